This is an optimization exercise on Yosys and OpenROAD, whose aim is small area, a short achievable clock period and few clock cycles per item, not a production implementation. Only simulation tests tie the RTL to the original design; equivalence was not proved. Runs are listed by start time; runs that overlapped did not see each other's results, and the first one shown may already differ from the original design. Some runs may be left out. An edit can pass the tests and still lose a function that they never use. Power and IR drop assume default switching activity.

<file path="design/flow/design.v">
module lux_conv (
    input  wire        clk,
    input  wire        rst,         
    input  wire        start,
    input  wire [15:0] vis,         
    input  wire [15:0] ir,          
    input  wire [1:0]  gain_sel,    
    input  wire [2:0]  itime_sel,   
    output wire        ready,
    output reg         done,
    output reg  [34:0] lux_int,
    output reg  [19:0] lux_frac
);
    localparam [63:0] SCALE  = 64'd1000000;
    localparam [63:0] LUX_DF = 64'd408;
    localparam [2:0] S_IDLE     = 3'd0,
                     S_DIV_Q    = 3'd1,
                     S_MUL      = 3'd2,
                     S_DIV_INT  = 3'd3,
                     S_DIV_FRAC = 3'd4;
    reg  [2:0]  state;
    reg  [15:0] v_r;
    reg  [15:0] i_r;
    reg  [63:0] cpl_r;
    reg  [15:0] gain_mult;
    reg  [15:0] integ_ms;
    always @(*) begin
        case (gain_sel)
            2'd0:    gain_mult = 16'd1;
            2'd1:    gain_mult = 16'd25;
            2'd2:    gain_mult = 16'd400;
            default: gain_mult = 16'd9200;
        endcase
        case (itime_sel)
            3'd0:    integ_ms = 16'd100;
            3'd1:    integ_ms = 16'd200;
            3'd2:    integ_ms = 16'd300;
            3'd3:    integ_ms = 16'd400;
            3'd4:    integ_ms = 16'd500;
            default: integ_ms = 16'd600;
        endcase
    end
    wire [63:0] cpl_w = {48'd0, integ_ms} * {48'd0, gain_mult} * SCALE;
    reg  [63:0] div_num;
    reg  [63:0] div_den;
    reg  [63:0] div_rem;
    reg  [6:0]  div_cnt;
    wire [64:0] rem_shift = {div_rem, div_num[63]};
    wire [64:0] rem_sub   = rem_shift - {1'b0, div_den};
    wire        q_bit     = ~rem_sub[64];
    wire [63:0] rem_next  = q_bit ? rem_sub[63:0] : rem_shift[63:0];
    wire [63:0] num_next  = {div_num[62:0], q_bit};
    wire        div_last  = (div_cnt == 7'd63);
    wire signed [17:0] diff     = $signed({2'b00, v_r}) - $signed({2'b00, i_r});
    wire signed [63:0] one_m_q  = $signed(SCALE) - $signed(div_num);
    wire signed [63:0] strength = diff * one_m_q * $signed(LUX_DF);
    wire [63:0] frac_num = rem_next * SCALE;
    assign ready = (state == S_IDLE);
    always @(posedge clk) begin
        if (rst) begin
            state <= S_IDLE;
            done  <= 1'b0;
        end else begin
            done <= 1'b0;
            case (state)
                S_IDLE: begin
                    if (start) begin
                        v_r   <= vis;
                        i_r   <= ir;
                        cpl_r <= cpl_w;
                        if (vis == 16'd0) begin
                            lux_int  <= 35'd0;
                            lux_frac <= 20'd0;
                            done     <= 1'b1;
                        end else begin
                            div_num <= {48'd0, ir} * SCALE;
                            div_den <= {48'd0, vis};
                            div_rem <= 64'd0;
                            div_cnt <= 7'd0;
                            state   <= S_DIV_Q;
                        end
                    end
                end
                S_DIV_Q: begin
                    div_num <= num_next;
                    div_rem <= rem_next;
                    div_cnt <= div_cnt + 7'd1;
                    if (div_last)
                        state <= S_MUL;
                end
                S_MUL: begin
                    div_num <= strength;
                    div_den <= cpl_r;
                    div_rem <= 64'd0;
                    div_cnt <= 7'd0;
                    state   <= S_DIV_INT;
                end
                S_DIV_INT: begin
                    div_cnt <= div_cnt + 7'd1;
                    if (div_last) begin
                        lux_int <= num_next[34:0];
                        div_num <= frac_num;
                        div_rem <= 64'd0;
                        div_cnt <= 7'd0;
                        state   <= S_DIV_FRAC;
                    end else begin
                        div_num <= num_next;
                        div_rem <= rem_next;
                    end
                end
                S_DIV_FRAC: begin
                    div_num <= num_next;
                    div_rem <= rem_next;
                    div_cnt <= div_cnt + 7'd1;
                    if (div_last) begin
                        lux_frac <= num_next[19:0];
                        done     <= 1'b1;
                        state    <= S_IDLE;
                    end
                end
                default: state <= S_IDLE;
            endcase
        end
    end
endmodule
</file>
<file path="design/flow/run.sh">
#!/bin/bash
# synth_recipe.tcl (not shown) runs the flow's synth.tcl, then flattens the netlist and writes it again
# the make line also repeats each setting of config.mk as NAME=value (left out here)
make -C /OpenROAD-flow-scripts/flow DESIGN_CONFIG=/design/flow/config.mk WORK_HOME=/design/flow/orfs CLKGATE_MAP_FILE= SYNTH_SCRIPT=/design/flow/synth_recipe.tcl finish
</file>
<file path="design/flow/config.mk">
export PLATFORM = sky130hd
export DESIGN_NAME = lux_conv
export DESIGN_NICKNAME = lux_conv
export VERILOG_FILES = /design/flow/design.v
export SDC_FILE = /design/flow/constraint.sdc
export NUM_CORES = 4
export LEC_CHECK = 0
export CAP_MARGIN = 20
export CORE_MARGIN = 2
export CORE_UTILIZATION = 40
export PLACE_DENSITY = 0.6
export SLEW_MARGIN = 20
</file>
<file path="design/flow/constraint.sdc">
create_clock -name core_clock -period 14.0 [get_ports {clk}]
set_input_delay 2.8000 -clock core_clock [delete_from_list [all_inputs] [get_ports {clk}]]
set_output_delay 2.8000 -clock core_clock [all_outputs]
set_load 0.01 [all_outputs]
</file>
==> impl_metrics.json, run 1 <==
{
  "antenna_found_initial": 1,
  "vias_per_cell": 5.21,
  "initial_utilization": 0.403,
  "setup_viol": 0,
  "clkSlewWorstSetupHoldPaths_ns": 0.06,
  "reg2reg_to": "div_num[61]",
  "numCtsBuffers": 39,
  "dr.pass1.iters": 6,
  "synth.avg_cell_area_um2": 9.36,
  "dp_slack_ns": 0.366,
  "drt_iter0_drc": 3526,
  "cp-end-kind": "flip-flop",
  "final_cell_mix": "inv_1 (1674), fa_1 (1268), nor2_1 (880)",
  "grt_pass1_vias": 57100,
  "layout_commonest_cell": "inv_1",
  "tritoncts": "done",
  "min_to": "div_den[13]",
  "die_y_um": 425,
  "worstPathMaxFanout": 16,
  "drv_cap": 0,
  "finalWirelength_mm": 201,
  "max_freq_mhz": 74.8,
  "outcome": "no timing/DRC/antenna violations",
  "gp_congestion": 0.957,
  "vias": 52800,
  "drc": 0,
  "finalMaxSlewViolations": 0,
  "gr-total-overflow": 0,
  "routedWlPerCell_um": 19.8,
  "grt_pass1_wl_mm": 325,
  "synth_fp_nets": 9736,
  "yosysWarnings": 1,
  "area_growth_pct": 9.71,
  "fin_setup_tns_ns": 0,
  "postLayoutCoreUtil": 0.442,
  "core_um2": 176000,
  "arrival_ns": 13.71,
  "rrSetupSlack_ns": 0.63,
  "cts_max_level": 2,
  "clock_sinks": 312,
  "synth_edf_count": 308,
  "worstHoldPathType": "reg2reg",
  "max_stage_delay_ns": 0.54,
  "critical_path_required_ns": 14.34,
  "finClkSkew_ns": 0.0339,
  "die_area_um2": 181000,
  "min_delay_path_depth": 2,
  "die_width_um": 425,
  "clockBufferDepth": 3,
  "port_buffers": 96,
  "synthArstFlopShare": 0,
  "rows": 154,
  "cp-start-kind": "flip-flop",
  "ys_ff_latch": 312,
  "cpMostUsedCell": "fa_1",
  "yosysSeqAreaShare": 0.132,
  "yosys_most_used_dff": "edfxtp_1",
  "cts_root_buf": "clkbuf_16",
  "fin_crit_sh": 0.955,
  "io_pins": 97,
  "worstSkewPairLatency_ns": 0.63,
  "drive_gt1_frac": 0.0574,
  "place_hpwl_mm": 168,
  "grt_max_degree": 72,
  "hold_start": "cpl_r[13]",
  "r2r_cells": 51,
  "tightest_slew_ns": 1.16,
  "ys_types": 94,
  "period_needed_ns": 13.37,
  "path_class": "reg2reg",
  "syn_inst": 7576,
  "grt_usage": 0.230,
  "holdWs_ns": 0.504,
  "hold_violations": 0,
  "syn_area_um2": 70900,
  "finalWorstSetupSlack_ns": 0.635,
  "r2r-start": "i_r[0]",
  "antenna_left": 0,
  "nNetsFinal": 9937,
  "relSlewSlack": 0.227,
  "crit_slowest_cell": "fa_1"
}
[worst max-delay path, delay by kind of cell, from the launching register on]
family	cells	cell delay, ns
xor+xnor	2	0.46
buf+inv	7	1.04
fa+ha+maj	14	5.78
flops	1	0.43
simple gates	4	0.56
compound gates	24	4.80
[timing repair]
action	CTS	global route
endpoints found under the setup margin	0	8
setup buffers	0	3
resized for setup	0	24
hold buffers	0	0
[flip-flops by register name (all words and copies together) (netlist names)]
signal,flops
cpl_r,39
lux_int,35
i_r,16
state,3
div_cnt,7
lux_frac,20
div_num,64
v_r,16
div_rem,64
done,1
div_den,47
[worst max path at each step]
stage               startpoint     endpoint  slack [ns]
global route            v_r[2]  div_num[63]       -0.02
finish                  i_r[0]  div_num[61]        0.63
detailed placement      v_r[0]  div_num[61]        0.37
floorplan              vis[14]   div_cnt[0]        0.24
CTS                     i_r[0]  div_num[61]        0.32
global placement        i_r[0]  div_num[63]        0.45
[layer usage]
layer / up-vias / share of wire / track usage
li1: 24300 / - / -
met1: 26800 / 0.43 / 0.306
met2: 1480 / 0.49 / 0.394
met3: 322 / 0.052 / 0.0230
met4: 0 / 0.036 / 0.0728
met5: - / 0 / 0
[synthesized netlist by cell type (7+ instances only)]
| master | instances | area, um^2 |
|---|---|---|
| a22oi_1 | 22 | 165 |
| fa_1 | 1269 | 25400 |
| clkbuf_1 | 204 | 766 |
| a211o_1 | 7 | 61.3 |
| o221ai_1 | 14 | 123 |
| a211oi_1 | 25 | 188 |
| o31ai_1 | 13 | 97.6 |
| buf_1 | 10 | 37.5 |
| xor2_1 | 150 | 1310 |
| o21bai_1 | 59 | 443 |
| a31oi_1 | 21 | 131 |
| edfxtp_1 | 308 | 9250 |
| a21boi_0 | 8 | 60.1 |
| nand2b_1 | 53 | 332 |
| ha_1 | 851 | 10600 |
| and2_1 | 94 | 588 |
| a2111oi_0 | 9 | 78.8 |
| nor3b_1 | 13 | 97.6 |
| and3_1 | 64 | 400 |
| mux2i_1 | 20 | 200 |
| a221oi_1 | 11 | 96.3 |
| or2_2 | 22 | 138 |
| nand3_1 | 63 | 315 |
| o41ai_1 | 7 | 61.3 |
| nor2b_1 | 43 | 269 |
| o21a_1 | 38 | 285 |
| or4_1 | 11 | 82.6 |
| o21ai_0 | 174 | 871 |
| nor4_1 | 24 | 150 |
| nor2_1 | 882 | 3310 |
| xnor2_1 | 252 | 2210 |
| inv_1 | 1674 | 6280 |
| nand2_1 | 444 | 1670 |
| o211ai_1 | 15 | 113 |
| a222oi_1 | 15 | 150 |
| nor3_1 | 62 | 310 |
| a21o_1 | 154 | 1160 |
| nand4_1 | 22 | 138 |
| a21oi_1 | 291 | 1460 |
| or3_1 | 25 | 156 |
| nand3b_1 | 7 | 52.6 |
[kinds of logic after synthesis]
kind of cell	count (synthesis)	synth area share
buf+inv	1894	0.100
fa+ha+maj	2120	0.508
mux	25	0.00362
xor+xnor	409	0.0516
flops	312	0.132
compound gates	956	0.0874
simple gates	1860	0.117
[area by class of cell]
cell class	count	area, um^2
diodes	3	7.51
clock buffers	43	991
clock inverters	25	279
fillers	17100	98300
inverters	1674	6280
multi-input cells	5370	54900
flip-flops and latches	312	9330
well taps	2340	2930
repair buffers	380	3150
[per-stage QoR]
stage	instances	instance area, um^2
6_report	10100	77800
5_1_grt	10100	77800
4_1_cts	10100	77700
3_5_place_dp	10100	76400
3_3_place_gp	10100	76400
2_1_floorplan	7576	70900
Testbench counts, summed over its fixed seeds: cycles 310,408, items 1,600.
Power of run 1 is left out: the tool's default activity adds up to more than one toggle a clock period on the data nets, which glitch-free logic cannot reach.
==> inputs of run 2 (changes only) <==
==> design/flow/design.v (replaced) <==
module lux_conv (
    input  wire        clk,
    input  wire        rst,         
    input  wire        start,
    input  wire [15:0] vis,         
    input  wire [15:0] ir,          
    input  wire [1:0]  gain_sel,    
    input  wire [2:0]  itime_sel,   
    output wire        ready,
    output reg         done,
    output wire [34:0] lux_int,
    output wire [19:0] lux_frac
);
    localparam [2:0] S_IDLE = 3'd0,
                     S_SET  = 3'd1,
                     S_A    = 3'd2,
                     S_B    = 3'd3,
                     S_C    = 3'd4;
    localparam [19:0] MBITS = 20'd1000000;
    reg  [2:0]  state;
    reg  [5:0]  cnt;
    reg         rdy;
    reg         shortp;      
    reg  [15:0] v_r;
    reg  [21:0] x_r;         
    reg  [4:0]  sel_r;       
    reg  [40:0] rem;
    reg  [35:0] w;           
    reg  [19:0] frac;
    reg  [40:0] cc, cm;
    always @(*) begin
        case (sel_r)
            5'd0: begin cc = 41'd26214400; cm = 41'd25000000; end
            5'd1: begin cc = 41'd52428800; cm = 41'd50000000; end
            5'd2: begin cc = 41'd78643200; cm = 41'd75000000; end
            5'd3: begin cc = 41'd104857600; cm = 41'd100000000; end
            5'd4: begin cc = 41'd131072000; cm = 41'd125000000; end
            5'd5: begin cc = 41'd157286400; cm = 41'd150000000; end
            5'd6: begin cc = 41'd157286400; cm = 41'd150000000; end
            5'd7: begin cc = 41'd157286400; cm = 41'd150000000; end
            5'd8: begin cc = 41'd655360000; cm = 41'd625000000; end
            5'd9: begin cc = 41'd1310720000; cm = 41'd1250000000; end
            5'd10: begin cc = 41'd1966080000; cm = 41'd1875000000; end
            5'd11: begin cc = 41'd2621440000; cm = 41'd2500000000; end
            5'd12: begin cc = 41'd3276800000; cm = 41'd3125000000; end
            5'd13: begin cc = 41'd3932160000; cm = 41'd3750000000; end
            5'd14: begin cc = 41'd3932160000; cm = 41'd3750000000; end
            5'd15: begin cc = 41'd3932160000; cm = 41'd3750000000; end
            5'd16: begin cc = 41'd10485760000; cm = 41'd10000000000; end
            5'd17: begin cc = 41'd20971520000; cm = 41'd20000000000; end
            5'd18: begin cc = 41'd31457280000; cm = 41'd30000000000; end
            5'd19: begin cc = 41'd41943040000; cm = 41'd40000000000; end
            5'd20: begin cc = 41'd52428800000; cm = 41'd50000000000; end
            5'd21: begin cc = 41'd62914560000; cm = 41'd60000000000; end
            5'd22: begin cc = 41'd62914560000; cm = 41'd60000000000; end
            5'd23: begin cc = 41'd62914560000; cm = 41'd60000000000; end
            5'd24: begin cc = 41'd241172480000; cm = 41'd230000000000; end
            5'd25: begin cc = 41'd482344960000; cm = 41'd460000000000; end
            5'd26: begin cc = 41'd723517440000; cm = 41'd690000000000; end
            5'd27: begin cc = 41'd964689920000; cm = 41'd920000000000; end
            5'd28: begin cc = 41'd1205862400000; cm = 41'd1150000000000; end
            5'd29: begin cc = 41'd1447034880000; cm = 41'd1380000000000; end
            5'd30: begin cc = 41'd1447034880000; cm = 41'd1380000000000; end
            5'd31: begin cc = 41'd1447034880000; cm = 41'd1380000000000; end
            default: begin cc = 41'd0; cm = 41'd0; end
        endcase
    end
    wire        in_a  = (state == S_A);
    wire        in_b  = (state == S_B);
    wire        in_c  = (state == S_C);
    wire        last  = shortp ? (cnt == 6'd19) : (cnt == 6'd35);
    wire        lastc = (cnt == 6'd19);
    wire        mbit  = (cnt < 6'd20) ? MBITS[5'd19 - cnt[4:0]] : 1'b0;
    wire        pbit  = shortp ? w[19] : w[35];
    reg  [22:0] addend;
    reg  [40:0] div;
    always @(*) begin
        addend = 23'd0;
        div    = cc;
        if (in_a) begin
            if (last && shortp)
                addend = {7'd0, v_r - 16'd1};
            else if (mbit)
                addend = {7'd0, x_r[15:0]};
            div = shortp ? {25'd0, v_r} : {9'd0, v_r, 16'd0};
        end else if (in_b) begin
            if (pbit)
                addend = {x_r, 1'b0};
            div = cm;
        end
    end
    wire [41:0] s  = {rem, 1'b0} + {19'd0, addend};
    wire [42:0] t1 = {1'b0, s} - {2'd0, div};
    wire [42:0] t2 = {1'b0, s} - {1'b0, div, 1'b0};
    wire        d2 = ~t2[42];
    wire        d1 = ~t1[42];
    wire [40:0] rem_next = d2 ? t2[40:0] : (d1 ? t1[40:0] : s[40:0]);
    wire        dlo = d1 & ~d2;
    wire [35:0] w_inc  = w + {35'd0, d2};
    wire [35:0] w_next = {w_inc[34:20], w_inc[19] & ~(in_b & shortp), w_inc[18:0], dlo};
    wire [16:0] diff   = {1'b0, v_r} - {1'b0, x_r[15:0]};
    wire [15:0] absd   = diff[16] ? (x_r[15:0] - v_r) : diff[15:0];
    wire [21:0] x51    = {x_r[15:0], 5'd0} + {1'b0, x_r[15:0], 4'd0}
                       + {5'd0, x_r[15:0], 1'b0} + {6'd0, x_r[15:0]};
    assign ready    = rdy;
    assign lux_int  = w[34:0];
    assign lux_frac = frac;
    wire accept = start & rdy;
    always @(posedge clk) begin
        if (rst) begin
            state <= S_IDLE;
            rdy   <= 1'b1;
            done  <= 1'b0;
        end else begin
            done <= in_c & lastc;
            rdy  <= (in_c & (cnt == 6'd18)) | ((in_c & lastc | state == S_IDLE) & ~start);
            if (accept) begin
                state <= S_SET;
            end else begin
                case (state)
                    S_SET: state <= S_A;
                    S_A:   if (last) state <= S_B;
                    S_B:   if (last) state <= S_C;
                    S_C:   if (lastc) state <= S_IDLE;
                    default: state <= S_IDLE;
                endcase
            end
        end
        if (accept) begin
            v_r   <= vis;
            x_r   <= {6'd0, ir};
            sel_r <= {gain_sel, itime_sel};
        end
        case (state)
            S_SET: begin
                x_r    <= (v_r == 16'd0) ? 22'd0 : {6'd0, absd};
                shortp <= ~diff[16];
                rem    <= 41'd0;
                w      <= 36'd0;
                cnt    <= 6'd0;
            end
            S_A: begin
                w   <= w_next;
                cnt <= last ? 6'd0 : cnt + 6'd1;
                rem <= last ? 41'd0 : rem_next;
                if (last)
                    x_r <= x51;
            end
            S_B: begin
                w   <= w_next;
                rem <= rem_next;
                cnt <= last ? 6'd0 : cnt + 6'd1;
            end
            S_C: begin
                frac <= {frac[18:0], dlo | d2};
                rem  <= rem_next;
                cnt  <= cnt + 6'd1;
            end
            default: ;
        endcase
    end
endmodule
==> impl_metrics.json, run 2 <==
{
  "ir_worst_vdd_v": 0.000233,
  "muxShareOfSynthArea": 0.0296,
  "die_width_um": 219,
  "max_flop_register": "rem",
  "drc": 0,
  "drive_gt1_frac": 0.0418,
  "gp_congestion": 0.904,
  "leakage_nw": 8.43,
  "finalWirelength_mm": 57.4,
  "r2r-start": "cnt[2]",
  "crit_end": "w[33]",
  "synth_fa_ha_area_frac": 0.157,
  "dp.cells": 2733,
  "cts_root_buf": "clkbuf_16",
  "die_area_um2": 48000,
  "final_cell_mix": "a21oi_1 (212), nor2_1 (188), ha_1 (184)",
  "worstSkewPairLatency_ns": 0.55,
  "max_stage_delay_ns": 0.50,
  "post_cts_resized": 0,
  "rrSetupSlack_ns": 4.63,
  "layout_commonest_cell": "a21oi_1",
  "finalMaxSlewViolations": 0,
  "cp-end-kind": "flip-flop",
  "synthTopCellsByCount": "a21oi_1 (212), nor2_1 (190), ha_1 (184)",
  "grt_pass1_wl_mm": 88.7,
  "crit_slowest_cell": "and2_1",
  "synth_most_common_cell": "a21oi_1",
  "synth_edf_count": 125,
  "numCtsBuffers": 25,
  "area_growth_pct": 11.8,
  "arrival_ns": 9.63,
  "fin_setup_tns_ns": 0,
  "gr-total-overflow": 0,
  "diodes": 0,
  "power_mw": 3.99,
  "reg2reg_to": "w[33]",
  "die_y_um": 219,
  "initial_utilization": 0.407,
  "place_area_um2": 19700,
  "outcome": "no timing/DRC/antenna violations",
  "postCtsHoldBufs": 0,
  "hold_violations": 0,
  "dr.pass1.iters": 9,
  "relSlewSlack": 0.264,
  "yosysSeqAreaShare": 0.286,
  "ys_ff_latch": 202,
  "rsz0062_at_grt": "no",
  "syn_inst": 2139,
  "finClkSkew_ns": 0.0265,
  "critical_path_required_ns": 14.26,
  "drv_cap": 0,
  "yosys_most_used_dff": "edfxtp_1",
  "period_needed_ns": 9.37,
  "cpMostUsedCell": "ha_1",
  "synth.avg_cell_area_um2": 8.64,
  "postLayoutCoreUtil": 0.454,
  "postCtsSetupBuffers": 0,
  "clkSlewWorstSetupHoldPaths_ns": 0.06,
  "grt_usage": 0.235,
  "antenna_left": 0,
  "largest_register_ffs": 41,
  "cp-startpoint": "cnt[2]",
  "fin_crit_sh": 0.669,
  "synth_comb_area_leader": "compound AO/OA/AOI/OAI gates",
  "synth-simple-area-share": 0.150,
  "synthArstFlopShare": 0,
  "grt_max_degree": 57,
  "layout.cells.non_filler": 2779,
  "max_freq_mhz": 107,
  "synth_compound_area_frac": 0.238,
  "worstPathMaxFanout": 50,
  "r2r_cells": 37,
  "yosysWarnings": 1,
  "syn_area_um2": 18500,
  "clock_sinks": 202,
  "core_um2": 45500,
  "place_hpwl_mm": 44.7,
  "grt_pass1_vias": 15600,
  "nNetsFinal": 2415,
  "vias": 16400,
  "synth_top_area_share": 0.203,
  "synthXorXnorAreaFrac": 0.0876,
  "tritoncts": "done",
  "yosysTopAreaCell": "edfxtp_1",
  "path_class": "reg2reg",
  "clockBufferDepth": 3,
  "worstHoldPathType": "reg2reg",
  "io_pins": 97,
  "setup_viol": 0,
  "tightest_slew_ns": 1.10,
  "num-fill-cells": 4443,
  "synth_fp_nets": 2393,
  "final_area_um2": 20700,
  "port_buffers": 96,
  "antenna_found_initial": 0,
  "cts_max_level": 1,
  "vias_per_cell": 5.91,
  "cp-start-kind": "flip-flop",
  "powerDensity_nw_per_um2": 193,
  "synthTopCellsByArea": "edfxtp_1 (20%), ha_1 (12%), dfxtp_1 (8.3%)",
  "ys_types": 76,
  "drt_iter0_drc": 1546,
  "rows": 78,
  "routedWlPerCell_um": 20.6
}
## run 2: cell count changes after synthesis, sizes merged, moves of 153 or more
cell / change
nand2: -291
ha: -667
inv: -1590
edfxtp: -183
fa: -1239
xnor2: -153
nor2: -694
## run 2: worst min-delay path by stage
stage               cells past startpoint        to  slack, ns     start
global route                            0  frac[17]       0.46  frac[16]
CTS                                     0  frac[19]       0.45  frac[18]
global placement                        0  frac[19]       0.43  frac[18]
floorplan                               2   x_r[16]       0.44   x_r[16]
detailed placement                      0  frac[19]       0.43  frac[18]
finish                                  0  frac[19]       0.45  frac[18]
## run 2: cell type report
type	instances	area (um^2)	share of cell area
clock buffers	32	723	0.0350
clock inverters	13	180	0.00872
inverters	84	315	0.0153
multi-input cells	1736	12300	0.596
flip-flops and latches	202	5300	0.256
well taps	600	751	0.0363
repair buffers	112	1090	0.0529
## run 2: worst max-delay path: cells and delay by family, from the launching register on
family / cells / cell delay, ns
buffers and inverters: 3 / 0.62
DFF: 1 / 0.45
and+or+nand+nor: 13 / 2.92
xor gates and xnor gates: 2 / 0.29
AOI/OAI and AO/OA: 13 / 3.06
adders and majority gates: 6 / 1.76
## run 2: per-stage QoR
step | setup WS, ns | hold WS, ns
floorplan | 6.07 | 0.435
global placement | 4.99 | 0.435
detailed placement | 4.78 | 0.434
CTS | 4.74 | 0.447
global route | 3.87 | 0.462
finish | 4.63 | 0.447
## run 2: power breakdown
part           switching [mW]  internal [mW]
clock                   0.266          0.439
combinational            1.48          0.974
sequential              0.132          0.701
total                    1.88           2.11
## run 2: cells by family (layout without fill, tap and decap cells)
group                    Yosys count  after routing
flip-flops                       202            202
buffers and inverters            201            241
adder cells (fa/ha/maj)          214            214
multiplexers                      54             54
AO/OA/AOI/OAI                    688            688
AND/OR/NAND/NOR                  595            595
XOR/XNOR                         185            185
## run 2: layer usage
metal / global-route usage / share of wire
met1: 0.331 / 0.46
met2: 0.375 / 0.45
met3: 0.0270 / 0.060
met4: 0.0777 / 0.033
met5: 0 / 0
Testbench counts for the RTL of run 2, summed over its fixed seeds: cycles 101,232, items 1,600.
==> inputs of run 3 (changes only) <==
==> design/flow/design.v (replaced) <==
module lux_conv (
    input  wire        clk,
    input  wire        rst,         
    input  wire        start,
    input  wire [15:0] vis,         
    input  wire [15:0] ir,          
    input  wire [1:0]  gain_sel,    
    input  wire [2:0]  itime_sel,   
    output wire        ready,
    output wire        done,
    output wire [34:0] lux_int,
    output wire [19:0] lux_frac
);
    localparam [19:0] MBITS = 20'd1000000;
    localparam [1:0] A_IDLE = 2'd0, A_SET = 2'd1, A_SCALE = 2'd2, A_RUN = 2'd3;
    reg  [1:0]  a_st;
    reg  [16:0] va;          
    reg  [15:0] xa;          
    reg  [4:0]  sela;
    reg         dpos;        
    reg  [4:0]  sa;          
    reg  [16:0] ra;
    reg  [35:0] wa;          
    reg  [5:0]  ca;
    reg         mba;         
    reg         lsa;         
    reg         b_load;      
    reg         b_run;
    reg  [22:0] ab;          
    reg  [4:0]  selb;
    reg  [4:0]  sb;
    reg  [35:0] wb;          
    reg  [40:0] rb;
    reg  [5:0]  cb;
    reg         pb;          
    reg         lsb_;        
    localparam [1:0] C_IDLE = 2'd0, C_RUN = 2'd1, C_OUT = 2'd2;
    reg  [1:0]  c_st;
    reg         c_load;      
    reg  [4:0]  selc;
    reg  [4:0]  sc;
    reg  [20:0] rc;
    reg  [19:0] qc;          
    reg  [34:0] lc;          
    reg  [4:0]  cc;
    wire [40:0] cm_b;
    wire [20:0] c_c;
    assign cm_b =
        (selb == 5'd0) ? 41'd25000000 :
        (selb == 5'd1) ? 41'd50000000 :
        (selb == 5'd2) ? 41'd75000000 :
        (selb == 5'd3) ? 41'd100000000 :
        (selb == 5'd4) ? 41'd125000000 :
        (selb[4:3] == 2'd0) ? 41'd150000000 :
        (selb == 5'd8) ? 41'd625000000 :
        (selb == 5'd9) ? 41'd1250000000 :
        (selb == 5'd10) ? 41'd1875000000 :
        (selb == 5'd11) ? 41'd2500000000 :
        (selb == 5'd12) ? 41'd3125000000 :
        (selb[4:3] == 2'd1) ? 41'd3750000000 :
        (selb == 5'd16) ? 41'd10000000000 :
        (selb == 5'd17) ? 41'd20000000000 :
        (selb == 5'd18) ? 41'd30000000000 :
        (selb == 5'd19) ? 41'd40000000000 :
        (selb == 5'd20) ? 41'd50000000000 :
        (selb[4:3] == 2'd2) ? 41'd60000000000 :
        (selb == 5'd24) ? 41'd230000000000 :
        (selb == 5'd25) ? 41'd460000000000 :
        (selb == 5'd26) ? 41'd690000000000 :
        (selb == 5'd27) ? 41'd920000000000 :
        (selb == 5'd28) ? 41'd1150000000000 :
        41'd1380000000000;
    assign c_c =
        (selc == 5'd0) ? 21'd25 :
        (selc == 5'd1) ? 21'd50 :
        (selc == 5'd2) ? 21'd75 :
        (selc == 5'd3) ? 21'd100 :
        (selc == 5'd4) ? 21'd125 :
        (selc[4:3] == 2'd0) ? 21'd150 :
        (selc == 5'd8) ? 21'd625 :
        (selc == 5'd9) ? 21'd1250 :
        (selc == 5'd10) ? 21'd1875 :
        (selc == 5'd11) ? 21'd2500 :
        (selc == 5'd12) ? 21'd3125 :
        (selc[4:3] == 2'd1) ? 21'd3750 :
        (selc == 5'd16) ? 21'd10000 :
        (selc == 5'd17) ? 21'd20000 :
        (selc == 5'd18) ? 21'd30000 :
        (selc == 5'd19) ? 21'd40000 :
        (selc == 5'd20) ? 21'd50000 :
        (selc[4:3] == 2'd2) ? 21'd60000 :
        (selc == 5'd24) ? 21'd230000 :
        (selc == 5'd25) ? 21'd460000 :
        (selc == 5'd26) ? 21'd690000 :
        (selc == 5'd27) ? 21'd920000 :
        (selc == 5'd28) ? 21'd1150000 :
        21'd1380000;
    wire c_free_next = (c_st == C_RUN) ? (cc == 5'd19) : ~c_load;
    wire b_fin  = b_run & lsb_ & c_free_next;
    wire b_take = ~b_load & (~b_run | b_fin);
    wire a_fin  = (a_st == A_RUN) & lsa & b_take;
    assign ready = (a_st == A_IDLE) | a_fin;
    wire accept  = start & ready;
    wire [16:0] diff_a = {1'b0, va[15:0]} - {1'b0, xa};
    wire [15:0] absd_a = diff_a[16] ? (xa - va[15:0]) : diff_a[15:0];
    wire [16:0] add_a = (lsa & dpos) ? (va - 17'd1) :
                        ((mba | (a_st == A_SCALE)) ? {1'b0, xa} : 17'd0);
    wire [18:0] s_a   = {1'b0, ra, 1'b0} + {2'b0, add_a};
    wire [19:0] t1_a  = {1'b0, s_a} - {3'b0, va};
    wire [19:0] t2_a  = {1'b0, s_a} - {2'b0, va, 1'b0};
    wire        d2_a  = ~t2_a[19];
    wire        d1_a  = ~t1_a[19];
    wire [16:0] rn_a  = d2_a ? t2_a[16:0] : (d1_a ? t1_a[16:0] : s_a[16:0]);
    wire [35:0] wi_a  = wa + 36'd1;
    wire [35:0] wb_a  = d2_a ? wi_a : wa;
    wire [35:0] wn_a  = {wb_a[34:0], d1_a & ~d2_a};
    wire [5:0]  ca1   = ca + 6'd1;
    wire        mb_n  = (ca1 < 6'd20) ? MBITS[5'd19 - ca1[4:0]] : 1'b0;
    wire [21:0] x51   = {1'b0, xa, 5'd0} + {2'd0, xa, 4'd0}
                      + {5'd0, xa, 1'b0} + {6'd0, xa};
    wire [22:0] add_b = pb ? ab : 23'd0;
    wire [41:0] s_b   = {rb, 1'b0} + {19'd0, add_b};
    wire [42:0] t1_b  = {1'b0, s_b} - {2'd0, cm_b};
    wire [42:0] t2_b  = {1'b0, s_b} - {1'b0, cm_b, 1'b0};
    wire        d2_b  = ~t2_b[42];
    wire        d1_b  = ~t1_b[42];
    wire [40:0] rn_b  = d2_b ? t2_b[40:0] : (d1_b ? t1_b[40:0] : s_b[40:0]);
    wire [35:0] wi_b  = wb + 36'd1;
    wire [35:0] wb_b  = d2_b ? wi_b : wb;
    wire [35:0] wn_b  = {wb_b[34:0], d1_b & ~d2_b};
    wire [5:0]  cb1   = cb + 6'd1;
    wire [5:0]  nb    = 6'd19 + {1'b0, sb};      
    wire [35:0] wa_sh = wa >> nb;
    wire [35:0] wb_sh = wb >> (nb - 6'd1);
    wire [21:0] s_c   = {rc, qc[19]};
    wire [22:0] t_c   = {1'b0, s_c} - {2'd0, c_c};
    wire        q_c   = ~t_c[22];
    wire [20:0] rn_c  = q_c ? t_c[20:0] : s_c[20:0];
    wire [15:0] keep_c;
    genvar gi;
    generate
        for (gi = 0; gi < 16; gi = gi + 1) begin : g_keep
            assign keep_c[gi] = (sc > gi);
        end
    endgenerate
    assign done     = (c_st == C_OUT);
    assign lux_int  = lc;
    assign lux_frac = qc;
    always @(posedge clk) begin
        if (rst) begin
            a_st   <= A_IDLE;
            b_load <= 1'b0;
            b_run  <= 1'b0;
            c_st   <= C_IDLE;
            c_load <= 1'b0;
        end else begin
            case (a_st)
                A_IDLE:  if (accept) a_st <= A_SET;
                A_SET:   a_st <= diff_a[16] ? A_SCALE : A_RUN;
                A_SCALE: if (!d1_a) a_st <= A_RUN;
                default: if (a_fin) a_st <= accept ? A_SET : A_IDLE;
            endcase
            b_load <= a_fin;
            if (b_load)
                b_run <= 1'b1;
            else if (b_fin)
                b_run <= 1'b0;
            c_load <= b_fin;
            case (c_st)
                C_IDLE:  if (c_load) c_st <= C_RUN;
                C_RUN:   if (cc == 5'd19) c_st <= C_OUT;
                default: c_st <= c_load ? C_RUN : C_IDLE;
            endcase
        end
        if (accept) begin
            va   <= {1'b0, vis};
            xa   <= ir;
            sela <= {gain_sel, itime_sel};
        end
        case (a_st)
            A_SET: begin
                xa   <= (va[15:0] == 16'd0) ? 16'd0 : absd_a;
                va   <= (va[15:0] == 16'd0) ? 17'd1 : va;
                dpos <= ~diff_a[16];
                sa   <= 5'd0;
                ra   <= 17'd0;
                wa   <= 36'd0;
                ca   <= 6'd0;
                mba  <= 1'b1;
                lsa  <= 1'b0;
            end
            A_SCALE: begin
                if (d1_a) begin
                    va <= {va[15:0], 1'b0};
                    sa <= sa + 5'd1;
                end
            end
            A_RUN: begin
                if (!lsa || b_take) begin
                    ra  <= rn_a;
                    wa  <= wn_a;
                    ca  <= ca1;
                    mba <= mb_n;
                    lsa <= (ca1 == 6'd19 + {1'b0, sa});
                end
            end
            default: ;
        endcase
        if (a_fin) begin
            ab   <= {x51, 1'b0};
            selb <= sela;
            sb   <= sa;
        end
        if (b_load) begin
            wb  <= wa;
            pb  <= wa_sh[0];
            rb  <= 41'd0;
            cb  <= 6'd0;
            lsb_ <= (sb == 5'd0) ? 1'b0 : 1'b0;
        end else if (b_run && (!lsb_ || b_fin)) begin
            wb  <= wn_b;
            rb  <= rn_b;
            pb  <= wb_sh[0];
            cb  <= cb1;
            lsb_ <= (cb1 == nb);
        end
        if (b_fin) begin
            selc <= selb;
            sc   <= sb;
        end
        if (c_load) begin
            rc <= rb[40:20];
            qc <= rb[19:0];
            lc <= {wb[34:20] & keep_c[14:0], wb[19:0]};
            cc <= 5'd0;
        end else if (c_st == C_RUN) begin
            rc <= rn_c;
            qc <= {qc[18:0], q_c};
            cc <= cc + 5'd1;
        end
    end
endmodule
==> impl_metrics.json, run 3 <==
{
  "hold_violations": 0,
  "antenna_found_initial": 1,
  "place_area_um2": 30600,
  "final_area_um2": 32000,
  "min_delay_path_depth": 0,
  "r2r-start": "a_st[0]",
  "antenna_left": 0,
  "gp_congestion": 0.926,
  "die_y_um": 272,
  "cts_max_level": 2,
  "synthArstFlopShare": 0,
  "port_buffers": 96,
  "drt_iter0_drc": 1885,
  "area_growth_pct": 10.8,
  "yosysWarnings": 1,
  "tritoncts": "done",
  "grt_pass1_wl_mm": 131,
  "io_pins": 97,
  "post_cts_resized": 0,
  "finalMaxSlewViolations": 0,
  "fin_crit_sh": 0.533,
  "drc": 0,
  "synthTopCellsByCount": "nand2_1 (281), a21oi_1 (271), edfxtp_1 (260)",
  "clock_sinks": 319,
  "finClkSkew_ns": 0.0186,
  "rows": 98,
  "initial_utilization": 0.403,
  "min_to": "selb[2]",
  "largest_register_ffs": 40,
  "reg2reg_to": "wa[24]",
  "worstPathMaxFanout": 39,
  "crit_slowest_cell": "a2111oi_0",
  "nNetsFinal": 3602,
  "r2r_cells": 28,
  "rsz0062_at_grt": "no",
  "synthTopCellsByArea": "edfxtp_1 (27%), ha_1 (9.8%), xnor2_1 (5.4%)",
  "cp-end-kind": "flip-flop",
  "path_class": "reg2reg",
  "grt_max_degree": 87,
  "final_cell_mix": "nand2_1 (281), a21oi_1 (270), edfxtp_1 (260)",
  "setup_viol": 0,
  "dp_slack_ns": 6.74,
  "drv_cap": 0,
  "fin_setup_tns_ns": 0,
  "synth.avg_cell_area_um2": 8.74,
  "die_width_um": 272,
  "outcome": "no timing/DRC/antenna violations",
  "hold_start": "sela[2]",
  "finalWorstSetupSlack_ns": 6.54,
  "max_flop_register": "rb",
  "vias": 24600,
  "dr.pass1.iters": 6,
  "critical_path_required_ns": 14.32,
  "relSlewSlack": 0.296,
  "worstSkewPairLatency_ns": 0.58,
  "core_um2": 71500,
  "max_stage_delay_ns": 0.87,
  "numCtsBuffers": 41,
  "synth_top_area_share": 0.271,
  "worstHoldPathType": "reg2reg",
  "yosysTopAreaCell": "edfxtp_1",
  "diodes": 0,
  "synth_edf_count": 260,
  "yosys_most_used_dff": "edfxtp_1",
  "layout_commonest_cell": "nand2_1",
  "ys_types": 106,
  "drive_gt1_frac": 0.0609,
  "clkSlewWorstSetupHoldPaths_ns": 0.06,
  "tightest_slew_ns": 1.06,
  "routedWlPerCell_um": 19.2,
  "gr-total-overflow": 0,
  "finalWirelength_mm": 82.4,
  "synth_fp_nets": 3599,
  "period_needed_ns": 7.46,
  "cp-start-kind": "flip-flop",
  "cts_root_buf": "clkbuf_16",
  "syn_inst": 3299,
  "die_area_um2": 74200,
  "rrSetupSlack_ns": 6.54,
  "max_freq_mhz": 134,
  "grt_pass1_vias": 23500,
  "place_hpwl_mm": 60.7,
  "yosysSeqAreaShare": 0.312,
  "ys_ff_latch": 319,
  "synth_most_common_cell": "nand2_1",
  "postCtsHoldBufs": 0,
  "cpMostUsedCell": "o21ai_0",
  "postCtsSetupBuffers": 0,
  "syn_area_um2": 28800,
  "arrival_ns": 7.77,
  "clockBufferDepth": 3,
  "grt_usage": 0.218,
  "vias_per_cell": 5.75
}
==> run 3: metrics by stage <==
step,std cells,utilization,hold WS (ns)
4_1_cts,4284,0.447,0.421
6_report,4284,0.447,0.424
2_1_floorplan,3299,-,0.400
3_5_place_dp,4209,0.428,0.414
5_1_grt,4284,0.447,0.426
3_3_place_gp,4209,0.427,0.407
==> run 3: cell families after synthesis <==
logic type,synth area share
and+or+nand+nor,0.183
muxes,0.0427
DFF,0.312
adders and majority gates,0.123
buffers and inverters,0.0463
AOI/OAI and AO/OA,0.206
xor gates and xnor gates,0.0863
==> run 3: worst max path at each step <==
stage / start / end / slack, ns / depth (start not counted)
floorplan: a_st[0] / ra[2] / 8.15 / 29
global placement: pb / rb[6] / 6.57 / 27
detailed placement: lsa / wa[24] / 6.74 / 26
CTS: pb / rb[6] / 6.65 / 27
global route: lsa / wa[24] / 5.89 / 26
finish: a_st[0] / wa[24] / 6.54 / 28
==> run 3: area by class of cell <==
class,count,area (um^2)
Timing Repair Buffer,121,1150
Fill cell,6885,39500
Clock inverter,23,287
Inverter,177,664
Clock buffer,52,1100
Sequential cell,319,9000
Multi-Input combinational cell,2642,18600
Tap cell,950,1190
==> run 3: critical path: cells and delay by family (launching register included) <==
kind,cells,cell delay (ns)
adder cells (fa/ha/maj),4,1.09
AO/OA/AOI/OAI,12,3.66
XOR/XNOR,1,0.20
AND/OR/NAND/NOR,6,0.83
buffers and inverters,5,1.01
flip-flops,1,0.33
==> run 3: routing by layer <==
layer | track usage | share of wire
met5 | 0 | 0
met2 | 0.355 | 0.46
met3 | 0.0338 | 0.057
met4 | 0.0529 | 0.023
met1 | 0.302 | 0.46
Testbench counts for the RTL of run 3, summed over its fixed seeds: cycles 34,736, items 1,600.
Power of run 3 is not shown: the default activity estimate is doubtful for this run.
==> inputs of run 4 (changes only) <==
--- a/design/flow/design.v
+++ b/design/flow/design.v
@@ -6,8 +6,8 @@
     input  wire [15:0] ir,          
     input  wire [1:0]  gain_sel,    
     input  wire [2:0]  itime_sel,   
-    output wire        ready,
-    output wire        done,
+    output reg         ready,
+    output reg         done,
     output wire [34:0] lux_int,
     output wire [19:0] lux_frac
 );
@@ -32,7 +32,9 @@
     reg  [35:0] wb;          
     reg  [40:0] rb;
     reg  [5:0]  cb;
-    reg         pb;          
+    reg         pa1;         
+    reg         pa2;         
+    reg         ceilb;       
     reg         lsb_;        
     localparam [1:0] C_IDLE = 2'd0, C_RUN = 2'd1, C_OUT = 2'd2;
     reg  [1:0]  c_st;
@@ -95,16 +97,14 @@
         (selc == 5'd27) ? 21'd920000 :
         (selc == 5'd28) ? 21'd1150000 :
         21'd1380000;
-    wire c_free_next = (c_st == C_RUN) ? (cc == 5'd19) : ~c_load;
-    wire b_fin  = b_run & lsb_ & c_free_next;
-    wire b_take = ~b_load & (~b_run | b_fin);
+    wire b_fin  = b_run & lsb_;
+    wire b_take = ~b_load & (~b_run | lsb_);
+    wire a_step = (a_st == A_RUN) & (~lsa | b_take);
     wire a_fin  = (a_st == A_RUN) & lsa & b_take;
-    assign ready = (a_st == A_IDLE) | a_fin;
-    wire accept  = start & ready;
+    wire accept = start & ready;
     wire [16:0] diff_a = {1'b0, va[15:0]} - {1'b0, xa};
     wire [15:0] absd_a = diff_a[16] ? (xa - va[15:0]) : diff_a[15:0];
-    wire [16:0] add_a = (lsa & dpos) ? (va - 17'd1) :
-                        ((mba | (a_st == A_SCALE)) ? {1'b0, xa} : 17'd0);
+    wire [16:0] add_a = (mba | (a_st == A_SCALE)) ? {1'b0, xa} : 17'd0;
     wire [18:0] s_a   = {1'b0, ra, 1'b0} + {2'b0, add_a};
     wire [19:0] t1_a  = {1'b0, s_a} - {3'b0, va};
     wire [19:0] t2_a  = {1'b0, s_a} - {2'b0, va, 1'b0};
@@ -116,10 +116,11 @@
     wire [35:0] wn_a  = {wb_a[34:0], d1_a & ~d2_a};
     wire [5:0]  ca1   = ca + 6'd1;
     wire        mb_n  = (ca1 < 6'd20) ? MBITS[5'd19 - ca1[4:0]] : 1'b0;
+    wire        ls_n  = (ca1 == 6'd19 + {1'b0, sa});
     wire [21:0] x51   = {1'b0, xa, 5'd0} + {2'd0, xa, 4'd0}
                       + {5'd0, xa, 1'b0} + {6'd0, xa};
-    wire [22:0] add_b = pb ? ab : 23'd0;
-    wire [41:0] s_b   = {rb, 1'b0} + {19'd0, add_b};
+    wire [23:0] add_b = pa2 ? {ab, 1'b0} : (pa1 ? {1'b0, ab} : 24'd0);
+    wire [41:0] s_b   = {rb, 1'b0} + {18'd0, add_b};
     wire [42:0] t1_b  = {1'b0, s_b} - {2'd0, cm_b};
     wire [42:0] t2_b  = {1'b0, s_b} - {1'b0, cm_b, 1'b0};
     wire        d2_b  = ~t2_b[42];
@@ -132,47 +133,68 @@
     wire [5:0]  nb    = 6'd19 + {1'b0, sb};      
     wire [35:0] wa_sh = wa >> nb;
     wire [35:0] wb_sh = wb >> (nb - 6'd1);
+    wire        lb_n  = (cb1 == nb);
+    wire        bl_p  = wa_sh[0];                
+    wire        bs_p  = wb_sh[0];
+    wire        cl_n  = lb_n & ceilb;
     wire [21:0] s_c   = {rc, qc[19]};
     wire [22:0] t_c   = {1'b0, s_c} - {2'd0, c_c};
     wire        q_c   = ~t_c[22];
     wire [20:0] rn_c  = q_c ? t_c[20:0] : s_c[20:0];
-    wire [15:0] keep_c;
+    wire [14:0] keep_c;
     genvar gi;
     generate
-        for (gi = 0; gi < 16; gi = gi + 1) begin : g_keep
+        for (gi = 0; gi < 15; gi = gi + 1) begin : g_keep
             assign keep_c[gi] = (sc > gi);
         end
     endgenerate
-    assign done     = (c_st == C_OUT);
     assign lux_int  = lc;
     assign lux_frac = qc;
+    reg  [1:0] a_st_n;
+    reg        lsa_n;
+    always @(*) begin
+        a_st_n = a_st;
+        lsa_n  = lsa;
+        case (a_st)
+            A_IDLE:  if (start) a_st_n = A_SET;
+            A_SET:   begin a_st_n = diff_a[16] ? A_SCALE : A_RUN; lsa_n = 1'b0; end
+            A_SCALE: if (!d1_a) a_st_n = A_RUN;
+            default: begin
+                if (a_fin) a_st_n = start ? A_SET : A_IDLE;
+                if (a_step) lsa_n = ls_n;
+            end
+        endcase
+    end
+    wire b_load_n = a_fin;
+    wire b_run_n  = b_load | (b_run & ~b_fin);
+    wire lsb_n    = b_load ? 1'b0 : (b_run ? lb_n : lsb_);
+    wire ready_n  = (a_st_n == A_IDLE) |
+                    ((a_st_n == A_RUN) & lsa_n & ~b_load_n & (~b_run_n | lsb_n));
     always @(posedge clk) begin
         if (rst) begin
             a_st   <= A_IDLE;
+            ready  <= 1'b1;
             b_load <= 1'b0;
             b_run  <= 1'b0;
             c_st   <= C_IDLE;
             c_load <= 1'b0;
+            done   <= 1'b0;
         end else begin
-            case (a_st)
-                A_IDLE:  if (accept) a_st <= A_SET;
-                A_SET:   a_st <= diff_a[16] ? A_SCALE : A_RUN;
-                A_SCALE: if (!d1_a) a_st <= A_RUN;
-                default: if (a_fin) a_st <= accept ? A_SET : A_IDLE;
-            endcase
-            b_load <= a_fin;
-            if (b_load)
-                b_run <= 1'b1;
-            else if (b_fin)
-                b_run <= 1'b0;
+            a_st   <= a_st_n;
+            ready  <= ready_n;
+            b_load <= b_load_n;
+            b_run  <= b_run_n;
             c_load <= b_fin;
+            done   <= (c_st == C_RUN) & (cc == 5'd19);
             case (c_st)
                 C_IDLE:  if (c_load) c_st <= C_RUN;
                 C_RUN:   if (cc == 5'd19) c_st <= C_OUT;
                 default: c_st <= c_load ? C_RUN : C_IDLE;
             endcase
         end
-        if (accept) begin
+        lsa  <= lsa_n;
+        lsb_ <= lsb_n;
+        if (ready) begin
             va   <= {1'b0, vis};
             xa   <= ir;
             sela <= {gain_sel, itime_sel};
@@ -187,7 +209,6 @@
                 wa   <= 36'd0;
                 ca   <= 6'd0;
                 mba  <= 1'b1;
-                lsa  <= 1'b0;
             end
             A_SCALE: begin
                 if (d1_a) begin
@@ -196,12 +217,11 @@
                 end
             end
             A_RUN: begin
-                if (!lsa || b_take) begin
+                if (a_step) begin
                     ra  <= rn_a;
                     wa  <= wn_a;
                     ca  <= ca1;
                     mba <= mb_n;
-                    lsa <= (ca1 == 6'd19 + {1'b0, sa});
                 end
             end
             default: ;
@@ -212,17 +232,18 @@
             sb   <= sa;
         end
         if (b_load) begin
-            wb  <= wa;
-            pb  <= wa_sh[0];
-            rb  <= 41'd0;
-            cb  <= 6'd0;
-            lsb_ <= (sb == 5'd0) ? 1'b0 : 1'b0;
-        end else if (b_run && (!lsb_ || b_fin)) begin
-            wb  <= wn_b;
-            rb  <= rn_b;
-            pb  <= wb_sh[0];
-            cb  <= cb1;
-            lsb_ <= (cb1 == nb);
+            ceilb <= dpos & (ra != 17'd0);
+            wb    <= wa;
+            pa1   <= bl_p;
+            pa2   <= 1'b0;
+            rb    <= 41'd0;
+            cb    <= 6'd0;
+        end else if (b_run) begin
+            wb    <= wn_b;
+            rb    <= rn_b;
+            pa1   <= bs_p ^ cl_n;
+            pa2   <= bs_p & cl_n;
+            cb    <= cb1;
         end
         if (b_fin) begin
             selc <= selb;
@@ -231,7 +252,7 @@
         if (c_load) begin
             rc <= rb[40:20];
             qc <= rb[19:0];
-            lc <= {wb[34:20] & keep_c[14:0], wb[19:0]};
+            lc <= {wb[34:20] & keep_c, wb[19:0]};
             cc <= 5'd0;
         end else if (c_st == C_RUN) begin
             rc <= rn_c;
==> impl_metrics.json, run 4 <==
{
  "core_um2": 71400,
  "dr.pass1.iters": 6,
  "dp_slack_ns": 5.62,
  "synth.avg_cell_area_um2": 8.76,
  "yosysWarnings": 1,
  "routedWlPerCell_um": 19.8,
  "grt_pass1_wl_mm": 132,
  "synth_fp_nets": 3581,
  "vias": 25200,
  "postLayoutCoreUtil": 0.445,
  "clock_sinks": 323,
  "antenna_left": 0,
  "synthTopCellsByArea": "edfxtp_1 (27%), ha_1 (9.9%), xnor2_1 (5.0%)",
  "grt_pass1_vias": 22900,
  "area_growth_pct": 10.6,
  "drc": 0,
  "max_flop_register": "rb",
  "ir_worst_vdd_v": 0.000200,
  "synth_fa_ha_area_frac": 0.128,
  "clkSlewWorstSetupHoldPaths_ns": 0.06,
  "finalWirelength_mm": 84.2,
  "critical_path_required_ns": 14.49,
  "cts_max_level": 2,
  "muxShareOfSynthArea": 0.0399,
  "path_class": "reg2reg",
  "yosysTopAreaCell": "edfxtp_1",
  "synth_comb_area_leader": "compound AO/OA/AOI/OAI gates",
  "multi_input_area_um2": 18300,
  "outcome": "no timing/DRC/antenna violations",
  "gr-total-overflow": 0,
  "tritoncts": "done",
  "max_stage_delay_ns": 0.81,
  "synthArstFlopShare": 0,
  "postCtsHoldBufs": 0,
  "synth_most_common_cell": "nor2_1",
  "leakage_nw": 12.2,
  "synthXorXnorAreaFrac": 0.0731,
  "syn_inst": 3280,
  "rsz0062_at_grt": "no",
  "clockBufferDepth": 3,
  "relSlewSlack": 0.283,
  "finalWorstSetupSlack_ns": 5.52,
  "drv_cap": 0,
  "nNetsFinal": 3581,
  "max_freq_mhz": 118,
  "synth_top_area_share": 0.272,
  "period_needed_ns": 8.48,
  "cp-end-kind": "flip-flop",
  "synth_compound_area_frac": 0.218,
  "die_area_um2": 74000,
  "hold_violations": 0,
  "drt_iter0_drc": 2554,
  "grt_max_degree": 75,
  "final_cell_mix": "nor2_1 (296), a21oi_1 (262), edfxtp_1 (260)",
  "grt_usage": 0.224,
  "synth-simple-area-share": 0.179,
  "ys_ff_latch": 323,
  "worstSkewPairLatency_ns": 0.60,
  "yosys_most_used_dff": "edfxtp_1",
  "postCtsSetupBuffers": 0,
  "syn_area_um2": 28700,
  "place_hpwl_mm": 62.8,
  "vias_per_cell": 5.90,
  "worstHoldPathType": "reg2reg",
  "rows": 98,
  "finalMaxSlewViolations": 0,
  "numCtsBuffers": 39,
  "regArea_um2": 9080,
  "yosysSeqAreaShare": 0.316,
  "cp-start-kind": "flip-flop",
  "largest_register_ffs": 40,
  "finClkSkew_ns": 0.0362,
  "num-fill-cells": 7071,
  "io_pins": 97,
  "post_cts_resized": 0,
  "antenna_found_initial": 4,
  "worstPathMaxFanout": 74,
  "ys_types": 103,
  "fin_crit_sh": 0.606,
  "setup_viol": 0,
  "fin_setup_tns_ns": 0,
  "crit_slowest_cell": "dfxtp_1",
  "drive_gt1_frac": 0.0631,
  "power_mw": 7.74,
  "powerDensity_nw_per_um2": 244,
  "tightest_slew_ns": 1.07,
  "synth_edf_count": 260,
  "port_buffers": 96,
  "gp_congestion": 0.931,
  "die_width_um": 272,
  "layout_commonest_cell": "nor2_1",
  "arrival_ns": 8.97,
  "die_y_um": 272,
  "initial_utilization": 0.403,
  "cts_root_buf": "clkbuf_16",
  "synthTopCellsByCount": "nor2_1 (296), a21oi_1 (263), edfxtp_1 (260), nand2_1 (260), ha_1 (227)"
}
[run 4: final timing paths]
kind         slack [ns]    start  cells after the start  endpoint
min                0.42  sela[4]                      0   selb[4]
min reg2reg        0.42  sela[4]                      0   selb[4]
max reg2reg        5.52      pa2                     28    rb[22]
max                5.52      pa2                     28    rb[22]
[run 4: through the flow]
stage               std cells  hold slack (ns)  area (um^2)
detailed placement       4188            0.406        30500
finish                   4262            0.422        31800
global route             4261            0.426        31800
global placement         4188            0.402        30500
CTS                      4260            0.421        31800
floorplan                3280            0.400        28700
[run 4: logic make-up after synthesis]
logic type                 Yosys count
buffers and inverters              354
DFF                                323
xor gates and xnor gates           239
AOI/OAI and AO/OA                  945
muxes                               93
adders and majority gates          275
and+or+nand+nor                   1051
[run 4: final cells by class]
type | count | share of cell area
Clock buffer | 51 | 0.0334
Inverter | 186 | 0.0220
Antenna cell | 1 | 0.0000787
Sequential cell | 323 | 0.286
Multi-Input combinational cell | 2603 | 0.577
Timing Repair Buffer | 127 | 0.0376
Clock inverter | 21 | 0.00705
Tap cell | 950 | 0.0374
[run 4: metal layers]
metal	global-route usage	up-vias	wire length (um)
li1	-	12200	-
met1	0.330	11900	39100
met2	0.337	934	36100
met3	0.0374	119	7010
met4	0.0578	0	2030
met5	0	-	0
[run 4: where the power goes]
group / leakage [nW] / internal (mW) / switching, mW / total, mW
Combinational: 8.67 / 2.17 / 2.92 / 5.09
Clock: 0.625 / 0.596 / 0.440 / 1.04
Sequential: 2.96 / 1.36 / 0.253 / 1.61
Total: 12.2 / 4.13 / 3.61 / 7.74
[run 4: worst max-delay path, delay by kind of cell (launching register included)]
kind            cells  cell delay [ns]
buf+inv             3             1.03
simple gates        6             0.96
flops               1             0.81
compound gates     13             3.61
mux                 2             0.58
fa+ha+maj           4             1.35
Testbench counts for the RTL of run 4, summed over its fixed seeds: cycles 34,736, items 1,600.
==> inputs of run 5 (changes only) <==
==> design/flow/design.v (replaced) <==
module lux_conv (
    input  wire        clk,
    input  wire        rst,         
    input  wire        start,
    input  wire [15:0] vis,         
    input  wire [15:0] ir,          
    input  wire [1:0]  gain_sel,    
    input  wire [2:0]  itime_sel,   
    output reg         ready,
    output reg         done,
    output wire [34:0] lux_int,
    output wire [19:0] lux_frac
);
    localparam [19:0] MBITS = 20'd1000000;
    localparam [1:0] A_IDLE = 2'd0, A_SET = 2'd1, A_SCALE = 2'd2, A_RUN = 2'd3;
    reg  [1:0]  a_st;
    reg  [16:0] va;          
    reg  [15:0] xa;          
    reg  [4:0]  sela;
    reg         dpos;        
    reg  [4:0]  sa;          
    reg  [16:0] ra;
    reg  [5:0]  ca;
    reg         mba;         
    reg         lsa;         
    reg         b_act;       
    reg         b_lst;       
    reg         b_done;      
    reg  [1:0]  eb;          
    reg  [22:0] ab;          
    reg  [4:0]  selb;
    reg  [40:0] rb;
    reg  [34:0] lb;          
    localparam [1:0] C_IDLE = 2'd0, C_RUN = 2'd1, C_OUT = 2'd2;
    reg  [1:0]  c_st;
    reg  [4:0]  selc;
    reg  [20:0] rc;
    reg  [19:0] qc;          
    reg  [34:0] lc;          
    reg  [4:0]  cc;
    wire [40:0] cm_b;
    wire [20:0] c_c;
    assign cm_b =
        (selb == 5'd0) ? 41'd25000000 :
        (selb == 5'd1) ? 41'd50000000 :
        (selb == 5'd2) ? 41'd75000000 :
        (selb == 5'd3) ? 41'd100000000 :
        (selb == 5'd4) ? 41'd125000000 :
        (selb[4:3] == 2'd0) ? 41'd150000000 :
        (selb == 5'd8) ? 41'd625000000 :
        (selb == 5'd9) ? 41'd1250000000 :
        (selb == 5'd10) ? 41'd1875000000 :
        (selb == 5'd11) ? 41'd2500000000 :
        (selb == 5'd12) ? 41'd3125000000 :
        (selb[4:3] == 2'd1) ? 41'd3750000000 :
        (selb == 5'd16) ? 41'd10000000000 :
        (selb == 5'd17) ? 41'd20000000000 :
        (selb == 5'd18) ? 41'd30000000000 :
        (selb == 5'd19) ? 41'd40000000000 :
        (selb == 5'd20) ? 41'd50000000000 :
        (selb[4:3] == 2'd2) ? 41'd60000000000 :
        (selb == 5'd24) ? 41'd230000000000 :
        (selb == 5'd25) ? 41'd460000000000 :
        (selb == 5'd26) ? 41'd690000000000 :
        (selb == 5'd27) ? 41'd920000000000 :
        (selb == 5'd28) ? 41'd1150000000000 :
        41'd1380000000000;
    assign c_c =
        (selc == 5'd0) ? 21'd25 :
        (selc == 5'd1) ? 21'd50 :
        (selc == 5'd2) ? 21'd75 :
        (selc == 5'd3) ? 21'd100 :
        (selc == 5'd4) ? 21'd125 :
        (selc[4:3] == 2'd0) ? 21'd150 :
        (selc == 5'd8) ? 21'd625 :
        (selc == 5'd9) ? 21'd1250 :
        (selc == 5'd10) ? 21'd1875 :
        (selc == 5'd11) ? 21'd2500 :
        (selc == 5'd12) ? 21'd3125 :
        (selc[4:3] == 2'd1) ? 21'd3750 :
        (selc == 5'd16) ? 21'd10000 :
        (selc == 5'd17) ? 21'd20000 :
        (selc == 5'd18) ? 21'd30000 :
        (selc == 5'd19) ? 21'd40000 :
        (selc == 5'd20) ? 21'd50000 :
        (selc[4:3] == 2'd2) ? 21'd60000 :
        (selc == 5'd24) ? 21'd230000 :
        (selc == 5'd25) ? 21'd460000 :
        (selc == 5'd26) ? 21'd690000 :
        (selc == 5'd27) ? 21'd920000 :
        (selc == 5'd28) ? 21'd1150000 :
        21'd1380000;
    wire [16:0] diff_a = {1'b0, va[15:0]} - {1'b0, xa};
    wire [15:0] absd_a = diff_a[16] ? (xa - va[15:0]) : diff_a[15:0];
    wire [16:0] add_a = (mba | (a_st == A_SCALE)) ? {1'b0, xa} : 17'd0;
    wire [18:0] s_a   = {1'b0, ra, 1'b0} + {2'b0, add_a};
    wire [19:0] t1_a  = {1'b0, s_a} - {3'b0, va};
    wire [19:0] t2_a  = {1'b0, s_a} - {2'b0, va, 1'b0};
    wire        d2_a  = ~t2_a[19];
    wire        d1_a  = ~t1_a[19];
    wire [16:0] rn_a  = d2_a ? t2_a[16:0] : (d1_a ? t1_a[16:0] : s_a[16:0]);
    wire        gt_a  = ~t1_a[19] & (t1_a[18:0] != 19'd0);
    wire        ce_a  = lsa & dpos;
    wire [1:0]  e_a   = ce_a ? {gt_a, ~gt_a & (ra != 17'd0)}
                             : {d2_a, d1_a & ~d2_a};
    wire [5:0]  ca1   = ca + 6'd1;
    wire        mb_n  = (ca1 < 6'd20) ? MBITS[5'd19 - ca1[4:0]] : 1'b0;
    wire        ls_n  = (ca1 == 6'd19 + {1'b0, sa});
    wire [21:0] x51   = {1'b0, xa, 5'd0} + {2'd0, xa, 4'd0}
                      + {5'd0, xa, 1'b0} + {6'd0, xa};
    wire [23:0] add_b = eb[1] ? {ab, 1'b0} : (eb[0] ? {1'b0, ab} : 24'd0);
    wire [42:0] xb    = {1'b0, rb, 1'b0};
    wire [42:0] yb    = {19'd0, add_b};
    wire [42:0] z1b   = ~{2'd0, cm_b};
    wire [42:0] z2b   = ~{1'b0, cm_b, 1'b0};
    wire [42:0] u1b   = xb ^ yb ^ z1b;
    wire [42:0] v1b   = (xb & yb) | (xb & z1b) | (yb & z1b);
    wire [42:0] u2b   = xb ^ yb ^ z2b;
    wire [42:0] v2b   = (xb & yb) | (xb & z2b) | (yb & z2b);
    wire [42:0] t1_b  = u1b + {v1b[41:0], 1'b1};
    wire [42:0] t2_b  = u2b + {v2b[41:0], 1'b1};
    wire [41:0] s_b   = {rb, 1'b0} + {18'd0, add_b};
    wire        d2_b  = ~t2_b[42];
    wire        d1_b  = ~t1_b[42];
    wire [40:0] rn_b  = d2_b ? t2_b[40:0] : (d1_b ? t1_b[40:0] : s_b[40:0]);
    wire [34:0] li_b  = lb + 35'd1;
    wire [34:0] lm_b  = d2_b ? li_b : lb;
    wire [34:0] ln_b  = {lm_b[33:0], d1_b & ~d2_b};
    wire [21:0] s_c   = {rc, qc[19]};
    wire [22:0] t_c   = {1'b0, s_c} - {2'd0, c_c};
    wire        q_c   = ~t_c[22];
    wire [20:0] rn_c  = q_c ? t_c[20:0] : s_c[20:0];
    assign lux_int  = lc;
    assign lux_frac = qc;
    wire a_step = (a_st == A_RUN);
    wire a_fin  = a_step & lsa;
    reg  [1:0] a_st_n;
    reg        lsa_n;
    always @(*) begin
        a_st_n = a_st;
        lsa_n  = 1'b0;
        case (a_st)
            A_IDLE:  if (start) a_st_n = A_SET;
            A_SET:   a_st_n = diff_a[16] ? A_SCALE : A_RUN;
            A_SCALE: if (!d1_a) a_st_n = A_RUN;
            default: begin
                if (lsa) a_st_n = start ? A_SET : A_IDLE;
                lsa_n = ls_n;
            end
        endcase
    end
    wire ready_n = (a_st_n == A_IDLE) | ((a_st_n == A_RUN) & lsa_n);
    always @(posedge clk) begin
        if (rst) begin
            a_st   <= A_IDLE;
            ready  <= 1'b1;
            b_act  <= 1'b0;
            b_lst  <= 1'b0;
            b_done <= 1'b0;
            c_st   <= C_IDLE;
            done   <= 1'b0;
        end else begin
            a_st   <= a_st_n;
            ready  <= ready_n;
            b_act  <= a_step;
            b_lst  <= a_fin;
            b_done <= b_lst;
            done   <= (c_st == C_RUN) & (cc == 5'd19);
            case (c_st)
                C_IDLE:  if (b_done) c_st <= C_RUN;
                C_RUN:   if (cc == 5'd19) c_st <= C_OUT;
                default: c_st <= b_done ? C_RUN : C_IDLE;
            endcase
        end
        lsa <= lsa_n;
        if (ready) begin
            va   <= {1'b0, vis};
            xa   <= ir;
            sela <= {gain_sel, itime_sel};
        end
        case (a_st)
            A_SET: begin
                xa   <= (va[15:0] == 16'd0) ? 16'd0 : absd_a;
                va   <= (va[15:0] == 16'd0) ? 17'd1 : va;
                dpos <= ~diff_a[16];
                sa   <= 5'd0;
                ra   <= 17'd0;
                ca   <= 6'd0;
                mba  <= 1'b1;
            end
            A_SCALE: begin
                if (d1_a) begin
                    va <= {va[15:0], 1'b0};
                    sa <= sa + 5'd1;
                end
            end
            A_RUN: begin
                ra  <= rn_a;
                ca  <= ca1;
                mba <= mb_n;
            end
            default: ;
        endcase
        eb <= e_a;
        if (a_step && ca == 6'd0) begin
            ab   <= {x51, 1'b0};
            selb <= sela;
        end
        if (b_act) begin
            rb <= rn_b;
            lb <= ln_b;
        end else begin
            rb <= 41'd0;
            lb <= 35'd0;
        end
        if (b_lst)
            selc <= selb;
        if (b_done) begin
            rc <= rb[40:20];
            qc <= rb[19:0];
            lc <= lb;
            cc <= 5'd0;
        end else if (c_st == C_RUN) begin
            rc <= rn_c;
            qc <= {qc[18:0], q_c};
            cc <= cc + 5'd1;
        end
    end
endmodule
==> impl_metrics.json, run 5 <==
{
  "numCtsBuffers": 36,
  "finalWirelength_mm": 78.8,
  "path_class": "reg2reg",
  "rsz0062_at_grt": "no",
  "die_y_um": 258,
  "ys_ff_latch": 268,
  "dr.pass1.iters": 5,
  "yosysWarnings": 1,
  "core_um2": 64200,
  "hold_violations": 0,
  "syn_inst": 2940,
  "gp_congestion": 0.973,
  "fin_crit_sh": 0.501,
  "holdWs_ns": 0.417,
  "finalWorstSetupSlack_ns": 6.99,
  "die_width_um": 258,
  "worstHoldPathType": "reg2reg",
  "synth_top_area_share": 0.204,
  "dp_slack_ns": 7.14,
  "cp-startpoint": "selb[1]",
  "drc": 0,
  "vias": 22800,
  "grt_pass1_vias": 22500,
  "period_needed_ns": 7.01,
  "r2r-start": "selb[1]",
  "clock_sinks": 268,
  "path_buf_inv": 3,
  "io_pins": 97,
  "grt_usage": 0.232,
  "grt_max_degree": 54,
  "finClkSkew_ns": 0.0288,
  "hold_start": "lb[34]",
  "cp-start-kind": "flip-flop",
  "crit_slowest_cell": "edfxtp_1",
  "fin_setup_tns_ns": 0,
  "synth_edf_count": 176,
  "drt_iter0_drc": 1742,
  "synth.avg_cell_area_um2": 8.81,
  "routedWlPerCell_um": 20.4,
  "arrival_ns": 7.47,
  "synth_most_common_cell": "ha_1",
  "clockBufferDepth": 3,
  "clkSlewWorstSetupHoldPaths_ns": 0.06,
  "ys_types": 88,
  "vias_per_cell": 5.90,
  "synth_fp_nets": 3330,
  "initial_utilization": 0.403,
  "synthTopCellsByCount": "ha_1 (285), nor2_1 (258), a21oi_1 (228)",
  "path_cells": "clkinv_1 > nor2_1 > o21ai_0 > a22oi_1 > fa_1 > inv_1 > ha_1 > a21oi_1 > o21ai_0 > or3_1 > a21oi_1 > a2111oi_2 > o211ai_1 > a211oi_2 > o31a_2 > nor2_2 > buf_4 > nand2_1 > o32ai_1",
  "max_flop_register": "rb",
  "rows": 93,
  "max_freq_mhz": 143,
  "tightest_slew_ns": 1.08,
  "gr-total-overflow": 0,
  "layout_commonest_cell": "ha_1",
  "cp_top_family": "compound AO/OA/AOI/OAI gates",
  "worstSkewPairLatency_ns": 0.57,
  "grt_pass1_wl_mm": 124,
  "outcome": "no timing/DRC/antenna violations",
  "yosysSeqAreaShare": 0.275,
  "cp-end-kind": "flip-flop",
  "relSlewSlack": 0.265,
  "yosysTopAreaCell": "edfxtp_1",
  "rrSetupSlack_ns": 6.99,
  "synthTopCellsByArea": "edfxtp_1 (20%), ha_1 (14%), dfxtp_1 (7.1%)",
  "nNetsFinal": 3369,
  "finalMaxSlewViolations": 0,
  "worstPathMaxFanout": 30,
  "drv_cap": 0,
  "max_stage_delay_ns": 0.90,
  "tritoncts": "done",
  "postLayoutCoreUtil": 0.450,
  "area_growth_pct": 11.5,
  "antenna_found_initial": 0,
  "drive_gt1_frac": 0.0569,
  "post_cts_resized": 0,
  "die_area_um2": 66800,
  "antenna_left": 0,
  "cts_max_level": 2,
  "place_hpwl_mm": 61.1,
  "setup_viol": 0,
  "cts_root_buf": "clkbuf_16",
  "synthArstFlopShare": 0,
  "largest_register_ffs": 40,
  "postCtsHoldBufs": 0,
  "syn_area_um2": 25900,
  "yosys_most_used_dff": "edfxtp_1",
  "postCtsSetupBuffers": 0,
  "port_buffers": 96,
  "critical_path_required_ns": 14.45,
  "final_cell_mix": "ha_1 (285), nor2_1 (257), a21oi_1 (228)"
}
run 5: cell count changes after synthesis, moves of 27 or more:
| cell | change |
|---|---|
| nand2_1 | -66 |
| o21a_1 | +30 |
| a22o_1 | +37 |
| o211ai_1 | -39 |
| fa_1 | +31 |
| nor2_1 | -38 |
| ha_1 | +58 |
| edfxtp_1 | -84 |
| o22ai_1 | -27 |
| clkbuf_1 | -44 |
| a21oi_1 | -35 |
| dfxtp_1 | +29 |
run 5: kinds of logic (layout without fill, tap and decap cells):
family / after synthesis / after routing / share of synthesized area
compound gates: 887 / 887 / 0.228
simple gates: 854 / 854 / 0.167
fa+ha+maj: 350 / 350 / 0.188
buf+inv: 311 / 378 / 0.0468
flops: 268 / 268 / 0.275
xor+xnor: 210 / 210 / 0.0710
mux: 60 / 60 / 0.0243
other cells: 0 / 1 / 0
run 5: final timing paths:
| kind | end | depth (start not counted) |
|---|---|---|
| max | rb[34] | 19 |
| min reg2reg | lc[34] | 0 |
| max reg2reg | rb[34] | 19 |
| min | lc[34] | 0 |
run 5: layout make-up:
| class | instances | area (um^2) |
|---|---|---|
| tap | 855 | 1070 |
| sequential | 268 | 7130 |
| timing repair buffer | 121 | 1150 |
| clock inverter | 21 | 249 |
| multi-input combinational | 2361 | 17600 |
| clock buffer | 45 | 956 |
| inverter | 191 | 717 |
| antenna | 1 | 2.50 |
| fill | 6293 | 35300 |
run 5: metrics by stage:
stage,std cells,area (um^2)
global placement,3794,27700
global route,3862,28900
finish,3863,28900
floorplan,2940,25900
detailed placement,3794,27700
CTS,3860,28900
run 5: metal layers:
metal | global-route usage | vias up | share of wire
met4 | 0.0755 | 0 | 0.033
li1 | - | 10900 | -
met2 | 0.391 | 746 | 0.47
met5 | 0 | - | 0
met3 | 0.0372 | 117 | 0.068
met1 | 0.304 | 11000 | 0.43
Testbench counts for the RTL of run 5, summed over its fixed seeds: cycles 34,365, items 1,600.
Power of run 5 is not shown: the default activity estimate is doubtful for this run.
==> inputs of run 6 (changes only) <==
--- a/design/flow/design.v
+++ b/design/flow/design.v
@@ -29,6 +29,7 @@
     reg  [1:0]  eb;          
     reg  [22:0] ab;          
     reg  [4:0]  selb;
+    reg  [40:0] cmr;         
     reg  [40:0] rb;
     reg  [34:0] lb;          
     localparam [1:0] C_IDLE = 2'd0, C_RUN = 2'd1, C_OUT = 2'd2;
@@ -41,29 +42,29 @@
     wire [40:0] cm_b;
     wire [20:0] c_c;
     assign cm_b =
-        (selb == 5'd0) ? 41'd25000000 :
-        (selb == 5'd1) ? 41'd50000000 :
-        (selb == 5'd2) ? 41'd75000000 :
-        (selb == 5'd3) ? 41'd100000000 :
-        (selb == 5'd4) ? 41'd125000000 :
-        (selb[4:3] == 2'd0) ? 41'd150000000 :
-        (selb == 5'd8) ? 41'd625000000 :
-        (selb == 5'd9) ? 41'd1250000000 :
-        (selb == 5'd10) ? 41'd1875000000 :
-        (selb == 5'd11) ? 41'd2500000000 :
-        (selb == 5'd12) ? 41'd3125000000 :
-        (selb[4:3] == 2'd1) ? 41'd3750000000 :
-        (selb == 5'd16) ? 41'd10000000000 :
-        (selb == 5'd17) ? 41'd20000000000 :
-        (selb == 5'd18) ? 41'd30000000000 :
-        (selb == 5'd19) ? 41'd40000000000 :
-        (selb == 5'd20) ? 41'd50000000000 :
-        (selb[4:3] == 2'd2) ? 41'd60000000000 :
-        (selb == 5'd24) ? 41'd230000000000 :
-        (selb == 5'd25) ? 41'd460000000000 :
-        (selb == 5'd26) ? 41'd690000000000 :
-        (selb == 5'd27) ? 41'd920000000000 :
-        (selb == 5'd28) ? 41'd1150000000000 :
+        (sela == 5'd0) ? 41'd25000000 :
+        (sela == 5'd1) ? 41'd50000000 :
+        (sela == 5'd2) ? 41'd75000000 :
+        (sela == 5'd3) ? 41'd100000000 :
+        (sela == 5'd4) ? 41'd125000000 :
+        (sela[4:3] == 2'd0) ? 41'd150000000 :
+        (sela == 5'd8) ? 41'd625000000 :
+        (sela == 5'd9) ? 41'd1250000000 :
+        (sela == 5'd10) ? 41'd1875000000 :
+        (sela == 5'd11) ? 41'd2500000000 :
+        (sela == 5'd12) ? 41'd3125000000 :
+        (sela[4:3] == 2'd1) ? 41'd3750000000 :
+        (sela == 5'd16) ? 41'd10000000000 :
+        (sela == 5'd17) ? 41'd20000000000 :
+        (sela == 5'd18) ? 41'd30000000000 :
+        (sela == 5'd19) ? 41'd40000000000 :
+        (sela == 5'd20) ? 41'd50000000000 :
+        (sela[4:3] == 2'd2) ? 41'd60000000000 :
+        (sela == 5'd24) ? 41'd230000000000 :
+        (sela == 5'd25) ? 41'd460000000000 :
+        (sela == 5'd26) ? 41'd690000000000 :
+        (sela == 5'd27) ? 41'd920000000000 :
+        (sela == 5'd28) ? 41'd1150000000000 :
         41'd1380000000000;
     assign c_c =
         (selc == 5'd0) ? 21'd25 :
@@ -92,10 +93,18 @@
         21'd1380000;
     wire [16:0] diff_a = {1'b0, va[15:0]} - {1'b0, xa};
     wire [15:0] absd_a = diff_a[16] ? (xa - va[15:0]) : diff_a[15:0];
-    wire [16:0] add_a = (mba | (a_st == A_SCALE)) ? {1'b0, xa} : 17'd0;
+    wire [16:0] add_a = mba ? {1'b0, xa} : 17'd0;    
+    wire [19:0] xq_a  = {2'b0, ra, 1'b0};
+    wire [19:0] yq_a  = {3'b0, add_a};
+    wire [19:0] z1_a  = ~{3'b0, va};
+    wire [19:0] z2_a  = ~{2'b0, va, 1'b0};
+    wire [19:0] u1_a  = xq_a ^ yq_a ^ z1_a;
+    wire [19:0] v1_a  = (xq_a & yq_a) | (xq_a & z1_a) | (yq_a & z1_a);
+    wire [19:0] u2_a  = xq_a ^ yq_a ^ z2_a;
+    wire [19:0] v2_a  = (xq_a & yq_a) | (xq_a & z2_a) | (yq_a & z2_a);
+    wire [19:0] t1_a  = u1_a + {v1_a[18:0], 1'b1};
+    wire [19:0] t2_a  = u2_a + {v2_a[18:0], 1'b1};
     wire [18:0] s_a   = {1'b0, ra, 1'b0} + {2'b0, add_a};
-    wire [19:0] t1_a  = {1'b0, s_a} - {3'b0, va};
-    wire [19:0] t2_a  = {1'b0, s_a} - {2'b0, va, 1'b0};
     wire        d2_a  = ~t2_a[19];
     wire        d1_a  = ~t1_a[19];
     wire [16:0] rn_a  = d2_a ? t2_a[16:0] : (d1_a ? t1_a[16:0] : s_a[16:0]);
@@ -111,8 +120,8 @@
     wire [23:0] add_b = eb[1] ? {ab, 1'b0} : (eb[0] ? {1'b0, ab} : 24'd0);
     wire [42:0] xb    = {1'b0, rb, 1'b0};
     wire [42:0] yb    = {19'd0, add_b};
-    wire [42:0] z1b   = ~{2'd0, cm_b};
-    wire [42:0] z2b   = ~{1'b0, cm_b, 1'b0};
+    wire [42:0] z1b   = ~{2'd0, cmr};
+    wire [42:0] z2b   = ~{1'b0, cmr, 1'b0};
     wire [42:0] u1b   = xb ^ yb ^ z1b;
     wire [42:0] v1b   = (xb & yb) | (xb & z1b) | (yb & z1b);
     wire [42:0] u2b   = xb ^ yb ^ z2b;
@@ -205,6 +214,7 @@
         if (a_step && ca == 6'd0) begin
             ab   <= {x51, 1'b0};
             selb <= sela;
+            cmr  <= cm_b;
         end
         if (b_act) begin
             rb <= rn_b;
==> design/flow/flow/run.sh (new file) <==
#!/bin/bash
set -o pipefail
cp standard.sh standard_sh_copy.txt
export SETUP_SLACK_MARGIN=8.5
bash standard.sh > standard.log 2>&1
==> design/flow/standard.sh (new file) <==
#!/bin/bash
# synth_recipe.tcl (not shown) runs the flow's synth.tcl, then flattens the netlist and writes it again
# the make line also repeats each setting of config.mk as NAME=value (left out here)
make -C /OpenROAD-flow-scripts/flow DESIGN_CONFIG=/design/flow/config.mk WORK_HOME=/design/flow/orfs CLKGATE_MAP_FILE= SYNTH_SCRIPT=/design/flow/synth_recipe.tcl "${@:-finish}"
removed: design/flow/run.sh
==> impl_metrics.json, run 6 <==
{
  "outcome": "no timing/DRC/antenna violations",
  "max_flop_register": "rb",
  "vias": 22800,
  "drive_gt1_frac": 0.0526,
  "numCtsBuffers": 40,
  "max_freq_mhz": 192,
  "r2r_cells": 18,
  "rsz0062_at_grt": "no",
  "die_y_um": 267,
  "yosysWarnings": 1,
  "cts_root_buf": "clkbuf_16",
  "syn_area_um2": 27600,
  "arrival_ns": 5.72,
  "ys_types": 88,
  "finalMaxSlewViolations": 0,
  "synthTopCellsByArea": "edfxtp_1 (23%), ha_1 (13%), fa_1 (7.0%)",
  "routedWlPerCell_um": 18.4,
  "synth.avg_cell_area_um2": 8.89,
  "die_area_um2": 71100,
  "ys_ff_latch": 303,
  "worstHoldPathType": "reg2reg",
  "fin_setup_tns_ns": 0,
  "syn_inst": 3105,
  "hold_violations": 0,
  "place_area_um2": 29400,
  "gp_congestion": 0.936,
  "clkSlewWorstSetupHoldPaths_ns": 0.06,
  "worstSkewPairLatency_ns": 0.59,
  "synth_most_common_cell": "inv_1",
  "final_area_um2": 30800,
  "synthArstFlopShare": 0,
  "dr.pass1.iters": 5,
  "grt_max_degree": 63,
  "drc": 0,
  "largest_register_ffs": 40,
  "critical_path_required_ns": 14.53,
  "core_um2": 68500,
  "port_buffers": 96,
  "grt_pass1_wl_mm": 119,
  "antenna_left": 0,
  "rows": 96,
  "diodes": 0,
  "initial_utilization": 0.403,
  "fin_crit_sh": 0.371,
  "place_hpwl_mm": 58.1,
  "cp-end-kind": "flip-flop",
  "yosysSeqAreaShare": 0.296,
  "nNetsFinal": 3589,
  "cts_max_level": 2,
  "grt_pass1_vias": 21800,
  "synth_top_area_share": 0.230,
  "die_width_um": 267,
  "tightest_slew_ns": 0.932,
  "antenna_found_initial": 0,
  "synth_edf_count": 211,
  "drv_cap": 0,
  "tritoncts": "done",
  "period_needed_ns": 5.20,
  "finClkSkew_ns": 0.0364,
  "layout_commonest_cell": "inv_1",
  "synth_fp_nets": 3533,
  "finalWirelength_mm": 75.0,
  "clock_sinks": 303,
  "yosys_most_used_dff": "edfxtp_1",
  "io_pins": 97,
  "gr-total-overflow": 0,
  "clockBufferDepth": 3,
  "relSlewSlack": 0.379,
  "synthTopCellsByCount": "inv_1 (293), ha_1 (291), a21oi_1 (273)",
  "setup_viol": 0,
  "vias_per_cell": 5.59,
  "worstPathMaxFanout": 48,
  "grt_usage": 0.210,
  "final_cell_mix": "inv_1 (293), ha_1 (291), a21oi_1 (273)",
  "min_delay_path_depth": 0,
  "area_growth_pct": 11.7,
  "cp-start-kind": "flip-flop",
  "drt_iter0_drc": 1517,
  "yosysTopAreaCell": "edfxtp_1",
  "path_class": "reg2reg"
}
## run 6: per-layer routing
metal | routed length [um] | GRT usage
met5 | 0 | 0
met4 | 2200 | 0.0648
met3 | 3590 | 0.0232
met2 | 36000 | 0.359
met1 | 33200 | 0.278
## run 6: final timing paths
path | from | end | slack, ns
max | eb[1] | rb[3] | 8.80
min | lb[34] | lc[34] | 0.40
max reg2reg | eb[1] | rb[3] | 8.80
min reg2reg | lb[34] | lc[34] | 0.40
## run 6: cell type report
cell class / count / area, um^2
clock buffer: 52 / 1070
clock inverter: 22 / 295
fill: 6605 / 37600
inverter: 295 / 1110
multi-input combinational: 2401 / 17900
sequential: 303 / 8180
tap: 882 / 1100
timing repair buffer: 120 / 1150
## run 6: kinds of logic (layout without fill, tap and decap cells)
family                     Yosys count  in the layout  synth area share
AOI/OAI and AO/OA                  879            879             0.199
and+or+nand+nor                    833            833             0.145
buffers and inverters              401            489            0.0562
adders and majority gates          388            388             0.202
DFF                                303            303             0.296
xor gates and xnor gates           219            219            0.0695
muxes                               82             82            0.0316
## run 6: stage by stage
step                      utilization  hold slack (ns)  std cells  setup slack, ns
after detailed placement        0.429            0.391       3998             8.59
after floorplan                     -            0.386       3105             9.70
after CTS                       0.449            0.404       4072             8.54
after global routing            0.450            0.419       4075             8.53
final                           0.450            0.402       4075             8.80
after global placement          0.429            0.388       3998             8.59
## run 6: timing repair
item	in CTS	in global routing
resized for setup	0	6
hold buffers	0	0
hold endpoints to repair	0	0
endpoints found under the setup margin	0	25
setup buffers	0	3
## run 6: critical path, cell delays in order (launching register included)
cell and delay (ns):
dfxtp_1 0.30, buf_4 0.21, nor2b_1 0.14, buf_4 0.26, a22o_1 0.29, fa_1 0.45, ha_1 0.37, and2_1 0.22
and4_1 0.23, a22oi_1 0.24, o22ai_1 0.11, or3b_1 0.50, o21ai_1 0.33, a211oi_1 0.19, a211o_1 0.27, buf_6 0.21
nor2_2 0.29, mux2_2 0.37, nor2_1 0.09
Testbench counts for the RTL of run 6, summed over its fixed seeds: cycles 34,365, items 1,600.
Power of run 6 is not shown: the default activity estimate is doubtful for this run.
==> inputs of run 7 (changes only) <==
--- a/design/flow/design.v
+++ b/design/flow/design.v
@@ -12,7 +12,7 @@
     output wire [19:0] lux_frac
 );
     localparam [19:0] MBITS = 20'd1000000;
-    localparam [1:0] A_IDLE = 2'd0, A_SET = 2'd1, A_SCALE = 2'd2, A_RUN = 2'd3;
+    localparam [1:0] A_IDLE = 2'd0, A_NEG = 2'd1, A_SCALE = 2'd2, A_RUN = 2'd3;
     reg  [1:0]  a_st;
     reg  [16:0] va;          
     reg  [15:0] xa;          
@@ -24,6 +24,7 @@
     reg         mba;         
     reg         lsa;         
     reg         b_act;       
+    reg         b_first;     
     reg         b_lst;       
     reg         b_done;      
     reg  [1:0]  eb;          
@@ -91,8 +92,8 @@
         (selc == 5'd27) ? 21'd920000 :
         (selc == 5'd28) ? 21'd1150000 :
         21'd1380000;
-    wire [16:0] diff_a = {1'b0, va[15:0]} - {1'b0, xa};
-    wire [15:0] absd_a = diff_a[16] ? (xa - va[15:0]) : diff_a[15:0];
+    wire [16:0] diff_a = {1'b0, vis} - {1'b0, ir};
+    wire        vz_a   = (vis == 16'd0);
     wire [16:0] add_a = mba ? {1'b0, xa} : 17'd0;    
     wire [19:0] xq_a  = {2'b0, ra, 1'b0};
     wire [19:0] yq_a  = {3'b0, add_a};
@@ -135,7 +136,7 @@
     wire [34:0] li_b  = lb + 35'd1;
     wire [34:0] lm_b  = d2_b ? li_b : lb;
     wire [34:0] ln_b  = {lm_b[33:0], d1_b & ~d2_b};
-    wire [21:0] s_c   = {rc, qc[19]};
+    wire [21:0] s_c   = b_done ? rb[40:19] : {rc, qc[19]};
     wire [22:0] t_c   = {1'b0, s_c} - {2'd0, c_c};
     wire        q_c   = ~t_c[22];
     wire [20:0] rn_c  = q_c ? t_c[20:0] : s_c[20:0];
@@ -143,20 +144,22 @@
     assign lux_frac = qc;
     wire a_step = (a_st == A_RUN);
     wire a_fin  = a_step & lsa;
+    wire accept = start & ready;
     reg  [1:0] a_st_n;
     reg        lsa_n;
     always @(*) begin
         a_st_n = a_st;
         lsa_n  = 1'b0;
         case (a_st)
-            A_IDLE:  if (start) a_st_n = A_SET;
-            A_SET:   a_st_n = diff_a[16] ? A_SCALE : A_RUN;
+            A_NEG:   a_st_n = A_SCALE;
             A_SCALE: if (!d1_a) a_st_n = A_RUN;
-            default: begin
-                if (lsa) a_st_n = start ? A_SET : A_IDLE;
+            A_RUN: begin
+                if (lsa) a_st_n = A_IDLE;
                 lsa_n = ls_n;
             end
+            default: ;
         endcase
+        if (accept) a_st_n = diff_a[16] ? A_NEG : A_RUN;
     end
     wire ready_n = (a_st_n == A_IDLE) | ((a_st_n == A_RUN) & lsa_n);
     always @(posedge clk) begin
@@ -182,58 +185,52 @@
             endcase
         end
         lsa <= lsa_n;
-        if (ready) begin
-            va   <= {1'b0, vis};
-            xa   <= ir;
+        if (accept) begin
+            va   <= vz_a ? 17'd1 : {1'b0, vis};
+            xa   <= vz_a ? 16'd0 : diff_a[15:0];
             sela <= {gain_sel, itime_sel};
-        end
-        case (a_st)
-            A_SET: begin
-                xa   <= (va[15:0] == 16'd0) ? 16'd0 : absd_a;
-                va   <= (va[15:0] == 16'd0) ? 17'd1 : va;
-                dpos <= ~diff_a[16];
-                sa   <= 5'd0;
-                ra   <= 17'd0;
-                ca   <= 6'd0;
-                mba  <= 1'b1;
+            dpos <= ~diff_a[16];
+            sa   <= 5'd0;
+            ra   <= 17'd0;
+            ca   <= 6'd0;
+            mba  <= 1'b1;
+        end else if (a_st == A_NEG) begin
+            xa <= 16'd0 - xa;
+        end else if (a_st == A_SCALE) begin
+            if (d1_a) begin
+                va <= {va[15:0], 1'b0};
+                sa <= sa + 5'd1;
             end
-            A_SCALE: begin
-                if (d1_a) begin
-                    va <= {va[15:0], 1'b0};
-                    sa <= sa + 5'd1;
-                end
-            end
-            A_RUN: begin
-                ra  <= rn_a;
-                ca  <= ca1;
-                mba <= mb_n;
-            end
-            default: ;
-        endcase
-        eb <= e_a;
+        end else if (a_step) begin
+            ra  <= rn_a;
+            ca  <= ca1;
+            mba <= mb_n;
+        end
+        eb      <= e_a;
+        b_first <= a_step & (ca == 6'd0);
         if (a_step && ca == 6'd0) begin
             ab   <= {x51, 1'b0};
             selb <= sela;
             cmr  <= cm_b;
         end
-        if (b_act) begin
+        if (b_first) begin
+            rb <= {17'd0, add_b};
+            lb <= 35'd0;
+        end else if (b_act) begin
             rb <= rn_b;
             lb <= ln_b;
-        end else begin
-            rb <= 41'd0;
-            lb <= 35'd0;
         end
         if (b_lst)
             selc <= selb;
         if (b_done) begin
-            rc <= rb[40:20];
-            qc <= rb[19:0];
             lc <= lb;
-            cc <= 5'd0;
+            cc <= 5'd1;
         end else if (c_st == C_RUN) begin
+            cc <= cc + 5'd1;
+        end
+        if (b_done || c_st == C_RUN) begin
             rc <= rn_c;
-            qc <= {qc[18:0], q_c};
-            cc <= cc + 5'd1;
+            qc <= {(b_done ? rb[18:0] : qc[18:0]), q_c};
         end
     end
 endmodule
==> design/flow/flow/run.sh (replaced) <==
#!/bin/bash
set -o pipefail
cp standard.sh standard_sh_copy.txt
export SETUP_SLACK_MARGIN=9.0
bash standard.sh > standard.log 2>&1
==> impl_metrics.json, run 7 <==
{
  "ys_types": 89,
  "die_area_um2": 71300,
  "yosysSeqAreaShare": 0.294,
  "synthArstFlopShare": 0,
  "arrival_ns": 5.28,
  "synth_top_area_share": 0.223,
  "drive_gt1_frac": 0.0829,
  "vias": 22500,
  "gr-total-overflow": 0,
  "drv_cap": 0,
  "die_y_um": 267,
  "postCtsHoldBufs": 0,
  "place_hpwl_mm": 57.3,
  "finalWirelength_mm": 75.0,
  "nNetsFinal": 3635,
  "worstPathMaxFanout": 4,
  "rsz0062_at_grt": "yes",
  "setup_viol": 0,
  "numCtsBuffers": 39,
  "finClkSkew_ns": 0.0325,
  "layout.cells.non_filler": 4175,
  "worstHoldPathType": "reg2reg",
  "diodes": 0,
  "grt_pass1_wl_mm": 119,
  "vias_per_cell": 5.39,
  "grt_pass1_vias": 21800,
  "dr.pass1.iters": 5,
  "synth-simple-area-share": 0.146,
  "gp_congestion": 0.913,
  "hold_violations": 0,
  "synth_comb_area_leader": "adder cells",
  "synth_compound_area_frac": 0.189,
  "core_um2": 68600,
  "clockBufferDepth": 3,
  "max_flop_register": "rb",
  "dp.cells": 4081,
  "outcome": "no timing/DRC/antenna violations",
  "synthXorXnorAreaFrac": 0.0788,
  "synth_fa_ha_area_frac": 0.199,
  "final_cell_mix": "inv_1 (359), ha_1 (284), nand2_1 (268)",
  "critical_path_required_ns": 14.31,
  "ys_ff_latch": 304,
  "finalMaxSlewViolations": 0,
  "fin_setup_tns_ns": 0,
  "area_growth_pct": 13.9,
  "path_class": "in2reg",
  "yosysTopAreaCell": "edfxtp_1",
  "die_width_um": 267,
  "port_buffers": 96,
  "rows": 96,
  "clkSlewWorstSetupHoldPaths_ns": 0.06,
  "syn_inst": 3134,
  "drt_iter0_drc": 1406,
  "yosysWarnings": 1,
  "leakage_nw": 13.5,
  "clock_sinks": 304,
  "largest_register_ffs": 40,
  "relSlewSlack": 0.389,
  "period_needed_ns": 4.97,
  "hold_start": "selb[4]",
  "synthTopCellsByCount": "inv_1 (364), ha_1 (286), nand2_1 (269)",
  "synth_edf_count": 205,
  "r2r-start": "eb[0]",
  "cp-startpoint": "ir[0]",
  "io_pins": 97,
  "initial_utilization": 0.403,
  "antenna_left": 0,
  "worstSkewPairLatency_ns": 0.59,
  "grt_max_degree": 88,
  "drc": 0,
  "syn_area_um2": 27700,
  "holdWs_ns": 0.393,
  "max_freq_mhz": 201,
  "synth_fp_nets": 3556,
  "ir_worst_vdd_v": 0.000122,
  "synthTopCellsByArea": "edfxtp_1 (22%), ha_1 (13%), dfxtp_1 (7.2%)",
  "synth.avg_cell_area_um2": 8.83,
  "muxShareOfSynthArea": 0.0279,
  "tritoncts": "done",
  "grt_usage": 0.209,
  "cp-start-kind": "input pin",
  "synth_most_common_cell": "inv_1",
  "routedWlPerCell_um": 18.0,
  "fin_crit_sh": 0.355,
  "tightest_slew_ns": 0.916,
  "postLayoutCoreUtil": 0.459,
  "antenna_found_initial": 0,
  "cts_root_buf": "clkbuf_16",
  "yosys_most_used_dff": "edfxtp_1",
  "cp-end-kind": "flip-flop",
  "layout_commonest_cell": "inv_1",
  "power_mw": 6.54,
  "powerDensity_nw_per_um2": 208,
  "cts_max_level": 2
}
## run 7: repair_timing
item	CTS	global route
gates resized for setup	36	47
setup buffers	10	10
pin swaps	16	14
cloned	0	2
setup endpoints to repair	102	125
## run 7: where the power goes
part / internal, mW / total [mW] / leakage [nW] / switching [mW]
sequential: 1.19 / 1.40 / 2.70 / 0.212
combinational: 1.70 / 4.04 / 10.1 / 2.34
clock: 0.662 / 1.09 / 0.657 / 0.432
## run 7: final timing paths
| check | slack (ns) | to | cells after the start |
|---|---|---|---|
| worst max-delay path | 9.03 | xa[14] | 16 |
| worst min-delay path | 0.39 | selc[4] | 0 |
| worst max register to register | 9.19 | lb[23] | 19 |
| worst min register to register | 0.39 | selc[4] | 0 |
## run 7: layout make-up
class | count | area, um^2
fill | 6605 | 37100
tap | 931 | 1160
timing repair buffer | 142 | 1360
multi-input combinational | 2360 | 18100
clock inverter | 22 | 335
clock buffer | 50 | 1040
inverter | 366 | 1390
sequential | 304 | 8150
## run 7: critical path, cell delays in order
cell and delay [ns]:
clkdlybuf4s15_1 0.21, ha_4 0.14, inv_2 0.03, fa_2 0.37
a21o_1 0.20, a21oi_2 0.17, o21ai_1 0.09, a21oi_2 0.19
o21ai_2 0.09, a21oi_2 0.15, o21bai_1 0.10, a21oi_2 0.14
nand2b_4 0.17, a21oi_2 0.06, a211oi_2 0.25, o41ai_2 0.12
## run 7: stage by stage
step | area, um^2 | setup WS, ns
final | 31500 | 9.03
after global routing | 31500 | 8.94
after detailed placement | 29600 | 7.93
after global placement | 29600 | 7.95
after CTS | 31200 | 8.96
after floorplan | 27700 | 8.91
## run 7: routing by layer
layer	GRT usage	vias to the layer above	share of wire
li1	-	11300	-
met1	0.285	10600	0.46
met2	0.342	545	0.45
met3	0.0320	105	0.057
met4	0.0598	0	0.028
met5	0	-	0
## run 7: cells by family (layout without fill, tap and decap cells)
family,count (synthesis),count (layout)
adder cells (fa/ha/maj),383,383
buffers and inverters,471,580
flip-flops,304,304
AO/OA/AOI/OAI,800,800
XOR/XNOR,249,249
AND/OR/NAND/NOR,857,858
multiplexers,70,70
Testbench counts for the RTL of run 7, summed over its fixed seeds: cycles 32,870, items 1,600.
==> inputs of run 8 (changes only) <==
==> design/flow/design.v (replaced) <==
module lux_conv (
    input  wire        clk,
    input  wire        rst,         
    input  wire        start,
    input  wire [15:0] vis,         
    input  wire [15:0] ir,          
    input  wire [1:0]  gain_sel,    
    input  wire [2:0]  itime_sel,   
    output reg         ready,
    output reg         done,
    output wire [34:0] lux_int,
    output wire [19:0] lux_frac
);
    localparam [19:0] MBITS = 20'd1000000;
    localparam [1:0] A_IDLE = 2'd0, A_SET = 2'd1, A_SCALE = 2'd2, A_RUN = 2'd3;
    reg  [1:0]  a_st;
    reg  [16:0] va;          
    reg  [15:0] xa;          
    reg  [4:0]  sela;
    reg         dpos;        
    reg  [4:0]  sa;          
    reg  [16:0] ra;
    reg  [5:0]  ca;
    reg         mba;         
    reg         lsa;         
    reg         b_v1;        
    reg         b_l1;        
    reg  [1:0]  eb;          
    reg         b_act;       
    reg         b_lst;       
    reg         b_done;      
    reg  [23:0] adb;         
    reg  [22:0] ab;          
    reg  [4:0]  selb;
    reg  [40:0] cmr;         
    reg  [40:0] rb;
    reg  [34:0] lb;          
    localparam [1:0] C_IDLE = 2'd0, C_RUN = 2'd1, C_OUT = 2'd2;
    reg  [1:0]  c_st;
    reg  [4:0]  selc;
    reg  [20:0] rc;
    reg  [19:0] qc;          
    reg  [34:0] lc;          
    reg  [4:0]  cc;
    wire [40:0] cm_b;
    wire [20:0] c_c;
    assign cm_b =
        (selb == 5'd0) ? 41'd25000000 :
        (selb == 5'd1) ? 41'd50000000 :
        (selb == 5'd2) ? 41'd75000000 :
        (selb == 5'd3) ? 41'd100000000 :
        (selb == 5'd4) ? 41'd125000000 :
        (selb[4:3] == 2'd0) ? 41'd150000000 :
        (selb == 5'd8) ? 41'd625000000 :
        (selb == 5'd9) ? 41'd1250000000 :
        (selb == 5'd10) ? 41'd1875000000 :
        (selb == 5'd11) ? 41'd2500000000 :
        (selb == 5'd12) ? 41'd3125000000 :
        (selb[4:3] == 2'd1) ? 41'd3750000000 :
        (selb == 5'd16) ? 41'd10000000000 :
        (selb == 5'd17) ? 41'd20000000000 :
        (selb == 5'd18) ? 41'd30000000000 :
        (selb == 5'd19) ? 41'd40000000000 :
        (selb == 5'd20) ? 41'd50000000000 :
        (selb[4:3] == 2'd2) ? 41'd60000000000 :
        (selb == 5'd24) ? 41'd230000000000 :
        (selb == 5'd25) ? 41'd460000000000 :
        (selb == 5'd26) ? 41'd690000000000 :
        (selb == 5'd27) ? 41'd920000000000 :
        (selb == 5'd28) ? 41'd1150000000000 :
        41'd1380000000000;
    assign c_c =
        (selc == 5'd0) ? 21'd25 :
        (selc == 5'd1) ? 21'd50 :
        (selc == 5'd2) ? 21'd75 :
        (selc == 5'd3) ? 21'd100 :
        (selc == 5'd4) ? 21'd125 :
        (selc[4:3] == 2'd0) ? 21'd150 :
        (selc == 5'd8) ? 21'd625 :
        (selc == 5'd9) ? 21'd1250 :
        (selc == 5'd10) ? 21'd1875 :
        (selc == 5'd11) ? 21'd2500 :
        (selc == 5'd12) ? 21'd3125 :
        (selc[4:3] == 2'd1) ? 21'd3750 :
        (selc == 5'd16) ? 21'd10000 :
        (selc == 5'd17) ? 21'd20000 :
        (selc == 5'd18) ? 21'd30000 :
        (selc == 5'd19) ? 21'd40000 :
        (selc == 5'd20) ? 21'd50000 :
        (selc[4:3] == 2'd2) ? 21'd60000 :
        (selc == 5'd24) ? 21'd230000 :
        (selc == 5'd25) ? 21'd460000 :
        (selc == 5'd26) ? 21'd690000 :
        (selc == 5'd27) ? 21'd920000 :
        (selc == 5'd28) ? 21'd1150000 :
        21'd1380000;
    wire [16:0] diff_a = {1'b0, va[15:0]} - {1'b0, xa};
    wire [15:0] absd_a = diff_a[16] ? (xa - va[15:0]) : diff_a[15:0];
    wire [16:0] add_a = mba ? {1'b0, xa} : 17'd0;    
    wire [19:0] xq_a  = {2'b0, ra, 1'b0};
    wire [19:0] yq_a  = {3'b0, add_a};
    wire [19:0] z1_a  = ~{3'b0, va};
    wire [19:0] z2_a  = ~{2'b0, va, 1'b0};
    wire [19:0] u1_a  = xq_a ^ yq_a ^ z1_a;
    wire [19:0] v1_a  = (xq_a & yq_a) | (xq_a & z1_a) | (yq_a & z1_a);
    wire [19:0] u2_a  = xq_a ^ yq_a ^ z2_a;
    wire [19:0] v2_a  = (xq_a & yq_a) | (xq_a & z2_a) | (yq_a & z2_a);
    wire        ce_a  = lsa & dpos;
    wire [19:0] t1_a  = u1_a + {v1_a[18:0], ~ce_a};
    wire [19:0] t2_a  = u2_a + {v2_a[18:0], 1'b1};
    wire [18:0] s_a   = {1'b0, ra, 1'b0} + {2'b0, add_a};
    wire        d2_a  = ~t2_a[19];
    wire        d1_a  = ~t1_a[19];
    wire [16:0] rn_a  = d2_a ? t2_a[16:0] : (d1_a ? t1_a[16:0] : s_a[16:0]);
    wire [1:0]  e_a   = ce_a ? {d1_a, ~d1_a & (ra != 17'd0)}
                             : {d2_a, d1_a & ~d2_a};
    wire [5:0]  ca1   = ca + 6'd1;
    wire        mb_n  = (ca1 < 6'd20) ? MBITS[5'd19 - ca1[4:0]] : 1'b0;
    wire        ls_n  = (ca1 == 6'd19 + {1'b0, sa});
    wire [21:0] x51   = {1'b0, xa, 5'd0} + {2'd0, xa, 4'd0}
                      + {5'd0, xa, 1'b0} + {6'd0, xa};
    wire [23:0] add_b = adb;
    wire [42:0] xb    = {1'b0, rb, 1'b0};
    wire [42:0] yb    = {19'd0, add_b};
    wire [42:0] z1b   = ~{2'd0, cmr};
    wire [42:0] z2b   = ~{1'b0, cmr, 1'b0};
    wire [42:0] u1b   = xb ^ yb ^ z1b;
    wire [42:0] v1b   = (xb & yb) | (xb & z1b) | (yb & z1b);
    wire [42:0] u2b   = xb ^ yb ^ z2b;
    wire [42:0] v2b   = (xb & yb) | (xb & z2b) | (yb & z2b);
    wire [42:0] t1_b  = u1b + {v1b[41:0], 1'b1};
    wire [42:0] t2_b  = u2b + {v2b[41:0], 1'b1};
    wire [41:0] s_b   = {rb, 1'b0} + {18'd0, add_b};
    wire        d2_b  = ~t2_b[42];
    wire        d1_b  = ~t1_b[42];
    wire [40:0] rn_b  = d2_b ? t2_b[40:0] : (d1_b ? t1_b[40:0] : s_b[40:0]);
    wire [34:0] li_b  = lb + 35'd1;
    wire [34:0] lm_b  = d2_b ? li_b : lb;
    wire [34:0] ln_b  = {lm_b[33:0], d1_b & ~d2_b};
    wire [21:0] s_c   = {rc, qc[19]};
    wire [22:0] t_c   = {1'b0, s_c} - {2'd0, c_c};
    wire        q_c   = ~t_c[22];
    wire [20:0] rn_c  = q_c ? t_c[20:0] : s_c[20:0];
    assign lux_int  = lc;
    assign lux_frac = qc;
    wire a_step = (a_st == A_RUN);
    wire a_fin  = a_step & lsa;
    reg  [1:0] a_st_n;
    reg        lsa_n;
    always @(*) begin
        a_st_n = a_st;
        lsa_n  = 1'b0;
        case (a_st)
            A_IDLE:  if (start) a_st_n = A_SET;
            A_SET:   a_st_n = diff_a[16] ? A_SCALE : A_RUN;
            A_SCALE: if (!d1_a) a_st_n = A_RUN;
            default: begin
                if (lsa) a_st_n = start ? A_SET : A_IDLE;
                lsa_n = ls_n;
            end
        endcase
    end
    wire ready_n = (a_st_n == A_IDLE) | ((a_st_n == A_RUN) & lsa_n);
    always @(posedge clk) begin
        if (rst) begin
            a_st   <= A_IDLE;
            ready  <= 1'b1;
            b_v1   <= 1'b0;
            b_l1   <= 1'b0;
            b_act  <= 1'b0;
            b_lst  <= 1'b0;
            b_done <= 1'b0;
            c_st   <= C_IDLE;
            done   <= 1'b0;
        end else begin
            a_st   <= a_st_n;
            ready  <= ready_n;
            b_v1   <= a_step;
            b_l1   <= a_fin;
            b_act  <= b_v1;
            b_lst  <= b_l1;
            b_done <= b_lst;
            done   <= (c_st == C_RUN) & (cc == 5'd19);
            case (c_st)
                C_IDLE:  if (b_done) c_st <= C_RUN;
                C_RUN:   if (cc == 5'd19) c_st <= C_OUT;
                default: c_st <= b_done ? C_RUN : C_IDLE;
            endcase
        end
        lsa <= lsa_n;
        if (ready) begin
            va   <= {1'b0, vis};
            xa   <= ir;
            sela <= {gain_sel, itime_sel};
        end
        case (a_st)
            A_SET: begin
                xa   <= (va[15:0] == 16'd0) ? 16'd0 : absd_a;
                va   <= (va[15:0] == 16'd0) ? 17'd1 : va;
                dpos <= ~diff_a[16];
                sa   <= 5'd0;
                ra   <= 17'd0;
                ca   <= 6'd0;
                mba  <= 1'b1;
            end
            A_SCALE: begin
                if (d1_a) begin
                    va <= {va[15:0], 1'b0};
                    sa <= sa + 5'd1;
                end
            end
            A_RUN: begin
                ra  <= rn_a;
                ca  <= ca1;
                mba <= mb_n;
            end
            default: ;
        endcase
        eb  <= e_a;
        adb <= eb[1] ? {ab, 1'b0} : (eb[0] ? {1'b0, ab} : 24'd0);
        ab  <= {x51, 1'b0};
        cmr <= cm_b;
        if (a_step && ca == 6'd0)
            selb <= sela;
        if (b_act) begin
            rb <= rn_b;
            lb <= ln_b;
        end else begin
            rb <= 41'd0;
            lb <= 35'd0;
        end
        if (b_lst)
            selc <= selb;
        if (b_done) begin
            rc <= rb[40:20];
            qc <= rb[19:0];
            lc <= lb;
            cc <= 5'd0;
        end else begin
            rc <= rn_c;
            qc <= {qc[18:0], q_c};
            cc <= cc + 5'd1;
        end
    end
endmodule
==> design/flow/flow/run.sh (replaced) <==
#!/bin/bash
set -o pipefail
cp standard.sh standard_sh_copy.txt
export SETUP_SLACK_MARGIN=9.5
export BUFFER_PORTS_ARGS="-buffer_cell sky130_fd_sc_hd__buf_2"
export CTS_ARGS="-sink_clustering_enable -repair_clock_nets -buf_list {sky130_fd_sc_hd__clkbuf_4 sky130_fd_sc_hd__clkbuf_8} -dont_use_dummy_load"
bash standard.sh > standard.log 2>&1
==> impl_metrics.json, run 8 <==
{
  "outcome": "no timing/DRC/antenna violations",
  "min_delay_path_depth": 1,
  "critical_path_required_ns": 14.48,
  "multi_input_area_um2": 17900,
  "die_width_um": 265,
  "rrSetupSlack_ns": 9.67,
  "synthTopCellsByCount": "inv_1 (350), ha_1 (287), nor2_1 (247)",
  "initial_utilization": 0.405,
  "cts_root_buf": "clkbuf_8",
  "grt_usage": 0.204,
  "hold_start": "ab[13]",
  "path_class": "reg2reg",
  "rows": 95,
  "yosysSeqAreaShare": 0.282,
  "io_pins": 97,
  "max_freq_mhz": 231,
  "r2r-start": "adb[12]",
  "period_needed_ns": 4.33,
  "numCtsBuffers": 61,
  "dr.pass1.iters": 7,
  "max_flop_register": "rb",
  "area_growth_pct": 9.34,
  "place_hpwl_mm": 56.2,
  "routedWlPerCell_um": 17.8,
  "clockBufferDepth": 3,
  "grt_pass1_vias": 21400,
  "postCtsHoldBufs": 0,
  "fin_crit_sh": 0.310,
  "nNetsFinal": 3676,
  "die_area_um2": 70400,
  "reg2reg_to": "rb[20]",
  "yosysWarnings": 1,
  "cp-end-kind": "flip-flop",
  "synth_fp_nets": 3564,
  "synthTopCellsByArea": "dfxtp_1 (16%), ha_1 (13%), edfxtp_1 (12%)",
  "vias_per_cell": 5.48,
  "gr-total-overflow": 0,
  "final_cell_mix": "inv_1 (350), ha_1 (287), nor2_1 (246)",
  "yosysTopAreaCell": "dfxtp_1",
  "worstSkewPairLatency_ns": 0.73,
  "worstPathMaxFanout": 33,
  "synth_edf_count": 113,
  "worstHoldPathType": "reg2reg",
  "finalMaxSlewViolations": 0,
  "min_to": "adb[13]",
  "relSlewSlack": 0.420,
  "yosys_most_used_dff": "dfxtp_1",
  "setup_viol": 0,
  "hold_violations": 0,
  "antenna_left": 0,
  "fin_setup_tns_ns": 0,
  "gp_congestion": 0.889,
  "cts_max_level": 2,
  "synth.avg_cell_area_um2": 8.69,
  "arrival_ns": 4.82,
  "finClkSkew_ns": 0.121,
  "syn_area_um2": 27300,
  "clkSlewWorstSetupHoldPaths_ns": 0.05,
  "layout_commonest_cell": "inv_1",
  "ys_ff_latch": 328,
  "antenna_found_initial": 1,
  "synthArstFlopShare": 0,
  "rsz0062_at_grt": "no",
  "vias": 22600,
  "syn_inst": 3140,
  "regArea_um2": 7700,
  "drc": 0,
  "synth_most_common_cell": "inv_1",
  "grt_max_degree": 62,
  "core_um2": 67400,
  "clock_sinks": 328,
  "tritoncts": "done",
  "port_buffers": 96,
  "largest_register_ffs": 40,
  "die_y_um": 265,
  "finalWirelength_mm": 73.4,
  "ys_types": 97,
  "drt_iter0_drc": 1652,
  "r2r_cells": 16,
  "drv_cap": 0,
  "num-fill-cells": 6687,
  "grt_pass1_wl_mm": 116,
  "drive_gt1_frac": 0.0957,
  "tightest_slew_ns": 0.868,
  "cp-start-kind": "flip-flop",
  "synth_top_area_share": 0.158
}
run 8: what timing repair did:
item,4_1_cts,5_1_grt
pin swaps,0,5
resized for setup,10,19
gates cloned,0,0
endpoints found under the hold margin,0,0
setup endpoints to repair,77,87
setup buffers,6,38
run 8: cell families after synthesis:
logic type	synth area share
buffers and inverters	0.0664
DFF	0.282
and+or+nand+nor	0.144
AOI/OAI and AO/OA	0.199
muxes	0.0326
xor gates and xnor gates	0.0725
adders and majority gates	0.203
run 8: per-layer routing:
layer  track usage  up-vias  share of wire
met3        0.0265      126          0.048
li1              -    11300              -
met4        0.0611        0          0.029
met2         0.349      557           0.47
met1         0.268    10600           0.45
met5             0        -              0
run 8: how the worst max path moves through the flow:
stage / startpoint / slack [ns] / endpoint
2_1_floorplan: mba / 10.03 / ra[4]
3_3_place_gp: mba / 9.24 / ra[12]
3_5_place_dp: mba / 9.14 / ra[0]
4_1_cts: xa[2] / 9.49 / va[0]
5_1_grt: xa[4] / 9.47 / ab[21]
6_report: adb[12] / 9.67 / rb[20]
run 8: through the flow:
step           cells  worst slack [ns]  area, um^2  hold WS, ns  utilization
6_report        4125              9.67       29800        0.390        0.443
5_1_grt         4124              9.47       29800        0.406        0.443
4_1_cts         4085              9.49       29500        0.382        0.437
3_5_place_dp    4018              9.14       28500        0.400        0.424
3_3_place_gp    4018              9.24       28500        0.388        0.424
2_1_floorplan   3140             10.03       27300        0.386            -
run 8: final cells by class:
type,instances,area share
multi-input combinational,2349,0.599
sequential,328,0.258
inverter,351,0.0441
tap,873,0.0366
timing repair buffer,161,0.0344
clock buffer,61,0.0281
antenna,2,0.000168
run 8: worst max-delay path: stages, from the launching register on:
cell	delay, ns
dfxtp_1	0.34
inv_1	0.10
fa_1	0.55
inv_1	0.06
ha_1	0.36
a21oi_2	0.18
a21boi_0	0.12
or4_1	0.55
o2111ai_2	0.32
and2_4	0.24
a22oi_4	0.08
a221oi_4	0.29
buf_4	0.18
xnor2_4	0.12
buf_12	0.24
mux2i_1	0.23
o2bb2ai_1	0.12
Testbench counts for the RTL of run 8, summed over its fixed seeds: cycles 34,373, items 1,600.
Power of run 8 is not shown: the default activity estimate is doubtful for this run.
==> inputs of run 9 (changes only) <==
==> design/flow/flow/run.sh (replaced) <==
#!/bin/bash
set -o pipefail
cp standard.sh standard_sh_copy.txt
export SETUP_SLACK_MARGIN=9.8
export BUFFER_PORTS_ARGS="-buffer_cell sky130_fd_sc_hd__buf_2"
export CTS_ARGS="-sink_clustering_enable -repair_clock_nets -buf_list {sky130_fd_sc_hd__clkbuf_4 sky130_fd_sc_hd__clkbuf_8} -dont_use_dummy_load"
bash standard.sh > standard.log 2>&1
==> impl_metrics.json, run 9 <==
{
  "initial_utilization": 0.405,
  "crit_slowest_cell": "dfxtp_1",
  "finalWirelength_mm": 76.4,
  "core_um2": 67400,
  "cts_root_buf": "clkbuf_8",
  "drt_iter0_drc": 1613,
  "synthTopCellsByCount": "inv_1 (350), ha_1 (287), nor2_1 (247)",
  "drc": 0,
  "ys_ff_latch": 328,
  "hold_violations": 0,
  "routedWlPerCell_um": 18.4,
  "drv_cap": 0,
  "relSlewSlack": 0.362,
  "rows": 95,
  "largest_register_ffs": 40,
  "tritoncts": "done",
  "cp_top_family": "flip-flops",
  "clock_sinks": 328,
  "setup_viol": 0,
  "finClkSkew_ns": 0.122,
  "finalMaxSlewViolations": 0,
  "yosysTopAreaCell": "dfxtp_1",
  "gr-total-overflow": 0,
  "io_pins": 97,
  "fin_crit_sh": 0.294,
  "ys_types": 97,
  "area_growth_pct": 12.5,
  "synth_most_common_cell": "inv_1",
  "synth.avg_cell_area_um2": 8.69,
  "clockBufferDepth": 3,
  "place_area_um2": 28500,
  "r2r-start": "xa[0]",
  "grt_pass1_wl_mm": 119,
  "yosysSeqAreaShare": 0.282,
  "hold_start": "ab[13]",
  "yosysWarnings": 1,
  "min_delay_path_depth": 1,
  "synth_top_area_share": 0.158,
  "antenna_found_initial": 1,
  "vias": 23000,
  "syn_inst": 3140,
  "final_cell_mix": "inv_1 (347), ha_1 (272), nor2_1 (243)",
  "antenna_left": 0,
  "numCtsBuffers": 61,
  "die_y_um": 265,
  "path_class": "reg2out",
  "clkSlewWorstSetupHoldPaths_ns": 0.07,
  "period_needed_ns": 4.11,
  "rsz0062_at_grt": "yes",
  "place_hpwl_mm": 56.2,
  "die_area_um2": 70400,
  "die_width_um": 265,
  "worstHoldPathType": "reg2reg",
  "outcome": "no timing/DRC/antenna violations",
  "arrival_ns": 1.31,
  "vias_per_cell": 5.53,
  "max_flop_register": "rb",
  "fin_setup_tns_ns": 0,
  "min_to": "adb[13]",
  "critical_path_required_ns": 11.20,
  "synth_fp_nets": 3564,
  "grt_pass1_vias": 21700,
  "reg2reg_to": "ra[16]",
  "max_freq_mhz": 243,
  "cts_max_level": 2,
  "synthTopCellsByArea": "dfxtp_1 (16%), ha_1 (13%), edfxtp_1 (12%)",
  "yosys_most_used_dff": "dfxtp_1",
  "cp-end-kind": "output port",
  "path_buf_inv": 1,
  "worstPathMaxFanout": 2,
  "drive_gt1_frac": 0.125,
  "grt_usage": 0.210,
  "grt_max_degree": 62,
  "synthArstFlopShare": 0,
  "worstSkewPairLatency_ns": 0.73,
  "nNetsFinal": 3711,
  "syn_area_um2": 27300,
  "max_stage_delay_ns": 0.41,
  "gp_congestion": 0.889,
  "layout_commonest_cell": "inv_1",
  "holdWs_ns": 0.391,
  "postLayoutCoreUtil": 0.456,
  "postCtsHoldBufs": 0,
  "tightest_slew_ns": 0.949,
  "r2r_cells": 14,
  "cp-start-kind": "flip-flop",
  "port_buffers": 96,
  "dr.pass1.iters": 6,
  "final_area_um2": 30700,
  "rrSetupSlack_ns": 9.90,
  "path_cells": "buf_2",
  "synth_edf_count": 113
}
-- run 9: changes by cell type in the layout (fill, tap and decap cells not counted), sizes merged --
cell    change
o21a        +1
o21ba       +1
bufbuf      +1
clkbuf      +1
diode       -1
buf        +31
-- run 9: worst max path at each step --
stage | from | endpoint | slack [ns] | cells past startpoint
finish | qc[15] | lux_frac[15] | 9.89 | 1
global route | rb[15] | rb[39] | 9.79 | 17
CTS | adb[10] | rb[20] | 9.74 | 16
detailed placement | mba | ra[0] | 9.14 | 14
global placement | mba | ra[12] | 9.24 | 14
floorplan | mba | ra[4] | 10.03 | 18
-- run 9: final cells by class --
type / count / area, um^2
timing repair buffer: 194 / 1470
clock buffer: 61 / 840
sequential: 328 / 7710
antenna: 1 / 2.50
fill: 6603 / 36700
multi-input combinational: 2351 / 18300
tap: 873 / 1090
inverter: 351 / 1320
-- run 9: cell families (layout without fill, tap and decap cells) --
group,after synthesis,count (layout),share of synthesized area
AOI/OAI and AO/OA,821,823,0.199
muxes,85,85,0.0326
adders and majority gates,384,384,0.203
buffers and inverters,463,606,0.0664
xor gates and xnor gates,220,220,0.0725
other,0,1,0
DFF,328,328,0.282
and+or+nand+nor,839,839,0.144
-- run 9: layer usage --
metal  vias to the layer above  track usage  part of all wire
met1                     10900        0.275              0.45
met2                       608        0.360              0.48
met3                       137       0.0268             0.050
met4                         0       0.0670             0.029
met5                         -            0                 0
li1                      11400            -                 -
-- run 9: per-stage QoR --
step	std cells	setup WS, ns
2_1_floorplan	3140	10.03
3_3_place_gp	4018	9.24
3_5_place_dp	4018	9.14
4_1_cts	4118	9.74
5_1_grt	4159	9.79
6_report	4159	9.89
-- run 9: what timing repair did --
item	CTS	global route
gates resized for setup	43	82
gates cloned	6	3
setup buffers	33	37
endpoints found under the setup margin	109	130
pin swaps	7	23
Power of run 9 is not shown: the default activity estimate is doubtful for this run.
==> inputs of run 10 (changes only) <==
==> design/flow/design.v (replaced) <==
module lux_conv (
    input  wire        clk,
    input  wire        rst,         
    input  wire        start,
    input  wire [15:0] vis,         
    input  wire [15:0] ir,          
    input  wire [1:0]  gain_sel,    
    input  wire [2:0]  itime_sel,   
    output reg         ready,
    output reg         done,
    output wire [34:0] lux_int,
    output wire [19:0] lux_frac
);
    localparam [19:0] MBITS = 20'd1000000;
    localparam [1:0] A_IDLE = 2'd0, A_SET = 2'd1, A_SCALE = 2'd2, A_RUN = 2'd3;
    reg  [1:0]  a_st;
    reg  [16:0] va;          
    reg  [15:0] xa;          
    reg  [4:0]  sela;
    reg         dpos;        
    reg  [4:0]  sa;          
    reg  [16:0] ra;
    reg  [5:0]  ca;
    reg         mba;         
    reg         lsa;         
    reg         b_v1;        
    reg         b_l1;        
    reg  [1:0]  eb;          
    reg         b_act;       
    reg         b_lst;       
    reg         b_done;      
    reg  [23:0] adb;         
    reg  [22:0] ab;          
    reg  [4:0]  selb;
    reg  [37:0] rb;
    reg         q_act;       
    reg  [1:0]  qd;          
    reg  [2:0]  kb;          
    reg  [34:0] lb;          
    localparam [1:0] C_IDLE = 2'd0, C_RUN = 2'd1, C_OUT = 2'd2;
    reg  [1:0]  c_st;
    reg  [4:0]  selc;
    reg  [2:0]  q2c;         
    reg  [17:0] rc;
    reg  [20:0] zc;          
    reg         ucr;         
    reg  [2:0]  kc;          
    reg         mbc;         
    reg  [34:0] lc;          
    reg  [4:0]  cc;
    reg  [37:0] g_b;
    reg  [17:0] d_c;
    always @(*) begin
        case (selb[4:3])
            2'd0:    g_b = 38'd25000000;
            2'd1:    g_b = 38'd625000000;
            2'd2:    g_b = 38'd10000000000;
            default: g_b = 38'd230000000000;
        endcase
        case (selc[4:3])
            2'd0:    d_c = 18'd25;
            2'd1:    d_c = 18'd625;
            2'd2:    d_c = 18'd10000;
            default: d_c = 18'd230000;
        endcase
    end
    wire [3:0]  k_b = {1'b0, selb[2:0]} + 4'd1;
    wire [3:0]  k_c = {1'b0, selc[2:0]} + 4'd1;
    wire [16:0] diff_a = {1'b0, va[15:0]} - {1'b0, xa};
    wire [15:0] absd_a = diff_a[16] ? (xa - va[15:0]) : diff_a[15:0];
    wire [16:0] add_a = mba ? {1'b0, xa} : 17'd0;    
    wire [19:0] xq_a  = {2'b0, ra, 1'b0};
    wire [19:0] yq_a  = {3'b0, add_a};
    wire [19:0] z1_a  = ~{3'b0, va};
    wire [19:0] z2_a  = ~{2'b0, va, 1'b0};
    wire [19:0] u1_a  = xq_a ^ yq_a ^ z1_a;
    wire [19:0] v1_a  = (xq_a & yq_a) | (xq_a & z1_a) | (yq_a & z1_a);
    wire [19:0] u2_a  = xq_a ^ yq_a ^ z2_a;
    wire [19:0] v2_a  = (xq_a & yq_a) | (xq_a & z2_a) | (yq_a & z2_a);
    wire        ce_a  = lsa & dpos;
    wire [19:0] t1_a  = u1_a + {v1_a[18:0], ~ce_a};
    wire [19:0] t2_a  = u2_a + {v2_a[18:0], 1'b1};
    wire [18:0] s_a   = {1'b0, ra, 1'b0} + {2'b0, add_a};
    wire        d2_a  = ~t2_a[19];
    wire        d1_a  = ~t1_a[19];
    wire [16:0] rn_a  = d2_a ? t2_a[16:0] : (d1_a ? t1_a[16:0] : s_a[16:0]);
    wire [1:0]  e_a   = ce_a ? {d1_a, ~d1_a & (ra != 17'd0)}
                             : {d2_a, d1_a & ~d2_a};
    wire [5:0]  ca1   = ca + 6'd1;
    wire        mb_n  = (ca1 < 6'd20) ? MBITS[5'd19 - ca1[4:0]] : 1'b0;
    wire        ls_n  = (ca1 == 6'd19 + {1'b0, sa});
    wire [21:0] x51   = {1'b0, xa, 5'd0} + {2'd0, xa, 4'd0}
                      + {5'd0, xa, 1'b0} + {6'd0, xa};
    wire [39:0] xb    = {1'b0, rb, 1'b0};
    wire [39:0] yb    = {16'd0, adb};
    wire [39:0] z1b   = ~{2'd0, g_b};
    wire [39:0] z2b   = ~{1'b0, g_b, 1'b0};
    wire [39:0] u1b   = xb ^ yb ^ z1b;
    wire [39:0] v1b   = (xb & yb) | (xb & z1b) | (yb & z1b);
    wire [39:0] u2b   = xb ^ yb ^ z2b;
    wire [39:0] v2b   = (xb & yb) | (xb & z2b) | (yb & z2b);
    wire [39:0] t1_b  = u1b + {v1b[38:0], 1'b1};
    wire [39:0] t2_b  = u2b + {v2b[38:0], 1'b1};
    wire [38:0] s_b   = {rb, 1'b0} + {15'd0, adb};
    wire        d2_b  = ~t2_b[39];
    wire        d1_b  = ~t1_b[39];
    wire [37:0] rn_b  = d2_b ? t2_b[37:0] : (d1_b ? t1_b[37:0] : s_b[37:0]);
    wire [4:0]  zk_b  = {1'b0, kb, 1'b0} + {3'd0, qd};
    wire        f2_b  = (zk_b >= {k_b, 1'b0});
    wire        f1_b  = ~f2_b & (zk_b >= {1'b0, k_b});
    wire [4:0]  kn_b  = zk_b - (f2_b ? {k_b, 1'b0} : (f1_b ? {1'b0, k_b} : 5'd0));
    wire [34:0] li_b  = lb + 35'd1;
    wire [34:0] lm_b  = f2_b ? li_b : lb;
    wire [34:0] ln_b  = {lm_b[33:0], f1_b};
    wire [18:0] s_c   = b_done ? rb[37:19] : {rc, zc[20]};
    wire [19:0] t_c   = {1'b0, s_c} - {2'd0, d_c};
    wire        u_c   = ~t_c[19];
    wire [17:0] rn_c  = u_c ? t_c[17:0] : s_c[17:0];
    wire [3:0]  e_c   = (mbc ? {1'b0, q2c} : 4'd0) + {3'd0, ucr};
    wire [4:0]  zk_c  = {1'b0, kc, 1'b0} + {1'b0, e_c};
    wire        f2_c  = (zk_c >= {k_c, 1'b0});
    wire        f1_c  = ~f2_c & (zk_c >= {1'b0, k_c});
    wire [4:0]  kn_c  = zk_c - (f2_c ? {k_c, 1'b0} : (f1_c ? {1'b0, k_c} : 5'd0));
    wire [20:0] zi_c  = zc + 21'd1;
    wire [20:0] zm_c  = f2_c ? zi_c : zc;
    wire [20:0] zn_c  = {zm_c[19:0], f1_c};
    wire [4:0]  cc1   = cc + 5'd1;
    wire        mbc_n = (cc < 5'd19) ? MBITS[5'd18 - cc] : 1'b0;
    assign lux_int  = lc;
    assign lux_frac = zc[19:0];
    wire a_step = (a_st == A_RUN);
    wire a_fin  = a_step & lsa;
    reg  [1:0] a_st_n;
    reg        lsa_n;
    always @(*) begin
        a_st_n = a_st;
        lsa_n  = 1'b0;
        case (a_st)
            A_IDLE:  if (start) a_st_n = A_SET;
            A_SET:   a_st_n = diff_a[16] ? A_SCALE : A_RUN;
            A_SCALE: if (!d1_a) a_st_n = A_RUN;
            default: begin
                if (lsa) a_st_n = start ? A_SET : A_IDLE;
                lsa_n = ls_n;
            end
        endcase
    end
    wire ready_n = (a_st_n == A_IDLE) | ((a_st_n == A_RUN) & lsa_n);
    always @(posedge clk) begin
        if (rst) begin
            a_st   <= A_IDLE;
            ready  <= 1'b1;
            b_v1   <= 1'b0;
            b_l1   <= 1'b0;
            b_act  <= 1'b0;
            b_lst  <= 1'b0;
            b_done <= 1'b0;
            q_act  <= 1'b0;
            c_st   <= C_IDLE;
            done   <= 1'b0;
        end else begin
            a_st   <= a_st_n;
            ready  <= ready_n;
            b_v1   <= a_step;
            b_l1   <= a_fin;
            b_act  <= b_v1;
            b_lst  <= b_l1;
            b_done <= b_lst;
            q_act  <= b_act;
            done   <= (c_st == C_RUN) & (cc == 5'd19);
            case (c_st)
                C_IDLE:  if (b_done) c_st <= C_RUN;
                C_RUN:   if (cc == 5'd19) c_st <= C_OUT;
                default: c_st <= b_done ? C_RUN : C_IDLE;
            endcase
        end
        lsa <= lsa_n;
        if (ready) begin
            va   <= {1'b0, vis};
            xa   <= ir;
            sela <= {gain_sel, itime_sel};
        end
        case (a_st)
            A_SET: begin
                xa   <= (va[15:0] == 16'd0) ? 16'd0 : absd_a;
                va   <= (va[15:0] == 16'd0) ? 17'd1 : va;
                dpos <= ~diff_a[16];
                sa   <= 5'd0;
                ra   <= 17'd0;
                ca   <= 6'd0;
                mba  <= 1'b1;
            end
            A_SCALE: begin
                if (d1_a) begin
                    va <= {va[15:0], 1'b0};
                    sa <= sa + 5'd1;
                end
            end
            A_RUN: begin
                ra  <= rn_a;
                ca  <= ca1;
                mba <= mb_n;
            end
            default: ;
        endcase
        eb  <= e_a;
        adb <= eb[1] ? {ab, 1'b0} : (eb[0] ? {1'b0, ab} : 24'd0);
        ab <= {x51, 1'b0};
        if (a_step && ca == 6'd1)
            selb <= sela;
        if (b_act)
            rb <= rn_b;
        else
            rb <= 38'd0;
        qd <= {d2_b, d1_b & ~d2_b};
        if (q_act) begin
            kb <= kn_b[2:0];
            lb <= ln_b;
        end else begin
            kb <= 3'd0;
            lb <= 35'd0;
        end
        if (b_lst)
            selc <= selb;
        rc  <= rn_c;
        ucr <= u_c;
        if (b_done) begin
            zc  <= {rb[18:0], 2'b00};
            kc  <= 3'd0;
            q2c <= kn_b[2:0];
            lc  <= ln_b;
            cc  <= 5'd0;
            mbc <= 1'b1;
        end else begin
            zc  <= zn_c;
            kc  <= kn_c[2:0];
            cc  <= cc1;
            mbc <= mbc_n;
        end
    end
endmodule
==> impl_metrics.json, run 10 <==
{
  "clockBufferDepth": 3,
  "place_hpwl_mm": 55.2,
  "synth_fp_nets": 3332,
  "syn_inst": 2904,
  "cp-startpoint": "selb[3]",
  "die_area_um2": 67000,
  "synthTopCellsByArea": "ha_1 (14%), dfxtp_1 (14%), edfxtp_1 (13%)",
  "tightest_slew_ns": 1.04,
  "ys_ff_latch": 301,
  "path_cells": "inv_1 > ha_2 > inv_1 > fa_1 > inv_1 > ha_1 > inv_1 > o22ai_1 > o41ai_4 > a21oi_4 > o21ai_2 > and3_4 > o21ai_4 > buf_4 > nand2_1 > o32ai_1",
  "relSlewSlack": 0.308,
  "drv_cap": 0,
  "cpMostUsedCell": "inv_1",
  "drc": 0,
  "die_width_um": 259,
  "final_area_um2": 28400,
  "worstPathMaxFanout": 8,
  "worstSkewPairLatency_ns": 0.67,
  "syn_area_um2": 26000,
  "arrival_ns": 4.65,
  "nNetsFinal": 3431,
  "drt_iter0_drc": 1501,
  "port_buffers": 96,
  "path_buf_inv": 5,
  "cts_root_buf": "clkbuf_8",
  "setup_viol": 0,
  "final_cell_mix": "ha_1 (292), inv_1 (285), nand2_1 (208)",
  "yosysWarnings": 1,
  "path_class": "reg2reg",
  "tritoncts": "done",
  "diodes": 0,
  "synthArstFlopShare": 0,
  "vias_per_cell": 5.50,
  "core_um2": 64300,
  "largest_register_ffs": 37,
  "crit_slowest_cell": "fa_1",
  "layout.cells.non_filler": 3856,
  "critical_path_required_ns": 14.57,
  "yosys_most_used_dff": "dfxtp_1",
  "num-fill-cells": 6240,
  "clock_sinks": 301,
  "gr-total-overflow": 0,
  "clkSlewWorstSetupHoldPaths_ns": 0.06,
  "synth.avg_cell_area_um2": 8.94,
  "antenna_found_initial": 0,
  "worstHoldPathType": "reg2reg",
  "finalMaxSlewViolations": 0,
  "cp-start-kind": "flip-flop",
  "grt_usage": 0.210,
  "dr.pass1.iters": 5,
  "yosysSeqAreaShare": 0.277,
  "place_area_um2": 27000,
  "area_growth_pct": 9.37,
  "synthTopCellsByCount": "ha_1 (299), inv_1 (289), nand2_1 (209)",
  "drive_gt1_frac": 0.109,
  "yosysTopAreaCell": "ha_1",
  "grt_pass1_wl_mm": 113,
  "hold_violations": 0,
  "finalWirelength_mm": 71.4,
  "rows": 93,
  "r2r-start": "selb[3]",
  "rsz0062_at_grt": "yes",
  "vias": 21200,
  "cts_max_level": 2,
  "numCtsBuffers": 54,
  "max_freq_mhz": 245,
  "synth_most_common_cell": "ha_1",
  "synth_edf_count": 116,
  "die_y_um": 259,
  "outcome": "no timing/DRC/antenna violations",
  "fin_setup_tns_ns": 0,
  "max_stage_delay_ns": 0.51,
  "period_needed_ns": 4.08,
  "ys_types": 99,
  "finalWorstSetupSlack_ns": 9.92,
  "fin_crit_sh": 0.292,
  "postCtsHoldBufs": 0,
  "synth_top_area_share": 0.144,
  "cp_top_family": "compound AO/OA/AOI/OAI gates",
  "antenna_left": 0,
  "io_pins": 97,
  "grt_max_degree": 98,
  "gp_congestion": 0.961,
  "finClkSkew_ns": 0.108,
  "dp_slack_ns": 8.42,
  "layout_commonest_cell": "ha_1",
  "max_flop_register": "rb",
  "routedWlPerCell_um": 18.5,
  "dp.cells": 3764,
  "grt_pass1_vias": 21200,
  "hold_start": "b_v1",
  "initial_utilization": 0.403,
  "cp-end-kind": "flip-flop"
}
[run 10: kinds of logic after synthesis]
kind of cell             synth area share
AND/OR/NAND/NOR                     0.150
AO/OA/AOI/OAI                       0.186
buffers and inverters              0.0638
adder cells (fa/ha/maj)             0.213
flip-flops                          0.277
XOR/XNOR                           0.0860
multiplexers                       0.0238
[run 10: cell type report]
| type | instances | area, um^2 | share of cell area |
|---|---|---|---|
| multi-input combinational | 2216 | 17400 | 0.614 |
| sequential | 301 | 7190 | 0.253 |
| inverter | 290 | 1100 | 0.0387 |
| tap | 855 | 1070 | 0.0377 |
| timing repair buffer | 140 | 865 | 0.0305 |
| clock buffer | 54 | 743 | 0.0262 |
[run 10: timing repair]
item	CTS	global route
setup buffers	13	21
pin swaps	2	19
setup endpoints to repair	99	86
gates cloned	3	1
resized for setup	36	41
[run 10: final timing paths]
kind	slack [ns]	depth (start not counted)	end
worst max register to register	9.92	16	rb[29]
worst max-delay path	9.92	16	rb[29]
worst min-delay path	0.35	1	b_act
worst min register to register	0.35	1	b_act
[run 10: worst reg2reg max path: cells and delay by family (launching register included)]
| family | cells | cell delay, ns |
|---|---|---|
| buf+inv | 5 | 0.66 |
| compound gates | 6 | 1.38 |
| simple gates | 2 | 0.48 |
| fa+ha+maj | 3 | 1.18 |
| flops | 1 | 0.38 |
[run 10: per-stage QoR]
step | hold slack (ns) | util
3_3_place_gp | 0.409 | 0.420
2_1_floorplan | 0.400 | -
6_report | 0.346 | 0.441
5_1_grt | 0.355 | 0.441
3_5_place_dp | 0.413 | 0.420
4_1_cts | 0.349 | 0.436
[run 10: routing by layer]
| metal | vias up | global-route usage | routed length (um) |
|---|---|---|---|
| li1 | 10300 | - | - |
| met1 | 10200 | 0.282 | 33000 |
| met2 | 574 | 0.347 | 32700 |
| met3 | 136 | 0.0307 | 3630 |
| met4 | 0 | 0.0684 | 2110 |
| met5 | - | 0 | 0 |
Testbench counts for the RTL of run 10, summed over its fixed seeds: cycles 34,373, items 1,600.
Power of run 10 is not shown: the default activity estimate is doubtful for this run.

==> afterwards: timing with drivers on the ports <==
Ports are ideal in the flow. The routed layouts listed here were re-timed in OpenROAD. Step 1 assumes that a clkbuf_16 drives the clock port and a buf_2 every other input. Step 2 moves the port delays by t, midway between the first and last clock arrival at a register: inputs arrive t later, outputs are due t later. That takes back most of the time a late clock gives input paths. a / b / c = ideal ports / drivers / drivers and shift; a / b = the first two.
| run | shift t [ns] | slack for setup (ns) | worst setup path at the end | clock arrival spread, ns | pins driven straight from the clock port |
|---|---|---|---|---|---|
| run 1 | 0.696 | 0.635 / 0.635 / 0.575 | input to register | 0.034 / 0.034 | 1 |
| run 2 | 0.593 | 4.630 / 4.630 / 4.630 | register to register | 0.026 / 0.027 | 1 |
| run 3 | 0.637 | 6.544 / 6.544 / 6.544 | register to register | 0.020 / 0.020 | 1 |
| run 4 | 0.647 | 5.521 / 5.521 / 5.521 | register to register | 0.036 / 0.037 | 1 |
| run 5 | 0.613 | 6.986 / 6.986 / 6.986 | register to register | 0.029 / 0.029 | 1 |
| run 6 | 0.631 | 8.805 / 8.805 / 8.805 | register to register | 0.037 / 0.037 | 1 |
| run 7 | 0.635 | 9.032 / 9.069 / 8.434 | input to register | 0.034 / 0.033 | 1 |
| run 8 | 0.725 | 9.667 / 9.667 / 9.667 | register to register | 0.133 / 0.133 | 1 |
| run 9 | 0.728 | 9.889 / 9.824 / 9.903 | register to register | 0.134 / 0.134 | 1 |
| run 10 | 0.669 | 9.918 / 9.864 / 9.918 | register to register | 0.111 / 0.111 | 1 |
After both steps every run listed still meets setup and hold. For run 7, which loses most, drivers alone change the setup slack by +0.037 ns; drivers and shift together by -0.598 ns.
